This design comes from an exercise in tuning for small area, a short achievable clock period and few clock cycles on the open sky130 flow, not from production work. RTL that was checked went through simulation tests only; none was proved equivalent to the original. Order is by start time. A run may have started before the one above it ended, and the first run may already hold edits. Not every run is shown, and edits may drop behaviour that the tests do not exercise. Only the layout flow was run in run 2; the RTL was not checked for function there.

==> design.v <==
module atc_decode (
    input  wire        clk,
    input  wire        rst,         
    input  wire        start,       
    input  wire [7:0]  in_len,      
    output wire        busy,
    output reg         src_re,
    output reg  [7:0]  src_addr,
    input  wire [7:0]  src_rdata,
    input  wire [8:0]  rd_addr,
    output reg  [31:0] rd_data
);
    localparam [7:0] MAX_FIELD_SZ = 8'd29;
    localparam [7:0] DEVCLS_LEN   = 8'd3;
    localparam [7:0] ITVL_LEN     = 8'd4;
    localparam [7:0] LEADDR_LEN   = 8'd7;
    localparam [7:0] R_OK      = 8'h00;
    localparam [7:0] R_MSGSIZE = 8'h04;
    localparam [7:0] R_BADDATA = 8'h0A;
    localparam N_U16 = 14;    
    localparam N_U32 = 7;     
    localparam [2:0] S_IDLE     = 3'd0,
                     S_LEN_REQ  = 3'd1,
                     S_LEN_WAIT = 3'd2,
                     S_TYP_REQ  = 3'd3,
                     S_TYP_WAIT = 3'd4,
                     S_CHECK    = 3'd5,
                     S_PAY_REQ  = 3'd6,
                     S_PAY_WAIT = 3'd7;
    reg [2:0] state;
    reg [7:0] pos;         
    reg [7:0] rem;         
    reg [7:0] len_b;       
    reg [7:0] typ;         
    reg [4:0] pidx;        
    reg [7:0] result;
    reg [17:0] fs_present;
    reg [3:0]  fs_complete;
    reg [7:0]  fs_flags, fs_txp, fs_lerole;
    reg [15:0] fs_appear, fs_advitvl;
    reg [7:0]  fs_u16_count, fs_u32_count;
    reg [7:0]  v_off [0:7];    
    reg [7:0]  v_n   [0:7];
    reg [31:0] fs_devcls, fs_itvl;
    reg [63:0] fs_leaddr;
    reg [15:0] u16 [0:N_U16-1];
    reg [31:0] u32 [0:N_U32-1];
    assign busy = (state != S_IDLE);
    wire [7:0] n       = len_b - 8'd1;         
    wire [7:0] pay_off = pos + 8'd2;           
    wire [7:0] rec_size = len_b + 8'd1;       
    reg       type_len_ok;      
    reg       type_copies;      
    reg       type_known;
    always @* begin
        type_len_ok = 1'b1;
        type_copies = 1'b0;
        type_known  = 1'b1;
        case (typ)
            8'h01, 8'h0A, 8'h1C: begin type_len_ok = (n == 8'd1);       type_copies = 1'b1; end
            8'h02, 8'h03:        begin type_len_ok = (n[0] == 1'b0);    type_copies = 1'b1; end
            8'h04, 8'h05:        begin type_len_ok = (n[1:0] == 2'b00); type_copies = 1'b1; end
            8'h06, 8'h07:        type_len_ok = (n[3:0] == 4'd0);
            8'h08, 8'h09:        type_len_ok = 1'b1;
            8'h0D:               begin type_len_ok = (n == DEVCLS_LEN); type_copies = 1'b1; end
            8'h12:               begin type_len_ok = (n == ITVL_LEN);   type_copies = 1'b1; end
            8'h16:               type_len_ok = (n >= 8'd2);
            8'h17:               type_len_ok = ((n % 8'd6) == 8'd0);
            8'h19, 8'h1A:        begin type_len_ok = (n == 8'd2);       type_copies = 1'b1; end
            8'h1B:               begin type_len_ok = (n == LEADDR_LEN); type_copies = 1'b1; end
            8'h20:               type_len_ok = (n >= 8'd4);
            8'h21:               type_len_ok = (n >= 8'd16);
            8'h24, 8'hFF:        type_len_ok = 1'b1;
            default:             type_known = 1'b0;
        endcase
    end
    always @* begin
        src_re   = 1'b0;
        src_addr = 8'd0;
        case (state)
            S_LEN_REQ: begin src_re = (rem != 8'd0); src_addr = pos;                  end
            S_TYP_REQ: begin src_re = 1'b1;          src_addr = pos + 8'd1;           end
            S_PAY_REQ: begin src_re = 1'b1;          src_addr = pay_off + {3'd0, pidx}; end
            default: ;
        endcase
    end
    integer i;
    always @(posedge clk) begin
        if (rst) begin
            state        <= S_IDLE;
            pos          <= 8'd0;
            rem          <= 8'd0;
            len_b        <= 8'd0;
            typ          <= 8'd0;
            pidx         <= 5'd0;
            result       <= R_OK;
            fs_present   <= 18'd0;
            fs_complete  <= 4'd0;
            fs_flags     <= 8'd0;
            fs_txp       <= 8'd0;
            fs_lerole    <= 8'd0;
            fs_appear    <= 16'd0;
            fs_advitvl   <= 16'd0;
            fs_u16_count <= 8'd0;
            fs_u32_count <= 8'd0;
            fs_devcls    <= 32'd0;
            fs_itvl      <= 32'd0;
            fs_leaddr    <= 64'd0;
            for (i = 0; i < 8; i = i + 1) begin
                v_off[i] <= 8'd0;
                v_n[i]   <= 8'd0;
            end
            for (i = 0; i < N_U16; i = i + 1) u16[i] <= 16'd0;
            for (i = 0; i < N_U32; i = i + 1) u32[i] <= 32'd0;
        end else begin
            case (state)
                S_IDLE: begin
                    if (start) begin
                        fs_present   <= 18'd0;
                        fs_complete  <= 4'd0;
                        fs_flags     <= 8'd0;
                        fs_txp       <= 8'd0;
                        fs_lerole    <= 8'd0;
                        fs_appear    <= 16'd0;
                        fs_advitvl   <= 16'd0;
                        fs_u16_count <= 8'd0;
                        fs_u32_count <= 8'd0;
                        fs_devcls    <= 32'd0;
                        fs_itvl      <= 32'd0;
                        fs_leaddr    <= 64'd0;
                        for (i = 0; i < 8; i = i + 1) begin
                            v_off[i] <= 8'd0;
                            v_n[i]   <= 8'd0;
                        end
                        for (i = 0; i < N_U16; i = i + 1) u16[i] <= 16'd0;
                        for (i = 0; i < N_U32; i = i + 1) u32[i] <= 32'd0;
                        pos   <= 8'd0;
                        rem   <= in_len;
                        state <= S_LEN_REQ;
                    end
                end
                S_LEN_REQ: begin
                    if (rem == 8'd0) begin
                        result <= R_OK;
                        state  <= S_IDLE;
                    end else begin
                        state <= S_LEN_WAIT;
                    end
                end
                S_LEN_WAIT: begin
                    len_b <= src_rdata;
                    if ({1'b0, rem} < {1'b0, src_rdata} + 9'd1) begin
                        result <= R_MSGSIZE;
                        state  <= S_IDLE;
                    end else if (src_rdata == 8'd0) begin
                        result <= R_BADDATA;
                        state  <= S_IDLE;
                    end else begin
                        state <= S_TYP_REQ;
                    end
                end
                S_TYP_REQ: state <= S_TYP_WAIT;
                S_TYP_WAIT: begin
                    typ   <= src_rdata;
                    state <= S_CHECK;
                end
                S_CHECK: begin
                    if (n > MAX_FIELD_SZ || (type_known && !type_len_ok)) begin
                        result <= R_BADDATA;
                        state  <= S_IDLE;
                    end else begin
                        case (typ)
                            8'h01: fs_present[0] <= 1'b1;
                            8'h02, 8'h03: begin
                                fs_present[1]  <= 1'b1;
                                fs_complete[0] <= typ[0];
                                fs_u16_count   <= {1'b0, n[7:1]};
                            end
                            8'h04, 8'h05: begin
                                fs_present[2]  <= 1'b1;
                                fs_complete[1] <= typ[0];
                                fs_u32_count   <= {2'b00, n[7:2]};
                            end
                            8'h06, 8'h07: begin
                                fs_present[3]  <= 1'b1;
                                fs_complete[2] <= typ[0];
                                v_off[0] <= pay_off;
                                v_n[0]   <= {4'd0, n[7:4]};
                            end
                            8'h08, 8'h09: begin
                                fs_present[4]  <= 1'b1;
                                fs_complete[3] <= typ[0];
                                v_off[1] <= pay_off;
                                v_n[1]   <= n;
                            end
                            8'h0A: fs_present[5] <= 1'b1;
                            8'h0D: fs_present[6] <= 1'b1;
                            8'h12: fs_present[7] <= 1'b1;
                            8'h16: begin
                                fs_present[8] <= 1'b1;
                                v_off[2] <= pay_off;
                                v_n[2]   <= n;
                            end
                            8'h17: begin
                                fs_present[9] <= 1'b1;
                                v_off[3] <= pay_off;
                                v_n[3]   <= n / 8'd6;
                            end
                            8'h19: fs_present[10] <= 1'b1;
                            8'h1A: fs_present[11] <= 1'b1;
                            8'h1B: fs_present[12] <= 1'b1;
                            8'h1C: fs_present[13] <= 1'b1;
                            8'h20: begin
                                fs_present[14] <= 1'b1;
                                v_off[4] <= pay_off;
                                v_n[4]   <= n;
                            end
                            8'h21: begin
                                fs_present[15] <= 1'b1;
                                v_off[5] <= pay_off;
                                v_n[5]   <= n;
                            end
                            8'h24: begin
                                fs_present[16] <= 1'b1;
                                v_off[6] <= pay_off;
                                v_n[6]   <= n;
                            end
                            8'hFF: begin
                                fs_present[17] <= 1'b1;
                                v_off[7] <= pay_off;
                                v_n[7]   <= n;
                            end
                            default: ;
                        endcase
                        pidx <= 5'd0;
                        if (type_copies && n != 8'd0) begin
                            state <= S_PAY_REQ;
                        end else begin
                            pos   <= pos + rec_size;
                            rem   <= rem - rec_size;
                            state <= S_LEN_REQ;
                        end
                    end
                end
                S_PAY_REQ: state <= S_PAY_WAIT;
                S_PAY_WAIT: begin
                    case (typ)
                        8'h01: fs_flags  <= src_rdata;
                        8'h0A: fs_txp    <= src_rdata;
                        8'h1C: fs_lerole <= src_rdata;
                        8'h02, 8'h03:
                            if (pidx[0]) u16[pidx[4:1]][15:8] <= src_rdata;
                            else         u16[pidx[4:1]][7:0]  <= src_rdata;
                        8'h04, 8'h05:
                            case (pidx[1:0])
                                2'd0: u32[pidx[4:2]][7:0]   <= src_rdata;
                                2'd1: u32[pidx[4:2]][15:8]  <= src_rdata;
                                2'd2: u32[pidx[4:2]][23:16] <= src_rdata;
                                2'd3: u32[pidx[4:2]][31:24] <= src_rdata;
                            endcase
                        8'h0D:
                            case (pidx[1:0])
                                2'd0: fs_devcls[7:0]   <= src_rdata;
                                2'd1: fs_devcls[15:8]  <= src_rdata;
                                default: fs_devcls[23:16] <= src_rdata;
                            endcase
                        8'h12:
                            case (pidx[1:0])
                                2'd0: fs_itvl[7:0]   <= src_rdata;
                                2'd1: fs_itvl[15:8]  <= src_rdata;
                                2'd2: fs_itvl[23:16] <= src_rdata;
                                2'd3: fs_itvl[31:24] <= src_rdata;
                            endcase
                        8'h19:
                            if (pidx[0]) fs_appear[15:8] <= src_rdata;
                            else         fs_appear[7:0]  <= src_rdata;
                        8'h1A:
                            if (pidx[0]) fs_advitvl[15:8] <= src_rdata;
                            else         fs_advitvl[7:0]  <= src_rdata;
                        8'h1B:
                            case (pidx[2:0])
                                3'd0: fs_leaddr[7:0]   <= src_rdata;
                                3'd1: fs_leaddr[15:8]  <= src_rdata;
                                3'd2: fs_leaddr[23:16] <= src_rdata;
                                3'd3: fs_leaddr[31:24] <= src_rdata;
                                3'd4: fs_leaddr[39:32] <= src_rdata;
                                3'd5: fs_leaddr[47:40] <= src_rdata;
                                default: fs_leaddr[55:48] <= src_rdata;
                            endcase
                        default: ;
                    endcase
                    if ({3'd0, pidx} == n - 8'd1) begin
                        pos   <= pos + rec_size;
                        rem   <= rem - rec_size;
                        state <= S_LEN_REQ;
                    end else begin
                        pidx  <= pidx + 5'd1;
                        state <= S_PAY_REQ;
                    end
                end
                default: state <= S_IDLE;
            endcase
        end
    end
    always @* begin
        rd_data = 32'd0;
        case (rd_addr)
            9'h001: rd_data = {31'd0, busy};                           
            9'h002: rd_data = {24'd0, result};                         
            9'h003: rd_data = {4'd1, LEADDR_LEN[3:0], ITVL_LEN[3:0],
                               DEVCLS_LEN[3:0], MAX_FIELD_SZ, 8'd0};   
            9'h004: rd_data = 32'h003F_7F80;                           
            9'h009: rd_data = {24'd0, pos};                            
            9'h040: rd_data = {14'd0, fs_present};
            9'h041: rd_data = {28'd0, fs_complete};
            9'h042: rd_data = {8'd0, fs_lerole, fs_txp, fs_flags};
            9'h043: rd_data = {fs_advitvl, fs_appear};
            9'h044: rd_data = {16'd0, fs_u32_count, fs_u16_count};
            9'h045: rd_data = {16'd0, v_n[0], v_off[0]};
            9'h046: rd_data = {16'd0, v_n[1], v_off[1]};
            9'h047: rd_data = {16'd0, v_n[2], v_off[2]};
            9'h048: rd_data = {16'd0, v_n[3], v_off[3]};
            9'h049: rd_data = {16'd0, v_n[4], v_off[4]};
            9'h04A: rd_data = {16'd0, v_n[5], v_off[5]};
            9'h04B: rd_data = {16'd0, v_n[6], v_off[6]};
            9'h04C: rd_data = {16'd0, v_n[7], v_off[7]};
            9'h04D: rd_data = fs_devcls;
            9'h04E: rd_data = fs_itvl;
            9'h04F: rd_data = fs_leaddr[31:0];
            9'h050: rd_data = fs_leaddr[63:32];
            default: begin
                if (rd_addr[8:4] == 5'h08 && rd_addr[3:0] < N_U16)
                    rd_data = {16'd0, u16[rd_addr[3:0]]};           
                else if (rd_addr[8:3] == 6'h20 && rd_addr[2:0] < N_U32)
                    rd_data = u32[rd_addr[2:0]];                    
            end
        endcase
    end
endmodule
==> run.sh <==
#!/bin/bash
# synth_recipe.tcl (not shown) runs the flow's synth.tcl, then flattens the netlist and writes it again
# the make line also repeats each setting of config.mk as NAME=value (left out here)
make -C /OpenROAD-flow-scripts/flow DESIGN_CONFIG=/design/flow/config.mk WORK_HOME=/design/flow/orfs CLKGATE_MAP_FILE= SYNTH_SCRIPT=/design/flow/synth_recipe.tcl finish
==> config.mk <==
export PLATFORM = sky130hd
export DESIGN_NAME = atc_decode
export DESIGN_NICKNAME = atc_decode
export VERILOG_FILES = /design/flow/design.v
export SDC_FILE = /design/flow/constraint.sdc
export NUM_CORES = 4
export LEC_CHECK = 0
export CAP_MARGIN = 20
export CORE_MARGIN = 2
export CORE_UTILIZATION = 40
export PLACE_DENSITY = 0.6
export SLEW_MARGIN = 20
==> constraint.sdc <==
create_clock -name core_clock -period 6.0 [get_ports {clk}]
set_input_delay 1.2000 -clock core_clock [delete_from_list [all_inputs] [get_ports {clk}]]
set_output_delay 1.2000 -clock core_clock [all_outputs]
set_load 0.01 [all_outputs]
==> results of run 1 <==
layer usage:
| layer | part of all wire | vias up |
|---|---|---|
| met5 | 0.00014 | - |
| met4 | 0.050 | 2 |
| met3 | 0.090 | 350 |
| met2 | 0.44 | 1628 |
| met1 | 0.42 | 16100 |
| li1 | - | 14500 |
flip-flops by register name, indices dropped and copies added (netlist names), 16 cells and up:
register / flops
fs_appear: 16
fs_leaddr: 56
fs_itvl: 32
u32: 224
v_off: 64
u16: 256
v_n: 58
fs_advitvl: 16
fs_devcls: 24
fs_present: 18
area by class of cell:
cell class / instances / area share
Sequential cell: 847 / 0.467
Multi-Input combinational cell: 2666 / 0.373
Clock buffer: 121 / 0.0543
Timing Repair Buffer: 284 / 0.0533
Tap cell: 1357 / 0.0364
Clock inverter: 46 / 0.0125
Inverter: 51 / 0.00410
cells in the mapped netlist, types with 30 or more instances:
| cell | instances | area (µm²) |
|---|---|---|
| a22oi_1 | 77 | 578 |
| ha_1 | 45 | 563 |
| nand3_1 | 106 | 531 |
| o21ai_0 | 189 | 946 |
| xnor2_1 | 32 | 280 |
| nand2_1 | 197 | 739 |
| nand4_1 | 58 | 363 |
| dfxtp_1 | 367 | 7350 |
| and2_1 | 226 | 1410 |
| mux2i_1 | 82 | 821 |
| a21oi_1 | 250 | 1250 |
| and3_1 | 74 | 463 |
| a22o_1 | 33 | 289 |
| inv_1 | 45 | 169 |
| nor3_1 | 131 | 656 |
| edfxtp_1 | 480 | 14400 |
| mux4_2 | 92 | 2070 |
| nor2_1 | 560 | 2100 |
| clkbuf_1 | 295 | 1110 |
| a31oi_1 | 69 | 432 |
| a221oi_1 | 56 | 490 |
| buf_1 | 30 | 113 |
worst max-delay path, cell delays in order:
cell and delay [ns]:
clkdlybuf4s50_1 0.47, or4b_2 0.70, or3_4 0.37, buf_4 0.17, nor2_2 0.20, buf_12 0.19, a22o_1 0.13, a221oi_1 0.04
and3_1 0.19, a41oi_1 0.37, clkdlybuf4s50_1 0.61
cells by family (layout without fill, tap and decap cells):
logic type,Yosys count,after routing,synth area share
flops,847,847,0.537
mux,199,199,0.0783
simple gates,1474,1474,0.176
buf+inv,399,502,0.0382
xor+xnor,59,59,0.0131
compound gates,886,886,0.142
fa+ha+maj,48,48,0.0154
worst min-delay path by stage:
stage | start | endpoint | depth (start not counted)
after floorplan | fs_u32_count[0] | fs_u32_count[0] | 1
after global placement | v_n[1][5] | v_n[1][5] | 1
after CTS | v_off[2][1] | v_off[2][1] | 2
after detailed placement | v_n[1][5] | v_n[1][5] | 1
final | v_n[1][5] | v_n[1][5] | 1
after global routing | v_n[1][5] | v_n[1][5] | 1
stage by stage:
step | hold WS (ns) | area (µm²) | utilization | setup TNS, ns
finish | 0.465 | 46600 | 0.465 | 0
global route | 0.476 | 46600 | 0.465 | 0
CTS | 0.463 | 46600 | 0.464 | 0
detailed placement | 0.449 | 43500 | 0.433 | -0.0874
global placement | 0.450 | 43500 | 0.433 | -0.0655
floorplan | 0.427 | 40600 | - | 0
timing repair:
action                                  CTS  global route
gates cloned                              0             1
gates resized for setup                   2             3
hold endpoints to repair                  0             0
setup buffers                             0             1
pin swaps                                 1             1
endpoints found under the setup margin    1            17
==> impl_metrics.json, run 1 <==
{
  "clkTransAtPathRegs_ns": 0.06,
  "root_buffer": "clkbuf_16",
  "multiInputGateArea_mm2": 0.0174,
  "gr-usage-met2": 0.422,
  "drt_iter0_markers": 4541,
  "cts_htree_levels": 3,
  "cts_buffers": 92,
  "grt.overflow.total": 0,
  "max_freq_mhz": 170,
  "synth_warnings": 3,
  "syn_avg_cell_area_um2": 10.4,
  "min_path_type": "flip-flop to flip-flop",
  "grt_use_met3": 0.0521,
  "dp_slack_ns": -0.0874,
  "layout_commonest_cell": "nor2_1",
  "place_inst": 5203,
  "regArea_mm2": 0.0218,
  "syn_to_final_growth_pct": 15.0,
  "cts_hold_repair.buffers": 0,
  "slew_headroom": 0.253,
  "grt_pass1_wl_mm": 212,
  "netlist_area_mm2": 0.0406,
  "start_util": 0.404,
  "grtUsageTotal": 0.275,
  "grt_start_max_net_pins": 99,
  "synthCells": 3912,
  "fin_nets": 4018,
  "crit_fanout": 13,
  "viasPerCell": 6.07,
  "rsz0062_at_grt": "false",
  "port_buffers": 69,
  "startpoint": "rd_addr[7]",
  "num_io_pins": 70,
  "worstSkewPairLatency_ns": 0.69,
  "crit_arrival_ns": 4.67,
  "syn-num-nets": 3988,
  "totalWireLength_mm": 145,
  "antenna_cells": 0,
  "r2r-start": "len_b[0]",
  "path_class": "input port to primary output",
  "crit_required_ns": 4.80,
  "period_share": 0.978,
  "tightest_slew_ns": 1.12,
  "die_y_um": 322,
  "r2r_slack_ns": 0.62,
  "maxCapViolCount": 0,
  "antenna_found_initial": 5,
  "ys_types": 89,
  "synth_edf_count": 480,
  "wire_per_inst_um": 27.0,
  "outcome": "finished clean",
  "rows": 116,
  "clock_skew_ns": 0.0368,
  "seq_area_frac_synth": 0.537,
  "crit_path_start_kind": "input port",
  "design.die.area_mm2": 0.104,
  "drive_above_1_share": 0.134,
  "slew_viol_final": 0,
  "endpoint": "rd_data[10]",
  "die_width_um": 322,
  "tritoncts": "done",
  "stdcell_count": 5372,
  "hpwl_mm": 99.0,
  "drc_errors": 0,
  "worst_slack_ns": 0.131,
  "synthArstFlopShare": 0,
  "ys.flop_type": "edfxtp_1",
  "cts.sinks": 847,
  "setup_viol": 0,
  "period_minus_slack_ns": 5.87,
  "end_kind": "primary output",
  "grt_busiest_layer": "met2",
  "coreArea_mm2": 0.100,
  "synth_seq_cells": 847,
  "met1_usage": 0.380,
  "finalHoldViolations": 0,
  "ff2ff_path_depth": 17,
  "r2r-end": "v_off[0][5]",
  "fill_cells": 9284,
  "drt_first_pass_iters": 7,
  "final_cell_mix": "nor2_1, edfxtp_1, dfxtp_1",
  "clockBufferDepth": 3,
  "grt_pass1_vias": 30600,
  "vias": 32600,
  "gp_congestion": 1.02,
  "detail-route-antenna-nets": 0
}
Testbench counts, summed over its fixed seeds: cycles 96,463.
Power of run 1 is not shown: the default activity estimate is doubtful for this run.
==> run 2: changes to the inputs <==
==> design.v (replaced) <==
module atc_decode (
    input  wire        clk,
    input  wire        rst,         
    input  wire        start,       
    input  wire [7:0]  in_len,      
    output wire        busy,
    output reg         src_re,
    output reg  [7:0]  src_addr,
    input  wire [7:0]  src_rdata,
    input  wire [8:0]  rd_addr,
    output reg  [31:0] rd_data
);
    localparam [1:0] S_IDLE = 2'd0,
                     S_LEN  = 2'd1,    
                     S_TYP  = 2'd2,    
                     S_PAY  = 2'd3;    
    localparam [3:0] D_FLAGS  = 4'd0,
                     D_U16    = 4'd1,
                     D_U32    = 4'd2,
                     D_TXP    = 4'd3,
                     D_DEVCLS = 4'd4,
                     D_ITVL   = 4'd5,
                     D_APPEAR = 4'd6,
                     D_ADVITV = 4'd7,
                     D_LEADDR = 4'd8,
                     D_LEROLE = 4'd9;
    reg [1:0] state;
    reg [7:0] pos;         
    reg [7:0] ra;          
    reg [7:0] npos;        
    reg       last;        
    reg [4:0] n;           
    reg [4:0] j;           
    reg [3:0] dest;        
    reg       res_m;       
    reg       res_a;       
    reg [17:0] fs_present;
    reg [3:0]  fs_complete;
    reg [3:0]  fs_u16_count;
    reg [2:0]  fs_u32_count;
    reg [7:0]  v_off [0:7];    
    reg        v_n0;           
    reg [4:0]  v_n1, v_n2;     
    reg [2:0]  v_n3;           
    reg [4:0]  v_n4;           
    reg [3:0]  v_n5;           
    reg [4:0]  v_n6, v_n7;     
    reg [7:0]  fs_flags, fs_txp, fs_lerole;
    reg [7:0]  fs_appear [0:1];
    reg [7:0]  fs_advitvl [0:1];
    reg [7:0]  fs_devcls [0:2];
    reg [7:0]  fs_itvl [0:3];
    reg [7:0]  fs_leaddr [0:6];
    reg [7:0]  u16 [0:27];     
    reg [7:0]  u32 [0:27];     
    assign busy = (state != S_IDLE);
    wire take  = (state == S_IDLE) && start;
    wire clr   = rst || take;             
    wire [7:0] L = src_rdata;
    wire [7:0] T = src_rdata;
    reg        len_ok;
    reg        copies;
    reg [3:0]  t_dest;
    reg [4:0]  k_idx;         
    reg        k_valid;       
    always @* begin
        len_ok  = 1'b1;
        copies  = 1'b0;
        t_dest  = D_FLAGS;
        k_idx   = 5'd0;
        k_valid = 1'b1;
        case (T)
            8'h01:        begin k_idx = 5'd0;  len_ok = (n == 5'd1); copies = 1'b1; t_dest = D_FLAGS; end
            8'h02, 8'h03: begin k_idx = 5'd1;  len_ok = !n[0];       copies = 1'b1; t_dest = D_U16; end
            8'h04, 8'h05: begin k_idx = 5'd2;  len_ok = (n[1:0] == 2'd0); copies = 1'b1; t_dest = D_U32; end
            8'h06, 8'h07: begin k_idx = 5'd3;  len_ok = (n[3:0] == 4'd0); end
            8'h08, 8'h09: begin k_idx = 5'd4;  end
            8'h0A:        begin k_idx = 5'd5;  len_ok = (n == 5'd1); copies = 1'b1; t_dest = D_TXP; end
            8'h0D:        begin k_idx = 5'd6;  len_ok = (n == 5'd3); copies = 1'b1; t_dest = D_DEVCLS; end
            8'h12:        begin k_idx = 5'd7;  len_ok = (n == 5'd4); copies = 1'b1; t_dest = D_ITVL; end
            8'h16:        begin k_idx = 5'd8;  len_ok = (n >= 5'd2); end
            8'h17:        begin k_idx = 5'd9;  len_ok = (n == 5'd0 || n == 5'd6 || n == 5'd12 ||
                                                           n == 5'd18 || n == 5'd24); end
            8'h19:        begin k_idx = 5'd10; len_ok = (n == 5'd2); copies = 1'b1; t_dest = D_APPEAR; end
            8'h1A:        begin k_idx = 5'd11; len_ok = (n == 5'd2); copies = 1'b1; t_dest = D_ADVITV; end
            8'h1B:        begin k_idx = 5'd12; len_ok = (n == 5'd7); copies = 1'b1; t_dest = D_LEADDR; end
            8'h1C:        begin k_idx = 5'd13; len_ok = (n == 5'd1); copies = 1'b1; t_dest = D_LEROLE; end
            8'h20:        begin k_idx = 5'd14; len_ok = (n >= 5'd4); end
            8'h21:        begin k_idx = 5'd15; len_ok = (n >= 5'd16); end
            8'h24:        begin k_idx = 5'd16; end
            8'hFF:        begin k_idx = 5'd17; end
            default:      k_valid = 1'b0;
        endcase
    end
    wire typ_bad  = k_valid && !len_ok;
    wire go_pay   = copies && (n != 5'd0);
    wire jlast    = (j == n - 5'd1);
    wire rec_end  = (state == S_TYP && !go_pay) || (state == S_PAY && jlast);
    reg [2:0] n_div6;
    always @* begin
        case (n)
            5'd6:    n_div6 = 3'd1;
            5'd12:   n_div6 = 3'd2;
            5'd18:   n_div6 = 3'd3;
            5'd24:   n_div6 = 3'd4;
            default: n_div6 = 3'd0;
        endcase
    end
    wire [7:0] pos_p2 = ra;                   
    wire       to_next = (state == S_TYP && !go_pay) || (state == S_PAY && jlast);
    always @* begin
        case (state)
            S_IDLE:  src_re = start && (in_len != 8'd0);
            S_LEN:   src_re = (ra != in_len);
            default: src_re = to_next ? !last : 1'b1;
        endcase
        src_addr = !busy ? 8'd0 : (to_next ? npos : ra);
    end
    wire [8:0] sum = {1'b0, ra} + {1'b0, L};    
    always @(posedge clk) begin
        ra <= src_addr + 8'd1;
        if (rst) begin
            state <= S_IDLE;
            pos   <= 8'd0;
            res_m <= 1'b0;
            res_a <= 1'b0;
        end else begin
            case (state)
                S_IDLE: if (start) begin
                    pos   <= 8'd0;
                    res_m <= 1'b0;
                    res_a <= 1'b0;
                    if (in_len != 8'd0) state <= S_LEN;
                end
                S_LEN: begin
                    n    <= L[4:0] - 5'd1;
                    npos <= sum[7:0];
                    last <= (sum == {1'b0, in_len});
                    if (sum > {1'b0, in_len}) begin
                        res_m <= 1'b1;
                        state <= S_IDLE;
                    end else if (L == 8'd0 || L > 8'd30) begin
                        res_a <= 1'b1;
                        state <= S_IDLE;
                    end else
                        state <= S_TYP;
                end
                S_TYP: begin
                    j    <= 5'd0;
                    dest <= t_dest;
                    if (typ_bad) begin
                        res_a <= 1'b1;
                        state <= S_IDLE;
                    end else if (go_pay)
                        state <= S_PAY;
                end
                S_PAY: j <= j + 5'd1;
            endcase
            if (rec_end && !(state == S_TYP && typ_bad)) begin
                pos   <= npos;
                state <= last ? S_IDLE : S_LEN;
            end
        end
    end
    wire        fs_wr = (state == S_TYP) && !typ_bad;    
    wire [17:0] k_hot = fs_wr && k_valid ? (18'd1 << k_idx) : 18'd0;
    wire [7:0]  voff_d = clr ? 8'd0 : pos_p2;
    wire [4:0]  vn_d   = clr ? 5'd0 : n;
    integer v;
    always @(posedge clk) begin
        fs_present <= clr ? 18'd0 : (fs_present | k_hot);
        if (clr) begin
            fs_complete  <= 4'd0;
            fs_u16_count <= 4'd0;
            fs_u32_count <= 3'd0;
            v_n0 <= 1'b0;
            v_n3 <= 3'd0;
        end else begin
            if (k_hot[1]) begin fs_complete[0] <= T[0]; fs_u16_count <= n[4:1]; end
            if (k_hot[2]) begin fs_complete[1] <= T[0]; fs_u32_count <= n[4:2]; end
            if (k_hot[3]) begin fs_complete[2] <= T[0]; v_n0 <= n[4]; end
            if (k_hot[4])       fs_complete[3] <= T[0];
            if (k_hot[9])       v_n3 <= n_div6;
        end
        if (clr || k_hot[3])  v_off[0] <= voff_d;
        if (clr || k_hot[4])  v_off[1] <= voff_d;
        if (clr || k_hot[8])  v_off[2] <= voff_d;
        if (clr || k_hot[9])  v_off[3] <= voff_d;
        if (clr || k_hot[14]) v_off[4] <= voff_d;
        if (clr || k_hot[15]) v_off[5] <= voff_d;
        if (clr || k_hot[16]) v_off[6] <= voff_d;
        if (clr || k_hot[17]) v_off[7] <= voff_d;
        if (clr || k_hot[4])  v_n1 <= vn_d;
        if (clr || k_hot[8])  v_n2 <= vn_d;
        if (clr || k_hot[14]) v_n4 <= vn_d;
        if (clr || k_hot[15]) v_n5 <= vn_d[3:0];
        if (clr || k_hot[16]) v_n6 <= vn_d;
        if (clr || k_hot[17]) v_n7 <= vn_d;
    end
    wire       pay   = (state == S_PAY);
    wire [7:0] wd    = clr ? 8'd0 : src_rdata;
    wire       pd_u16 = pay && dest == D_U16;
    wire       pd_u32 = pay && dest == D_U32;
    always @(posedge clk) begin
        for (v = 0; v < 28; v = v + 1) begin
            if (clr || (pd_u16 && j == v)) u16[v] <= wd;
            if (clr || (pd_u32 && j == v)) u32[v] <= wd;
        end
        for (v = 0; v < 2; v = v + 1) begin
            if (clr || (pay && dest == D_APPEAR && j == v)) fs_appear[v]  <= wd;
            if (clr || (pay && dest == D_ADVITV && j == v)) fs_advitvl[v] <= wd;
        end
        for (v = 0; v < 3; v = v + 1)
            if (clr || (pay && dest == D_DEVCLS && j == v)) fs_devcls[v] <= wd;
        for (v = 0; v < 4; v = v + 1)
            if (clr || (pay && dest == D_ITVL && j == v))   fs_itvl[v] <= wd;
        for (v = 0; v < 7; v = v + 1)
            if (clr || (pay && dest == D_LEADDR && j == v)) fs_leaddr[v] <= wd;
        if (clr || (pay && dest == D_FLAGS))  fs_flags  <= wd;
        if (clr || (pay && dest == D_TXP))    fs_txp    <= wd;
        if (clr || (pay && dest == D_LEROLE)) fs_lerole <= wd;
    end
    always @* begin
        rd_data = 32'd0;
        case (rd_addr)
            9'h001: rd_data = {31'd0, busy};                              
            9'h002: rd_data = {28'd0, res_a, res_m, res_a, 1'b0};         
            9'h003: rd_data = 32'h1743_1D00;                              
            9'h004: rd_data = 32'h003F_7F80;                              
            9'h009: rd_data = {24'd0, pos};                               
            9'h040: rd_data = {14'd0, fs_present};
            9'h041: rd_data = {28'd0, fs_complete};
            9'h042: rd_data = {8'd0, fs_lerole, fs_txp, fs_flags};
            9'h043: rd_data = {fs_advitvl[1], fs_advitvl[0], fs_appear[1], fs_appear[0]};
            9'h044: rd_data = {16'd0, 5'd0, fs_u32_count, 4'd0, fs_u16_count};
            9'h045: rd_data = {16'd0, 7'd0, v_n0, v_off[0]};
            9'h046: rd_data = {16'd0, 3'd0, v_n1, v_off[1]};
            9'h047: rd_data = {16'd0, 3'd0, v_n2, v_off[2]};
            9'h048: rd_data = {16'd0, 5'd0, v_n3, v_off[3]};
            9'h049: rd_data = {16'd0, 3'd0, v_n4, v_off[4]};
            9'h04A: rd_data = {16'd0, 3'd0, fs_present[15], v_n5, v_off[5]};
            9'h04B: rd_data = {16'd0, 3'd0, v_n6, v_off[6]};
            9'h04C: rd_data = {16'd0, 3'd0, v_n7, v_off[7]};
            9'h04D: rd_data = {8'd0, fs_devcls[2], fs_devcls[1], fs_devcls[0]};
            9'h04E: rd_data = {fs_itvl[3], fs_itvl[2], fs_itvl[1], fs_itvl[0]};
            9'h04F: rd_data = {fs_leaddr[3], fs_leaddr[2], fs_leaddr[1], fs_leaddr[0]};
            9'h050: rd_data = {8'd0, fs_leaddr[6], fs_leaddr[5], fs_leaddr[4]};
            default: begin
                if (rd_addr[8:4] == 5'h08 && rd_addr[3:0] < 4'd14)
                    rd_data = {16'd0, u16[{rd_addr[3:0], 1'b1}], u16[{rd_addr[3:0], 1'b0}]};
                else if (rd_addr[8:3] == 6'h20 && rd_addr[2:0] < 3'd7)
                    rd_data = {u32[{rd_addr[2:0], 2'd3}], u32[{rd_addr[2:0], 2'd2}],
                               u32[{rd_addr[2:0], 2'd1}], u32[{rd_addr[2:0], 2'd0}]};
            end
        endcase
    end
endmodule
--- a/config.mk
+++ b/config.mk
@@ -7,2 +7,3 @@
 export LEC_CHECK = 0
+export ABC_CLOCK_PERIOD_IN_PS = 4000
 export CAP_MARGIN = 20
@@ -11,2 +12,3 @@
 export PLACE_DENSITY = 0.6
+export SETUP_SLACK_MARGIN = 2.0
 export SLEW_MARGIN = 20
==> run 2 against run 1 <==
Sequential share of layout area up 8.8 points. Register-to-register slack better by 1.9 ns. Fmax up 22%. Die area down 19%. Critical path depth up 1. Sequential cell count down 62. First-iteration DRC count down 31%. Worst setup slack better by 1.1 ns. Via count down 28%. Synthesized cell count down 39%. Hold slack better by 0.0029 ns. Area after synthesis down 19%.
==> impl_metrics.json, run 2 <==
{
  "vias": 23600,
  "dp_slack_ns": 0.0272,
  "synth_area_leaders": "edfxtp_1, dfxtp_1, o21ai_0",
  "setup_viol": 0,
  "drt_first_pass_iters": 8,
  "worst_slack_ns": 1.20,
  "tns_ns": 0,
  "drive_above_1_share": 0.264,
  "slowest_stage": "or4b_4",
  "crit_required_ns": 4.80,
  "slew_viol_final": 0,
  "drt_iter0_markers": 3139,
  "grt_pass1_vias": 22700,
  "period_minus_slack_ns": 4.80,
  "synthCells": 2378,
  "synth_seq_cells": 785,
  "port_buffers": 69,
  "die_y_um": 291,
  "fin_nets": 2784,
  "r2r-start": "ra[1]",
  "cpPeakStageDelay_ns": 0.59,
  "reg_top3": "u16 x224, u32 x224, v_off x64",
  "end_kind": "primary output",
  "max_freq_mhz": 208,
  "synth_most_common_cell": "edfxtp_1",
  "antenna_cells": 0,
  "slew_headroom": 0.209,
  "rows": 105,
  "gp_congestion": 0.968,
  "syn-num-nets": 2443,
  "tritoncts": "done",
  "totalWireLength_mm": 112,
  "startpoint": "rd_addr[5]",
  "min_path_type": "flip-flop to flip-flop",
  "syn_avg_cell_area_um2": 13.8,
  "synth_warnings": 9,
  "final_cell_mix": "edfxtp_1, buf_4, nand2_1",
  "seq_area_frac_synth": 0.702,
  "clockBufferDepth": 3,
  "timing.hold.ws_ns": 0.468,
  "worstSkewPairLatency_ns": 0.65,
  "synthTopCellsByCount": "edfxtp_1, nand2_1, o21ai_0, clkbuf_1, a21oi_1",
  "die_width_um": 291,
  "cts.sinks": 785,
  "finalHoldViolations": 0,
  "cp_common_cell": "buf_4",
  "synthArstFlopShare": 0,
  "rsz0062_at_grt": "true",
  "coreArea_mm2": 0.0817,
  "synth_edf_count": 732,
  "grt.overflow.total": 0,
  "drc_errors": 0,
  "root_buffer": "clkbuf_16",
  "layout_commonest_cell": "edfxtp_1",
  "final_core_util": 0.508,
  "crit_path_start_kind": "input port",
  "min_from": "fs_u32_count[1]",
  "path_class": "input port to primary output",
  "netlist_area_mm2": 0.0328,
  "synth_top_area_share": 0.669,
  "period_share": 0.800,
  "outcome": "finished clean",
  "num_io_pins": 70,
  "detail-route-antenna-nets": 0,
  "crit_arrival_ns": 3.60,
  "design.die.area_mm2": 0.0844,
  "tightest_slew_ns": 1.18,
  "antenna_found_initial": 0,
  "viasPerCell": 6.14,
  "ys_types": 83,
  "cp_cell_sequence": "buf_6 > or4b_4 > or2_4 > buf_4 > nor2_4 > buf_4 > buf_4 > a32o_1 > nor3_1 > nand4_1 > o21a_1 > buf_2",
  "synth.largest_area_cell": "edfxtp_1",
  "grt_pass1_wl_mm": 161,
  "clkTransAtPathRegs_ns": 0.06,
  "cts_htree_levels": 3,
  "grt_start_max_net_pins": 84,
  "syn_to_final_growth_pct": 26.4,
  "ys.flop_type": "edfxtp_1",
  "maxCapViolCount": 0,
  "cts_buffers": 84,
  "clock_skew_ns": 0.0534,
  "start_util": 0.402,
  "grtUsageTotal": 0.260,
  "crit_fanout": 5,
  "wire_per_inst_um": 29.1,
  "hpwl_mm": 73.6
}
## run 2: cell count changes in the layout (fill, tap and decap cells not counted), sizes merged, moves of 59 or more
| cell | change |
|---|---|
| dfxtp | -314 |
| buf | +162 |
| and3 | -59 |
| nor2 | -462 |
| and2 | -207 |
| edfxtp | +252 |
| nor3 | -94 |
| mux4 | -92 |
| a21oi | -144 |
## run 2: cell families (layout without fill, tap and decap cells)
family	count (synthesis)	after routing	synth area share
buffers and inverters	193	594	0.0232
adder cells (fa/ha/maj)	37	37	0.0143
AO/OA/AOI/OAI	704	704	0.147
XOR/XNOR	35	35	0.00933
flip-flops	785	785	0.702
AND/OR/NAND/NOR	550	552	0.0814
multiplexers	74	74	0.0234
## run 2: worst max-delay path: cells and delay by family
kind | cells | cell delay, ns
AO/OA/AOI/OAI | 2 | 0.41
buffers and inverters | 5 | 0.72
AND/OR/NAND/NOR | 5 | 1.26
## run 2: area by class of cell
cell class / instances / area [µm²]
fillers: 6834 / 40200
flip-flops and latches: 785 / 23000
multi-input cells: 1402 / 10300
repair buffers: 404 / 4010
clock buffers: 106 / 2180
well taps: 1070 / 1340
clock inverters: 42 / 473
inverters: 42 / 173
## run 2: final timing paths
kind / end / slack, ns / depth (start not counted)
worst max register to register: res_a / 2.51 / 14
worst min register to register: fs_u32_count[1] / 0.47 / 2
worst max-delay path: rd_data[7] / 1.20 / 12
worst min-delay path: fs_u32_count[1] / 0.47 / 2
## run 2: stage by stage
| step | instances | cell area [µm²] |
|---|---|---|
| final | 3851 | 41500 |
| after global routing | 3851 | 41500 |
| after CTS | 3817 | 40800 |
| after detailed placement | 3568 | 36400 |
| after global placement | 3568 | 36400 |
| after floorplan | 2378 | 33300 |
## run 2: timing repair
| item | CTS | global route |
|---|---|---|
| setup buffers | 91 | 32 |
| cloned | 10 | 1 |
| endpoints found under the setup margin | 126 | 42 |
| gates resized for setup | 432 | 100 |
| hold endpoints to repair | 0 | 0 |
| hold buffers | 0 | 0 |
| pin swaps | 55 | 57 |
## run 2: routing by layer
layer | vias to the layer above | GRT usage | wire [µm]
met3 | 196 | 0.0493 | 11000
met2 | 1410 | 0.403 | 51700
li1 | 10100 | - | -
met1 | 11900 | 0.366 | 45600
met4 | 0 | 0.0924 | 3600
met5 | - | 0 | 0
Power of run 2 is not shown: the default activity estimate is doubtful for this run.
==> run 3: changes to the inputs <==
--- a/design.v
+++ b/design.v
@@ -12,6 +12,7 @@
 );
-    localparam [1:0] S_IDLE = 2'd0,
-                     S_LEN  = 2'd1,    
-                     S_TYP  = 2'd2,    
-                     S_PAY  = 2'd3;    
+    localparam [2:0] S_IDLE = 3'd0,
+                     S_LEN  = 3'd1,    
+                     S_TYP  = 3'd2,    
+                     S_PAYL = 3'd3,    
+                     S_PAY  = 3'd4;    
     localparam [3:0] D_FLAGS  = 4'd0,
@@ -26,8 +27,10 @@
                      D_LEROLE = 4'd9;
-    reg [1:0] state;
+    reg [2:0] state;
     reg [7:0] pos;         
-    reg [7:0] ra;          
+    reg [7:0] rm1;         
     reg [7:0] npos;        
     reg       last;        
+    reg       fin;         
     reg [4:0] n;           
+    reg [7:0] pa;          
     reg [4:0] j;           
@@ -96,4 +99,2 @@
     wire go_pay   = copies && (n != 5'd0);
-    wire jlast    = (j == n - 5'd1);
-    wire rec_end  = (state == S_TYP && !go_pay) || (state == S_PAY && jlast);
     reg [2:0] n_div6;
@@ -108,15 +109,19 @@
     end
-    wire [7:0] pos_p2 = ra;                   
-    wire       to_next = (state == S_TYP && !go_pay) || (state == S_PAY && jlast);
+    wire [7:0] pos_p1 = pos + 8'd1;
+    wire [7:0] pos_p2 = pos + 8'd2;
+    wire       jlast  = (pa == pos);          
     always @* begin
         case (state)
-            S_IDLE:  src_re = start && (in_len != 8'd0);
-            S_LEN:   src_re = (ra != in_len);
-            default: src_re = to_next ? !last : 1'b1;
+            S_IDLE:  begin src_re = start && (in_len != 8'd0); src_addr = 8'd0;   end
+            S_LEN:   begin src_re = (rm1 != 8'd0);             src_addr = pos_p1; end
+            S_TYP:   begin
+                if (last) begin src_re = (n != 5'd0); src_addr = pos_p2; end
+                else      begin src_re = 1'b1;        src_addr = npos;   end
+            end
+            S_PAYL:  begin src_re = 1'b1;                      src_addr = pa;     end
+            default: begin src_re = !(jlast && fin);  src_addr = jlast ? pos_p1 : pa; end
         endcase
-        src_addr = !busy ? 8'd0 : (to_next ? npos : ra);
-    end
-    wire [8:0] sum = {1'b0, ra} + {1'b0, L};    
+    end
+    wire len_cyc = (state == S_LEN) || (state == S_PAYL);
     always @(posedge clk) begin
-        ra <= src_addr + 8'd1;
         if (rst) begin
@@ -127,2 +132,8 @@
         end else begin
+            if (len_cyc) begin
+                n    <= L[4:0] - 5'd1;
+                npos <= pos_p1 + L;        
+                last <= (L == rm1);
+                rm1  <= rm1 + ~L;          
+            end
             case (state)
@@ -130,2 +141,3 @@
                     pos   <= 8'd0;
+                    rm1   <= in_len - 8'd1;
                     res_m <= 1'b0;
@@ -134,7 +146,4 @@
                 end
-                S_LEN: begin
-                    n    <= L[4:0] - 5'd1;
-                    npos <= sum[7:0];
-                    last <= (sum == {1'b0, in_len});
-                    if (sum > {1'b0, in_len}) begin
+                S_LEN, S_PAYL: begin
+                    if (L > rm1) begin
                         res_m <= 1'b1;
@@ -145,3 +154,4 @@
                     end else
-                        state <= S_TYP;
+                        state <= (state == S_LEN) ? S_TYP : S_PAY;
+                    pa <= pa + 8'd1;
                 end
@@ -150,2 +160,4 @@
                     dest <= t_dest;
+                    fin  <= last;
+                    pa   <= last ? pos + 8'd3 : pos_p2;
                     if (typ_bad) begin
@@ -153,11 +165,17 @@
                         state <= S_IDLE;
-                    end else if (go_pay)
-                        state <= S_PAY;
-                end
-                S_PAY: j <= j + 5'd1;
+                    end else begin
+                        pos <= npos;
+                        if (go_pay)
+                            state <= last ? S_PAY : S_PAYL;
+                        else
+                            state <= last ? S_IDLE : S_LEN;
+                    end
+                end
+                default: begin             
+                    j  <= j + 5'd1;
+                    pa <= pa + 8'd1;
+                    if (jlast)
+                        state <= fin ? S_IDLE : S_TYP;
+                end
             endcase
-            if (rec_end && !(state == S_TYP && typ_bad)) begin
-                pos   <= npos;
-                state <= last ? S_IDLE : S_LEN;
-            end
         end
@@ -222,35 +240,53 @@
     end
+    wire [15:0] lo = 16'd1 << rd_addr[3:0];
+    wire g_ctl = (rd_addr[8:4] == 5'h00);
+    wire g_fs  = (rd_addr[8:4] == 5'h04);
+    wire g_fs5 = (rd_addr[8:4] == 5'h05);
+    wire g_u16 = (rd_addr[8:4] == 5'h08);
+    wire g_u32 = (rd_addr[8:4] == 5'h10);
     always @* begin
         rd_data = 32'd0;
-        case (rd_addr)
-            9'h001: rd_data = {31'd0, busy};                              
-            9'h002: rd_data = {28'd0, res_a, res_m, res_a, 1'b0};         
-            9'h003: rd_data = 32'h1743_1D00;                              
-            9'h004: rd_data = 32'h003F_7F80;                              
-            9'h009: rd_data = {24'd0, pos};                               
-            9'h040: rd_data = {14'd0, fs_present};
-            9'h041: rd_data = {28'd0, fs_complete};
-            9'h042: rd_data = {8'd0, fs_lerole, fs_txp, fs_flags};
-            9'h043: rd_data = {fs_advitvl[1], fs_advitvl[0], fs_appear[1], fs_appear[0]};
-            9'h044: rd_data = {16'd0, 5'd0, fs_u32_count, 4'd0, fs_u16_count};
-            9'h045: rd_data = {16'd0, 7'd0, v_n0, v_off[0]};
-            9'h046: rd_data = {16'd0, 3'd0, v_n1, v_off[1]};
-            9'h047: rd_data = {16'd0, 3'd0, v_n2, v_off[2]};
-            9'h048: rd_data = {16'd0, 5'd0, v_n3, v_off[3]};
-            9'h049: rd_data = {16'd0, 3'd0, v_n4, v_off[4]};
-            9'h04A: rd_data = {16'd0, 3'd0, fs_present[15], v_n5, v_off[5]};
-            9'h04B: rd_data = {16'd0, 3'd0, v_n6, v_off[6]};
-            9'h04C: rd_data = {16'd0, 3'd0, v_n7, v_off[7]};
-            9'h04D: rd_data = {8'd0, fs_devcls[2], fs_devcls[1], fs_devcls[0]};
-            9'h04E: rd_data = {fs_itvl[3], fs_itvl[2], fs_itvl[1], fs_itvl[0]};
-            9'h04F: rd_data = {fs_leaddr[3], fs_leaddr[2], fs_leaddr[1], fs_leaddr[0]};
-            9'h050: rd_data = {8'd0, fs_leaddr[6], fs_leaddr[5], fs_leaddr[4]};
-            default: begin
-                if (rd_addr[8:4] == 5'h08 && rd_addr[3:0] < 4'd14)
-                    rd_data = {16'd0, u16[{rd_addr[3:0], 1'b1}], u16[{rd_addr[3:0], 1'b0}]};
-                else if (rd_addr[8:3] == 6'h20 && rd_addr[2:0] < 3'd7)
-                    rd_data = {u32[{rd_addr[2:0], 2'd3}], u32[{rd_addr[2:0], 2'd2}],
-                               u32[{rd_addr[2:0], 2'd1}], u32[{rd_addr[2:0], 2'd0}]};
-            end
-        endcase
+        rd_data = rd_data | ({32{g_ctl & lo[1]}} & {31'd0, busy});    
+        rd_data = rd_data | ({32{g_ctl & lo[2]}} & {28'd0, res_a, res_m, res_a, 1'b0});    
+        rd_data = rd_data | ({32{g_ctl & lo[3]}} & 32'h1743_1D00);    
+        rd_data = rd_data | ({32{g_ctl & lo[4]}} & 32'h003F_7F80);    
+        rd_data = rd_data | ({32{g_ctl & lo[9]}} & {24'd0, pos});    
+        rd_data = rd_data | ({32{g_fs & lo[0]}} & {14'd0, fs_present});    
+        rd_data = rd_data | ({32{g_fs & lo[1]}} & {28'd0, fs_complete});    
+        rd_data = rd_data | ({32{g_fs & lo[2]}} & {8'd0, fs_lerole, fs_txp, fs_flags});    
+        rd_data = rd_data | ({32{g_fs & lo[3]}} & {fs_advitvl[1], fs_advitvl[0], fs_appear[1], fs_appear[0]});    
+        rd_data = rd_data | ({32{g_fs & lo[4]}} & {16'd0, 5'd0, fs_u32_count, 4'd0, fs_u16_count});    
+        rd_data = rd_data | ({32{g_fs & lo[5]}} & {16'd0, 7'd0, v_n0, v_off[0]});    
+        rd_data = rd_data | ({32{g_fs & lo[6]}} & {16'd0, 3'd0, v_n1, v_off[1]});    
+        rd_data = rd_data | ({32{g_fs & lo[7]}} & {16'd0, 3'd0, v_n2, v_off[2]});    
+        rd_data = rd_data | ({32{g_fs & lo[8]}} & {16'd0, 5'd0, v_n3, v_off[3]});    
+        rd_data = rd_data | ({32{g_fs & lo[9]}} & {16'd0, 3'd0, v_n4, v_off[4]});    
+        rd_data = rd_data | ({32{g_fs & lo[10]}} & {16'd0, 3'd0, fs_present[15], v_n5, v_off[5]});    
+        rd_data = rd_data | ({32{g_fs & lo[11]}} & {16'd0, 3'd0, v_n6, v_off[6]});    
+        rd_data = rd_data | ({32{g_fs & lo[12]}} & {16'd0, 3'd0, v_n7, v_off[7]});    
+        rd_data = rd_data | ({32{g_fs & lo[13]}} & {8'd0, fs_devcls[2], fs_devcls[1], fs_devcls[0]});    
+        rd_data = rd_data | ({32{g_fs & lo[14]}} & {fs_itvl[3], fs_itvl[2], fs_itvl[1], fs_itvl[0]});    
+        rd_data = rd_data | ({32{g_fs & lo[15]}} & {fs_leaddr[3], fs_leaddr[2], fs_leaddr[1], fs_leaddr[0]});    
+        rd_data = rd_data | ({32{g_fs5 & lo[0]}} & {8'd0, fs_leaddr[6], fs_leaddr[5], fs_leaddr[4]});    
+        rd_data = rd_data | ({32{g_u16 & lo[0]}} & {16'd0, u16[1], u16[0]});    
+        rd_data = rd_data | ({32{g_u16 & lo[1]}} & {16'd0, u16[3], u16[2]});    
+        rd_data = rd_data | ({32{g_u16 & lo[2]}} & {16'd0, u16[5], u16[4]});    
+        rd_data = rd_data | ({32{g_u16 & lo[3]}} & {16'd0, u16[7], u16[6]});    
+        rd_data = rd_data | ({32{g_u16 & lo[4]}} & {16'd0, u16[9], u16[8]});    
+        rd_data = rd_data | ({32{g_u16 & lo[5]}} & {16'd0, u16[11], u16[10]});    
+        rd_data = rd_data | ({32{g_u16 & lo[6]}} & {16'd0, u16[13], u16[12]});    
+        rd_data = rd_data | ({32{g_u16 & lo[7]}} & {16'd0, u16[15], u16[14]});    
+        rd_data = rd_data | ({32{g_u16 & lo[8]}} & {16'd0, u16[17], u16[16]});    
+        rd_data = rd_data | ({32{g_u16 & lo[9]}} & {16'd0, u16[19], u16[18]});    
+        rd_data = rd_data | ({32{g_u16 & lo[10]}} & {16'd0, u16[21], u16[20]});    
+        rd_data = rd_data | ({32{g_u16 & lo[11]}} & {16'd0, u16[23], u16[22]});    
+        rd_data = rd_data | ({32{g_u16 & lo[12]}} & {16'd0, u16[25], u16[24]});    
+        rd_data = rd_data | ({32{g_u16 & lo[13]}} & {16'd0, u16[27], u16[26]});    
+        rd_data = rd_data | ({32{g_u32 & lo[0]}} & {u32[3], u32[2], u32[1], u32[0]});    
+        rd_data = rd_data | ({32{g_u32 & lo[1]}} & {u32[7], u32[6], u32[5], u32[4]});    
+        rd_data = rd_data | ({32{g_u32 & lo[2]}} & {u32[11], u32[10], u32[9], u32[8]});    
+        rd_data = rd_data | ({32{g_u32 & lo[3]}} & {u32[15], u32[14], u32[13], u32[12]});    
+        rd_data = rd_data | ({32{g_u32 & lo[4]}} & {u32[19], u32[18], u32[17], u32[16]});    
+        rd_data = rd_data | ({32{g_u32 & lo[5]}} & {u32[23], u32[22], u32[21], u32[20]});    
+        rd_data = rd_data | ({32{g_u32 & lo[6]}} & {u32[27], u32[26], u32[25], u32[24]});    
     end
--- a/config.mk
+++ b/config.mk
@@ -7,8 +7,8 @@
 export LEC_CHECK = 0
-export ABC_CLOCK_PERIOD_IN_PS = 4000
 export CAP_MARGIN = 20
 export CORE_MARGIN = 2
-export CORE_UTILIZATION = 40
-export PLACE_DENSITY = 0.6
-export SETUP_SLACK_MARGIN = 2.0
+export CORE_UTILIZATION = 65
+export CTS_BUF_LIST = sky130_fd_sc_hd__clkbuf_4
+export PLACE_DENSITY = 0.75
+export SETUP_SLACK_MARGIN = 1.5
 export SLEW_MARGIN = 20
==> run 3 against run 2 <==
Clock-buffer cell count up 172. Worst setup slack got worse by 0.043 ns. Sequential cell count grew 10. Register-to-register slack worse by 0.26 ns. Sequential share of layout area is 2.8 points higher. Utilization grew 30 points. Largest cell class unchanged. Design area decreased by 3.1%. Hold slack lost 0.0024 ns. Final cell count shrank 8.2%.
==> impl_metrics.json, run 3 <==
{
  "outcome": "finished clean",
  "totalWireLength_mm": 118,
  "multiInputGateArea_mm2": 0.00947,
  "num_io_pins": 70,
  "final_cell_mix": "edfxtp_1, clkbuf_4, buf_4",
  "viasPerCell": 7.17,
  "layout_commonest_cell": "edfxtp_1",
  "synth_warnings": 9,
  "max_freq_mhz": 206,
  "crit_cells": 10,
  "cp_cell_sequence": "buf_6 > or3b_4 > or2_4 > nor3_4 > buf_12 > buf_6 > a222oi_1 > nand4_1 > or3b_4 > buf_6",
  "root_buffer": "clkbuf_4",
  "timing.hold.ws_ns": 0.465,
  "clockBufferDepth": 3,
  "synthCells": 2240,
  "die_y_um": 228,
  "period_share": 0.807,
  "detail-route-antenna-nets": 0,
  "worst_slack_ns": 1.16,
  "r2r-start": "state[0]",
  "grt_pass1_vias": 24500,
  "antenna_found_initial": 4,
  "ys.flop_type": "edfxtp_1",
  "syn_to_final_growth_pct": 23.2,
  "period_minus_slack_ns": 4.84,
  "synthArstFlopShare": 0,
  "worstSkewPairLatency_ns": 1.06,
  "synth_top_area_share": 0.689,
  "die_width_um": 228,
  "clock_skew_ns": 0.0718,
  "grt.overflow.total": 0,
  "drt_first_pass_iters": 9,
  "netlist_area_mm2": 0.0327,
  "cts_buffers": 192,
  "crit_path_start_kind": "input port",
  "cp_common_cell": "buf_6",
  "seq_area_frac_synth": 0.717,
  "maxCapViolCount": 0,
  "final_core_util": 0.807,
  "cp_top_family": "simple AND/OR/NAND/NOR gates",
  "start_util": 0.655,
  "ys_types": 80,
  "cts.sinks": 795,
  "syn_avg_cell_area_um2": 14.6,
  "coreArea_mm2": 0.0499,
  "r2r-end": "u16[24][0]",
  "crit_fanout": 4,
  "cp_num_buf_inv": 4,
  "tightest_slew_ns": 1.29,
  "reg_top3": "u16 x224, u32 x224, v_off x64",
  "clkTransAtPathRegs_ns": 0.07,
  "r2r_slack_ns": 2.25,
  "syn-num-nets": 2307,
  "drive_above_1_share": 0.299,
  "cts_htree_levels": 4,
  "hpwl_mm": 71.6,
  "drc_errors": 0,
  "grtUsageTotal": 0.452,
  "gp_congestion": 1.02,
  "vias": 25300,
  "min_path_type": "flip-flop to flip-flop",
  "setup_viol": 0,
  "ff2ff_path_depth": 7,
  "dp_slack_ns": 0.130,
  "regArea_mm2": 0.0234,
  "startpoint": "rd_addr[6]",
  "endpoint": "rd_data[5]",
  "slowest_stage": "or3b_4",
  "tritoncts": "done",
  "port_buffers": 69,
  "grt_start_max_net_pins": 78,
  "synth_seq_cells": 795,
  "synth_area_leaders": "edfxtp_1, a22oi_1, dfxtp_1",
  "finalHoldViolations": 0,
  "crit_arrival_ns": 3.64,
  "path_class": "input port to primary output",
  "fill_cells": 2768,
  "rsz0062_at_grt": "true",
  "fin_nets": 2780,
  "grt_pass1_wl_mm": 166,
  "synth_edf_count": 749,
  "crit_required_ns": 4.80,
  "slew_viol_final": 0,
  "end_kind": "primary output",
  "synthTopCellsByCount": "edfxtp_1, a22oi_1, nand2_1, o21ai_0, nor2_1",
  "drt_iter0_markers": 4642,
  "wire_per_inst_um": 33.5,
  "synth_most_common_cell": "edfxtp_1",
  "slew_headroom": 0.139,
  "design.die.area_mm2": 0.0521,
  "tns_ns": 0,
  "rows": 82,
  "synth.largest_area_cell": "edfxtp_1",
  "cpPeakStageDelay_ns": 0.55
}
-- run 3: changes by cell type in the layout (fill, tap and decap cells not counted), moves of 24 or more --
cell,previous run,this run
a22oi_1,93,173
clkbuf_4,0,278
nand2_1,188,138
o211ai_1,27,0
a21oi_1,89,56
o21ai_0,146,88
nand4_1,22,59
a22o_1,32,56
o221ai_1,24,0
mux2i_1,48,24
clkbuf_16,86,2
clkinv_1,14,45
-- run 3: through the flow --
| stage | instances | instance area [µm²] |
|---|---|---|
| 2_1_floorplan | 2240 | 32700 |
| 3_3_place_gp | 3031 | 35300 |
| 3_5_place_dp | 3032 | 35300 |
| 4_1_cts | 3500 | 39700 |
| 5_1_grt | 3530 | 40200 |
| 6_report | 3534 | 40200 |
-- run 3: cells by family (layout without fill, tap and decap cells) --
logic type | after synthesis | in the layout | synth area share
buffers and inverters | 177 | 792 | 0.0231
other | 0 | 5 | 0
multiplexers | 26 | 26 | 0.00804
AND/OR/NAND/NOR | 536 | 538 | 0.0853
AO/OA/AOI/OAI | 608 | 608 | 0.136
adder cells (fa/ha/maj) | 39 | 39 | 0.0154
XOR/XNOR | 59 | 59 | 0.0158
flip-flops | 795 | 795 | 0.717
-- run 3: area by class of cell --
type | instances | area share
Timing Repair Buffer | 409 | 0.0972
Tap cell | 672 | 0.0209
Inverter | 45 | 0.00429
Multi-Input combinational cell | 1270 | 0.235
Sequential cell | 795 | 0.583
Antenna cell | 5 | 0.000311
Clock inverter | 60 | 0.00746
Clock buffer | 278 | 0.0519
-- run 3: timing repair --
action / in CTS / in global routing
setup buffers: 120 / 28
hold buffers: 0 / 0
resized for setup: 340 / 76
setup endpoints to repair: 41 / 34
gates cloned: 10 / 1
pin swaps: 78 / 65
-- run 3: per-layer routing --
metal,share of wire,vias up,GRT usage
li1,-,10100,-
met1,0.32,12000,0.571
met2,0.45,2594,0.676
met3,0.16,577,0.155
met4,0.077,4,0.283
met5,0.00068,-,0
-- run 3: worst min-delay path by stage --
stage | startpoint | endpoint | depth (start not counted) | slack (ns)
2_1_floorplan | fs_present[11] | fs_present[11] | 2 | 0.42
3_3_place_gp | fs_present[4] | fs_present[4] | 2 | 0.44
3_5_place_dp | fs_present[4] | fs_present[4] | 2 | 0.44
4_1_cts | fs_present[4] | fs_present[4] | 2 | 0.46
5_1_grt | fs_u16_count[0] | fs_u16_count[0] | 2 | 0.49
6_report | fs_present[4] | fs_present[4] | 2 | 0.47
-- run 3: worst min-delay path, delay by kind of cell, from the launching register on --
family | cells | cell delay (ns)
DFF | 1 | 0.32
buffers and inverters | 1 | 0.05
AOI/OAI and AO/OA | 1 | 0.05
Testbench counts for the RTL of run 3, summed over its fixed seeds: cycles 43,076.
Power of run 3 is not shown: the default activity estimate is doubtful for this run.
==> run 4: changes to the inputs <==
--- a/design.v
+++ b/design.v
@@ -240,53 +240,40 @@
     end
-    wire [15:0] lo = 16'd1 << rd_addr[3:0];
-    wire g_ctl = (rd_addr[8:4] == 5'h00);
-    wire g_fs  = (rd_addr[8:4] == 5'h04);
-    wire g_fs5 = (rd_addr[8:4] == 5'h05);
-    wire g_u16 = (rd_addr[8:4] == 5'h08);
-    wire g_u32 = (rd_addr[8:4] == 5'h10);
-    always @* begin
-        rd_data = 32'd0;
-        rd_data = rd_data | ({32{g_ctl & lo[1]}} & {31'd0, busy});    
-        rd_data = rd_data | ({32{g_ctl & lo[2]}} & {28'd0, res_a, res_m, res_a, 1'b0});    
-        rd_data = rd_data | ({32{g_ctl & lo[3]}} & 32'h1743_1D00);    
-        rd_data = rd_data | ({32{g_ctl & lo[4]}} & 32'h003F_7F80);    
-        rd_data = rd_data | ({32{g_ctl & lo[9]}} & {24'd0, pos});    
-        rd_data = rd_data | ({32{g_fs & lo[0]}} & {14'd0, fs_present});    
-        rd_data = rd_data | ({32{g_fs & lo[1]}} & {28'd0, fs_complete});    
-        rd_data = rd_data | ({32{g_fs & lo[2]}} & {8'd0, fs_lerole, fs_txp, fs_flags});    
-        rd_data = rd_data | ({32{g_fs & lo[3]}} & {fs_advitvl[1], fs_advitvl[0], fs_appear[1], fs_appear[0]});    
-        rd_data = rd_data | ({32{g_fs & lo[4]}} & {16'd0, 5'd0, fs_u32_count, 4'd0, fs_u16_count});    
-        rd_data = rd_data | ({32{g_fs & lo[5]}} & {16'd0, 7'd0, v_n0, v_off[0]});    
-        rd_data = rd_data | ({32{g_fs & lo[6]}} & {16'd0, 3'd0, v_n1, v_off[1]});    
-        rd_data = rd_data | ({32{g_fs & lo[7]}} & {16'd0, 3'd0, v_n2, v_off[2]});    
-        rd_data = rd_data | ({32{g_fs & lo[8]}} & {16'd0, 5'd0, v_n3, v_off[3]});    
-        rd_data = rd_data | ({32{g_fs & lo[9]}} & {16'd0, 3'd0, v_n4, v_off[4]});    
-        rd_data = rd_data | ({32{g_fs & lo[10]}} & {16'd0, 3'd0, fs_present[15], v_n5, v_off[5]});    
-        rd_data = rd_data | ({32{g_fs & lo[11]}} & {16'd0, 3'd0, v_n6, v_off[6]});    
-        rd_data = rd_data | ({32{g_fs & lo[12]}} & {16'd0, 3'd0, v_n7, v_off[7]});    
-        rd_data = rd_data | ({32{g_fs & lo[13]}} & {8'd0, fs_devcls[2], fs_devcls[1], fs_devcls[0]});    
-        rd_data = rd_data | ({32{g_fs & lo[14]}} & {fs_itvl[3], fs_itvl[2], fs_itvl[1], fs_itvl[0]});    
-        rd_data = rd_data | ({32{g_fs & lo[15]}} & {fs_leaddr[3], fs_leaddr[2], fs_leaddr[1], fs_leaddr[0]});    
-        rd_data = rd_data | ({32{g_fs5 & lo[0]}} & {8'd0, fs_leaddr[6], fs_leaddr[5], fs_leaddr[4]});    
-        rd_data = rd_data | ({32{g_u16 & lo[0]}} & {16'd0, u16[1], u16[0]});    
-        rd_data = rd_data | ({32{g_u16 & lo[1]}} & {16'd0, u16[3], u16[2]});    
-        rd_data = rd_data | ({32{g_u16 & lo[2]}} & {16'd0, u16[5], u16[4]});    
-        rd_data = rd_data | ({32{g_u16 & lo[3]}} & {16'd0, u16[7], u16[6]});    
-        rd_data = rd_data | ({32{g_u16 & lo[4]}} & {16'd0, u16[9], u16[8]});    
-        rd_data = rd_data | ({32{g_u16 & lo[5]}} & {16'd0, u16[11], u16[10]});    
-        rd_data = rd_data | ({32{g_u16 & lo[6]}} & {16'd0, u16[13], u16[12]});    
-        rd_data = rd_data | ({32{g_u16 & lo[7]}} & {16'd0, u16[15], u16[14]});    
-        rd_data = rd_data | ({32{g_u16 & lo[8]}} & {16'd0, u16[17], u16[16]});    
-        rd_data = rd_data | ({32{g_u16 & lo[9]}} & {16'd0, u16[19], u16[18]});    
-        rd_data = rd_data | ({32{g_u16 & lo[10]}} & {16'd0, u16[21], u16[20]});    
-        rd_data = rd_data | ({32{g_u16 & lo[11]}} & {16'd0, u16[23], u16[22]});    
-        rd_data = rd_data | ({32{g_u16 & lo[12]}} & {16'd0, u16[25], u16[24]});    
-        rd_data = rd_data | ({32{g_u16 & lo[13]}} & {16'd0, u16[27], u16[26]});    
-        rd_data = rd_data | ({32{g_u32 & lo[0]}} & {u32[3], u32[2], u32[1], u32[0]});    
-        rd_data = rd_data | ({32{g_u32 & lo[1]}} & {u32[7], u32[6], u32[5], u32[4]});    
-        rd_data = rd_data | ({32{g_u32 & lo[2]}} & {u32[11], u32[10], u32[9], u32[8]});    
-        rd_data = rd_data | ({32{g_u32 & lo[3]}} & {u32[15], u32[14], u32[13], u32[12]});    
-        rd_data = rd_data | ({32{g_u32 & lo[4]}} & {u32[19], u32[18], u32[17], u32[16]});    
-        rd_data = rd_data | ({32{g_u32 & lo[5]}} & {u32[23], u32[22], u32[21], u32[20]});    
-        rd_data = rd_data | ({32{g_u32 & lo[6]}} & {u32[27], u32[26], u32[25], u32[24]});    
+    reg [31:0] w_ctl, w_fs, w_u32;
+    reg [15:0] w_u16;
+    always @* begin
+        case (rd_addr[3:0])
+            4'h1:    w_ctl = {31'd0, busy};                              
+            4'h2:    w_ctl = {28'd0, res_a, res_m, res_a, 1'b0};         
+            4'h3:    w_ctl = 32'h1743_1D00;                              
+            4'h4:    w_ctl = 32'h003F_7F80;                              
+            4'h9:    w_ctl = {24'd0, pos};                               
+            default: w_ctl = 32'd0;
+        endcase
+        case (rd_addr[4:0])
+            5'h00:   w_fs = {14'd0, fs_present};
+            5'h01:   w_fs = {28'd0, fs_complete};
+            5'h02:   w_fs = {8'd0, fs_lerole, fs_txp, fs_flags};
+            5'h03:   w_fs = {fs_advitvl[1], fs_advitvl[0], fs_appear[1], fs_appear[0]};
+            5'h04:   w_fs = {16'd0, 5'd0, fs_u32_count, 4'd0, fs_u16_count};
+            5'h05:   w_fs = {16'd0, 7'd0, v_n0, v_off[0]};
+            5'h06:   w_fs = {16'd0, 3'd0, v_n1, v_off[1]};
+            5'h07:   w_fs = {16'd0, 3'd0, v_n2, v_off[2]};
+            5'h08:   w_fs = {16'd0, 5'd0, v_n3, v_off[3]};
+            5'h09:   w_fs = {16'd0, 3'd0, v_n4, v_off[4]};
+            5'h0A:   w_fs = {16'd0, 3'd0, fs_present[15], v_n5, v_off[5]};
+            5'h0B:   w_fs = {16'd0, 3'd0, v_n6, v_off[6]};
+            5'h0C:   w_fs = {16'd0, 3'd0, v_n7, v_off[7]};
+            5'h0D:   w_fs = {8'd0, fs_devcls[2], fs_devcls[1], fs_devcls[0]};
+            5'h0E:   w_fs = {fs_itvl[3], fs_itvl[2], fs_itvl[1], fs_itvl[0]};
+            5'h0F:   w_fs = {fs_leaddr[3], fs_leaddr[2], fs_leaddr[1], fs_leaddr[0]};
+            5'h10:   w_fs = {8'd0, fs_leaddr[6], fs_leaddr[5], fs_leaddr[4]};
+            default: w_fs = 32'd0;
+        endcase
+        w_u16 = (rd_addr[3:0] < 4'd14) ? {u16[{rd_addr[3:0], 1'b1}], u16[{rd_addr[3:0], 1'b0}]} : 16'd0;
+        w_u32 = (rd_addr[2:0] < 3'd7) ? {u32[{rd_addr[2:0], 2'd3}], u32[{rd_addr[2:0], 2'd2}],
+                                         u32[{rd_addr[2:0], 2'd1}], u32[{rd_addr[2:0], 2'd0}]} : 32'd0;
+        rd_data = ({32{rd_addr[8:4] == 5'h00}} & w_ctl)
+                | ({32{rd_addr[8:5] == 4'h2}}  & w_fs)
+                | ({32{rd_addr[8:4] == 5'h08}} & {16'd0, w_u16})
+                | ({32{rd_addr[8:3] == 6'h20}} & w_u32);
     end
--- a/config.mk
+++ b/config.mk
@@ -7,8 +7,11 @@
 export LEC_CHECK = 0
+export ABC_AREA = 1
 export CAP_MARGIN = 20
 export CORE_MARGIN = 2
-export CORE_UTILIZATION = 65
-export CTS_BUF_LIST = sky130_fd_sc_hd__clkbuf_4
-export PLACE_DENSITY = 0.75
-export SETUP_SLACK_MARGIN = 1.5
+export CORE_UTILIZATION = 80
+export CTS_BUF_LIST = sky130_fd_sc_hd__clkbuf_16
+export CTS_CLUSTER_DIAMETER = 60
+export CTS_CLUSTER_SIZE = 20
+export PLACE_DENSITY = 0.88
+export SETUP_SLACK_MARGIN = 2.0
 export SLEW_MARGIN = 20
==> run 4 against run 3 <==
The flow now stops in 5_1_grt. Area after synthesis increased by 2.9%. Synthesized cell count grew 27%.
==> impl_metrics.json, run 4 <==
{
  "synthTopCellsByCount": "edfxtp_1, nand2_1, nor2_1, inv_1, o21ai_0",
  "synth.area.mux_share": 0,
  "netlist_area_mm2": 0.0336,
  "synth_most_common_cell": "edfxtp_1",
  "placement.cell_area_mm2": 0.0358,
  "ys_types": 48,
  "die_width_um": 209,
  "hpwl_mm": 70.7,
  "grt.overflow.total": 476,
  "synth_area_leaders": "edfxtp_1, nand2_1, dfxtp_1",
  "tool.error": "[ERROR GRT-0116] Global routing finished with congestion. Check the congestion regions in the DRC Viewer.",
  "synth_xor_area_frac": 0.00886,
  "dp_slack_ns": -0.0240,
  "cts.sinks": 795,
  "die_y_um": 209,
  "synthCells": 2852,
  "rows": 75,
  "clockBufferDepth": 3,
  "root_buffer": "clkbuf_16",
  "synth-simple-area-share": 0.132,
  "syn_avg_cell_area_um2": 11.8,
  "ys.flop_type": "edfxtp_1",
  "synth_seq_cells": 795,
  "grt_start_max_net_pins": 87,
  "synthAdderAreaFrac": 0.0153,
  "synth_edf_count": 749,
  "outcome": "aborted with a tool error",
  "synth_top_area_share": 0.669,
  "start_util": 0.807,
  "cts_hold_repair.buffers": 0,
  "grtUsageTotal": 0.829,
  "haltStage": "5_1_grt",
  "syn-num-nets": 2920,
  "synth_comb_area_leader": "simple AND/OR/NAND/NOR gates",
  "gp_congestion": 1.01,
  "synth-compound-area-share": 0.111,
  "seq_area_frac_synth": 0.696,
  "num_io_pins": 70,
  "cts_buffers": 48,
  "grt_pass1_vias": 35900,
  "synth_warnings": 9,
  "port_buffers": 69,
  "synth.largest_area_cell": "edfxtp_1",
  "synthArstFlopShare": 0,
  "cts_htree_levels": 2,
  "grt_pass1_wl_mm": 259
}
==> run 4: cell count changes after synthesis, moves of 67 or more <==
cell     delta
a21oi_1    +96
a22oi_1   -164
inv_1     +154
nand2_1   +493
nand3_1    +67
nor2_1    +113
==> run 4: stage by stage <==
step,cells,TNS (ns),hold WS (ns),util
CTS,3721,0,0.479,0.966
detailed placement,3491,-0.0461,0.465,0.858
global placement,3491,0,0.446,0.858
floorplan,2852,0,0.424,-
==> run 4: timing repair <==
action,in CTS
pin swaps,135
cloned,11
resized for setup,646
setup buffers,147
setup endpoints to repair,159
==> run 4: layer usage <==
metal | track usage | overflow
met5 | 0.352 | 0
met1 | 0.853 | 10
met2 | 0.968 | 264
met4 | 0.813 | 187
met3 | 0.691 | 15
==> run 4: cells by family after synthesis <==
| kind of cell | count (synthesis) |
|---|---|
| AOI/OAI and AO/OA | 585 |
| xor gates and xnor gates | 34 |
| adders and majority gates | 40 |
| buffers and inverters | 327 |
| DFF | 795 |
| and+or+nand+nor | 1071 |
==> run 4: worst max path at each step <==
stage               start                to  slack, ns  cells after the start
2_1_floorplan         rst  fs_advitvl[0][0]       1.61                      5
3_3_place_gp   rd_addr[0]       rd_data[17]       0.16                     11
3_5_place_dp   rd_addr[3]        rd_data[1]      -0.02                     12
4_1_cts        rd_addr[0]        rd_data[2]       1.70                     14
Testbench counts for the RTL of run 4, summed over its fixed seeds: cycles 43,076.
==> run 5: changes to the inputs <==
--- a/design.v
+++ b/design.v
@@ -114,3 +114,3 @@
         case (state)
-            S_IDLE:  begin src_re = start && (in_len != 8'd0); src_addr = 8'd0;   end
+            S_IDLE:  begin src_re = start && !rst && (in_len != 8'd0); src_addr = 8'd0; end
             S_LEN:   begin src_re = (rm1 != 8'd0);             src_addr = pos_p1; end
@@ -240,2 +240,15 @@
     end
+    wire [15:0] u16_t [0:15];
+    wire [31:0] u32_t [0:7];
+    genvar gi;
+    generate
+        for (gi = 0; gi < 16; gi = gi + 1) begin : g_u16w
+            if (gi < 14) assign u16_t[gi] = {u16[2*gi+1], u16[2*gi]};
+            else         assign u16_t[gi] = 16'd0;
+        end
+        for (gi = 0; gi < 8; gi = gi + 1) begin : g_u32w
+            if (gi < 7) assign u32_t[gi] = {u32[4*gi+3], u32[4*gi+2], u32[4*gi+1], u32[4*gi]};
+            else        assign u32_t[gi] = 32'd0;
+        end
+    endgenerate
     reg [31:0] w_ctl, w_fs, w_u32;
@@ -271,5 +284,4 @@
         endcase
-        w_u16 = (rd_addr[3:0] < 4'd14) ? {u16[{rd_addr[3:0], 1'b1}], u16[{rd_addr[3:0], 1'b0}]} : 16'd0;
-        w_u32 = (rd_addr[2:0] < 3'd7) ? {u32[{rd_addr[2:0], 2'd3}], u32[{rd_addr[2:0], 2'd2}],
-                                         u32[{rd_addr[2:0], 2'd1}], u32[{rd_addr[2:0], 2'd0}]} : 32'd0;
+        w_u16 = u16_t[rd_addr[3:0]];
+        w_u32 = u32_t[rd_addr[2:0]];
         rd_data = ({32{rd_addr[8:4] == 5'h00}} & w_ctl)
--- a/config.mk
+++ b/config.mk
@@ -10,3 +10,3 @@
 export CORE_MARGIN = 2
-export CORE_UTILIZATION = 80
+export CORE_UTILIZATION = 70
 export CTS_BUF_LIST = sky130_fd_sc_hd__clkbuf_16
@@ -14,3 +14,3 @@
 export CTS_CLUSTER_SIZE = 20
-export PLACE_DENSITY = 0.88
+export PLACE_DENSITY = 0.8
 export SETUP_SLACK_MARGIN = 2.0
==> run 5 against run 4 <==
The run now finishes clean. Synthesized cell count rose by 1.6%. Area after synthesis decreased by 0.31%.
==> impl_metrics.json, run 5 <==
{
  "wl_met1_mm": 36.4,
  "detail-route-antenna-nets": 0,
  "wl_met2_mm": 52.1,
  "synth_warnings": 9,
  "cp_cell_sequence": "buf_12 > inv_2 > nand2_2 > buf_4 > nor2_1 > nand2_2 > buf_4 > nor2_1 > a211oi_2 > nand3_2 > o21ai_2 > nand4_1 > buf_2",
  "totalWireLength_mm": 115,
  "cp_top_family": "simple AND/OR/NAND/NOR gates",
  "crit_cells": 13,
  "wl_met3_mm": 17.3,
  "grt.overflow.total": 0,
  "cts_htree_levels": 2,
  "startpoint": "rd_addr[1]",
  "die_y_um": 223,
  "port_buffers": 69,
  "rows": 80,
  "drive_above_1_share": 0.217,
  "synth_seq_cells": 795,
  "synth_edf_count": 749,
  "design.die.area_mm2": 0.0496,
  "max_freq_mhz": 224,
  "layout_commonest_cell": "edfxtp_1",
  "period_minus_slack_ns": 4.47,
  "ys_types": 52,
  "cp_num_buf_inv": 5,
  "die_width_um": 223,
  "synthCells": 2897,
  "num_io_pins": 70,
  "finalHoldViolations": 0,
  "drt_first_pass_iters": 9,
  "final_cell_mix": "edfxtp_1, nand2_1, buf_4",
  "gp_congestion": 0.950,
  "r2r-start": "state[2]",
  "synth_top_area_share": 0.671,
  "grtUsageTotal": 0.448,
  "synth.largest_area_cell": "edfxtp_1",
  "min_path_type": "flip-flop to flip-flop",
  "syn-num-nets": 2965,
  "start_util": 0.706,
  "grt_pass1_wl_mm": 162,
  "crit_path_start_kind": "input port",
  "tritoncts": "done",
  "syn_to_final_growth_pct": 20.3,
  "cts_buffers": 49,
  "grt_pass1_vias": 25500,
  "reg_top3": "u16 x224, u32 x224, v_off x64",
  "grt_start_max_net_pins": 78,
  "root_buffer": "clkbuf_16",
  "worstSkewPairLatency_ns": 0.65,
  "endpoint": "rd_data[7]",
  "slowest_stage": "nor2_1",
  "netlist_area_mm2": 0.0335,
  "worst_hold_path.num_cells": 2,
  "rsz0062_at_grt": "true",
  "ys.flop_type": "edfxtp_1",
  "drc_errors": 0,
  "end_kind": "primary output",
  "viasPerCell": 7.00,
  "r2r-end": "u16[26][2]",
  "clockBufferDepth": 3,
  "vias": 26900,
  "syn_avg_cell_area_um2": 11.6,
  "ff2ff_path_depth": 4,
  "synth_area_leaders": "edfxtp_1, nand2_1, dfxtp_1",
  "tightest_slew_ns": 1.25,
  "wire_per_inst_um": 29.9,
  "crit_required_ns": 4.80,
  "synthTopCellsByCount": "nand2_1, edfxtp_1, nor2_1, inv_1, o21ai_0",
  "maxCapViolCount": 0,
  "synth_most_common_cell": "nand2_1",
  "multiInputGateArea_mm2": 0.0104,
  "r2r_slack_ns": 2.46,
  "coreArea_mm2": 0.0474,
  "slew_headroom": 0.159,
  "regArea_mm2": 0.0234,
  "crit_arrival_ns": 3.27,
  "dr.max_layer_used": "met5",
  "tns_ns": 0,
  "crit_fanout": 6,
  "seq_area_frac_synth": 0.699,
  "hpwl_mm": 67.1,
  "outcome": "finished clean",
  "cts.sinks": 795,
  "antenna_found_initial": 5,
  "clkTransAtPathRegs_ns": 0.08,
  "drt_iter0_markers": 5050,
  "synthArstFlopShare": 0,
  "slew_viol_final": 0,
  "path_class": "input port to primary output",
  "setup_viol": 0,
  "clock_skew_ns": 0.0384,
  "period_share": 0.745,
  "fill_cells": 2226,
  "fin_nets": 3273,
  "cpPeakStageDelay_ns": 0.35
}
==> run 5: worst min-delay path by stage <==
stage / from / endpoint / slack [ns]
2_1_floorplan: last / fin / 0.42
3_3_place_gp: fs_present[4] / fs_present[4] / 0.45
3_5_place_dp: fs_u16_count[0] / fs_u16_count[0] / 0.46
4_1_cts: fs_u16_count[0] / fs_u16_count[0] / 0.47
5_1_grt: fs_present[10] / fs_present[10] / 0.48
6_report: fs_present[10] / fs_present[10] / 0.47
==> run 5: logic make-up after synthesis <==
group / share of synthesized area
AND/OR/NAND/NOR: 0.156
flip-flops: 0.699
AO/OA/AOI/OAI: 0.0852
buffers and inverters: 0.0350
adder cells (fa/ha/maj): 0.0154
XOR/XNOR: 0.00993
multiplexers: 0.000299
==> run 5: layout make-up <==
class,instances,share of cell area
flip-flops and latches,795,0.581
multi-input cells,1796,0.257
repair buffers,364,0.0856
clock buffers,50,0.0310
inverters,199,0.0205
well taps,615,0.0191
clock inverters,29,0.00562
diodes,2,0.000124
==> run 5: layer usage <==
layer / global-route usage / vias up
met4: 0.249 / 10
li1: - / 10900
met1: 0.573 / 12600
met2: 0.706 / 2713
met5: 0 / -
met3: 0.120 / 670
==> run 5: what timing repair did <==
action	4_1_cts	5_1_grt
hold endpoints to repair	0	0
cloned	7	2
setup buffers	111	31
resized for setup	553	92
hold buffers	0	0
pin swaps	118	71
endpoints found under the setup margin	134	133
==> run 5: metrics by stage <==
step / std cells / hold WS, ns / utilization / worst slack [ns] / cell area (µm²)
floorplan: 2897 / 0.424 / - / 1.77 / 33500
global placement: 3615 / 0.453 / 0.754 / 0.195 / 35800
detailed placement: 3618 / 0.459 / 0.755 / 0.167 / 35800
CTS: 3815 / 0.472 / 0.836 / 1.69 / 39700
global route: 3849 / 0.479 / 0.850 / 1.53 / 40300
finish: 3850 / 0.465 / 0.850 / 1.53 / 40300
==> run 5: worst reg2reg max path, delay by kind of cell, from the launching register on <==
kind	cells	cell delay [ns]
simple gates	2	1.34
compound gates	1	1.20
flops	1	0.50
buf+inv	1	0.11
Testbench counts for the RTL of run 5, summed over its fixed seeds: cycles 43,076.
Power of run 5 is not shown: the default activity estimate is doubtful for this run.
==> run 6: changes to the inputs <==
--- a/config.mk
+++ b/config.mk
@@ -10,3 +10,3 @@
 export CORE_MARGIN = 2
-export CORE_UTILIZATION = 70
+export CORE_UTILIZATION = 60
 export CTS_BUF_LIST = sky130_fd_sc_hd__clkbuf_16
@@ -14,3 +14,3 @@
 export CTS_CLUSTER_SIZE = 20
-export PLACE_DENSITY = 0.8
+export PLACE_DENSITY = 0.72
 export SETUP_SLACK_MARGIN = 2.0
==> run 6 against run 5 <==
Synthesized cell count is the same. Still clean on timing, DRC and antenna. Design area grew 2.7%. Global-route usage shrank 8.8 points. Wire length shrank 7.5%. Worst setup slack gained 0.089 ns. Clock skew shrank 0.011 ns. Register-to-register slack lost 0.10 ns. Non-clock buffer count grew 30. Utilization shrank 10 points. Sequential share of layout area shrank 1.5 points. Fmax grew 2.0%.
==> impl_metrics.json, run 6 <==
{
  "max_freq_mhz": 228,
  "cp_common_cell": "buf_4",
  "rsz0062_at_grt": "true",
  "num_io_pins": 70,
  "syn_avg_cell_area_um2": 11.6,
  "multiInputGateArea_mm2": 0.0107,
  "crit_path_start_kind": "input port",
  "cts_htree_levels": 2,
  "wl_met1_mm": 39.1,
  "gp_congestion": 1.02,
  "min_path_type": "flip-flop to flip-flop",
  "clockBufferDepth": 3,
  "antenna_found_initial": 3,
  "timing.hold.ws_ns": 0.464,
  "wl_met2_mm": 49.3,
  "synth_most_common_cell": "nand2_1",
  "clock_skew_ns": 0.0277,
  "slew_viol_final": 0,
  "clkTransAtPathRegs_ns": 0.07,
  "seq_area_frac_synth": 0.699,
  "finalHoldViolations": 0,
  "synth_top_area_share": 0.671,
  "dr.max_layer_used": "met5",
  "grtUsageTotal": 0.361,
  "end_kind": "primary output",
  "synth_edf_count": 749,
  "fill_cells": 3495,
  "crit_required_ns": 4.80,
  "synthArstFlopShare": 0,
  "outcome": "finished clean",
  "drive_above_1_share": 0.238,
  "cpPeakStageDelay_ns": 0.57,
  "cts.sinks": 795,
  "grt_start_max_net_pins": 78,
  "slowest_stage": "o21ai_0",
  "cts_hold_repair.buffers": 0,
  "ys_types": 52,
  "setup_viol": 0,
  "syn_to_final_growth_pct": 23.5,
  "slew_headroom": 0.280,
  "period_minus_slack_ns": 4.38,
  "grt_pass1_wl_mm": 151,
  "crit_fanout": 10,
  "synth_warnings": 9,
  "detail-route-antenna-nets": 0,
  "wire_per_inst_um": 26.4,
  "synth_area_leaders": "edfxtp_1, nand2_1, dfxtp_1",
  "tritoncts": "done",
  "final_cell_mix": "edfxtp_1, nand2_1, buf_4",
  "coreArea_mm2": 0.0552,
  "ys.flop_type": "edfxtp_1",
  "root_buffer": "clkbuf_16",
  "vias": 25300,
  "fin_nets": 3309,
  "tightest_slew_ns": 1.07,
  "start_util": 0.607,
  "die_width_um": 240,
  "crit_arrival_ns": 3.18,
  "hpwl_mm": 64.8,
  "wl_met3_mm": 12.3,
  "totalWireLength_mm": 106,
  "regArea_mm2": 0.0234,
  "drt_first_pass_iters": 6,
  "stdcell_count": 4020,
  "place_inst": 3739,
  "syn-num-nets": 2965,
  "synthCells": 2897,
  "cp_top_family": "compound AO/OA/AOI/OAI gates",
  "synth_seq_cells": 795,
  "reg_top3": "u16 x224, u32 x224, v_off x64",
  "die_y_um": 240,
  "cts_buffers": 51,
  "grt_pass1_vias": 23900,
  "worstSkewPairLatency_ns": 0.65,
  "period_share": 0.730,
  "design.die.area_mm2": 0.0578,
  "synth.largest_area_cell": "edfxtp_1",
  "drc_errors": 0,
  "cp_cell_sequence": "buf_12 > inv_2 > nand2_4 > nor2_4 > nand2_2 > buf_4 > buf_4 > o21ai_0 > o211ai_1 > buf_2",
  "port_buffers": 69,
  "drt_iter0_markers": 3662,
  "grt.overflow.total": 0,
  "viasPerCell": 6.30,
  "layout_commonest_cell": "edfxtp_1",
  "netlist_area_mm2": 0.0335,
  "cp_num_buf_inv": 5,
  "synthTopCellsByCount": "nand2_1, edfxtp_1, nor2_1, inv_1, o21ai_0",
  "path_class": "input port to primary output",
  "tns_ns": 0,
  "rows": 86,
  "maxCapViolCount": 0
}
run 6: cell counts after synthesis:
No cell type changed its count.
run 6: final cells by class:
type,count,area share
clock inverters,31,0.00614
repair inverters,4,0.000665
flip-flops and latches,795,0.566
well taps,748,0.0226
diodes,1,0.0000605
clock buffers,52,0.0314
repair buffers,394,0.0953
multi-input cells,1796,0.258
inverters,199,0.0199
run 6: kinds of logic after synthesis:
group	Yosys count	share of synthesized area
DFF	795	0.699
adders and majority gates	40	0.0154
and+or+nand+nor	1252	0.156
buffers and inverters	306	0.0350
muxes	1	0.000299
xor gates and xnor gates	38	0.00993
AOI/OAI and AO/OA	465	0.0852
run 6: repair_timing:
action	4_1_cts	5_1_grt
pin swaps	133	119
gates resized for setup	583	173
endpoints found under the setup margin	134	127
setup buffers	125	55
cloned	14	3
run 6: worst min-delay path, stage by stage (launching register included):
cell and delay, ns:
dfxtp_1 0.30, inv_1 0.06, a21oi_1 0.06
run 6: worst paths after layout:
path         depth (start not counted)             to           from  slack [ns]
max reg2reg                          6      u16[9][7]       state[2]        2.36
min                                  2  fs_present[8]  fs_present[8]        0.46
max                                 10    rd_data[14]     rd_addr[1]        1.62
min reg2reg                          2  fs_present[8]  fs_present[8]        0.46
run 6: metrics by stage:
stage | utilization | area [µm²] | setup slack [ns]
after detailed placement | 0.651 | 35900 | 0.203
after global routing | 0.750 | 41400 | 1.57
final | 0.750 | 41400 | 1.62
after floorplan | - | 33500 | 1.77
after CTS | 0.730 | 40300 | 1.71
after global placement | 0.651 | 35900 | 0.215
run 6: per-layer routing:
metal | global-route usage | up-vias
li1 | - | 11000
met1 | 0.489 | 12300
met2 | 0.568 | 1703
met3 | 0.0782 | 352
met4 | 0.156 | 2
met5 | 0 | -
Power of run 6 is not shown: the default activity estimate is doubtful for this run.
==> run 7: changes to the inputs <==
--- a/design.v
+++ b/design.v
@@ -30,3 +30,2 @@
     reg [7:0] rm1;         
-    reg [7:0] npos;        
     reg       last;        
@@ -111,2 +110,3 @@
     wire [7:0] pos_p2 = pos + 8'd2;
+    wire [7:0] npos   = pos_p2 + {3'd0, n};   
     wire       jlast  = (pa == pos);          
@@ -134,3 +134,2 @@
                 n    <= L[4:0] - 5'd1;
-                npos <= pos_p1 + L;        
                 last <= (L == rm1);
@@ -253,2 +252,11 @@
     endgenerate
+    wire [7:0] v_set;
+    generate
+        for (gi = 0; gi < 8; gi = gi + 1) begin : g_vset
+            assign v_set[gi] = |v_off[gi];
+        end
+    endgenerate
+    wire [17:0] present = {v_set[7], v_set[6], v_set[5], v_set[4], fs_present[13:10],
+                           v_set[3], v_set[2], fs_present[7:5], v_set[1], v_set[0],
+                           fs_present[2:0]};
     reg [31:0] w_ctl, w_fs, w_u32;
@@ -265,3 +273,3 @@
         case (rd_addr[4:0])
-            5'h00:   w_fs = {14'd0, fs_present};
+            5'h00:   w_fs = {14'd0, present};
             5'h01:   w_fs = {28'd0, fs_complete};
@@ -275,3 +283,3 @@
             5'h09:   w_fs = {16'd0, 3'd0, v_n4, v_off[4]};
-            5'h0A:   w_fs = {16'd0, 3'd0, fs_present[15], v_n5, v_off[5]};
+            5'h0A:   w_fs = {16'd0, 3'd0, v_set[5], v_n5, v_off[5]};
             5'h0B:   w_fs = {16'd0, 3'd0, v_n6, v_off[6]};
--- a/config.mk
+++ b/config.mk
@@ -10,3 +10,3 @@
 export CORE_MARGIN = 2
-export CORE_UTILIZATION = 60
+export CORE_UTILIZATION = 70
 export CTS_BUF_LIST = sky130_fd_sc_hd__clkbuf_16
@@ -14,4 +14,4 @@
 export CTS_CLUSTER_SIZE = 20
-export PLACE_DENSITY = 0.72
-export SETUP_SLACK_MARGIN = 2.0
+export PLACE_DENSITY = 0.8
+export SETUP_SLACK_MARGIN = 2.5
 export SLEW_MARGIN = 20
==> run 7 against run 6 <==
Critical path depth rose by 4. Sequential cell count fell by 16. Worst setup slack got worse by 0.72 ns. Clock-buffer cell count did not move. Die area fell by 15%. Critical endpoint is now rd_data[19]. Highest routed layer unchanged.
==> impl_metrics.json, run 7 <==
{
  "grt_pass1_wl_mm": 172,
  "reg_top3": "u16 x224, u32 x224, v_off x64",
  "coreArea_mm2": 0.0468,
  "synth_area_leaders": "edfxtp_1, nand2_1, o21ai_0",
  "period_share": 0.850,
  "clockBufferDepth": 3,
  "fin_nets": 3261,
  "vias": 29200,
  "die_width_um": 222,
  "grtUsageTotal": 0.482,
  "slew_headroom": 0.216,
  "finalHoldViolations": 0,
  "min_path_type": "flip-flop to flip-flop",
  "worstSkewPairLatency_ns": 0.67,
  "synthCells": 2848,
  "slowest_stage": "a221oi_1",
  "outcome": "finished clean",
  "synth.largest_area_cell": "edfxtp_1",
  "drc_errors": 0,
  "cp_num_buf_inv": 6,
  "drt_first_pass_iters": 20,
  "synthTopCellsByCount": "edfxtp_1, nand2_1, nor2_1, inv_1, o21ai_0",
  "clock_skew_ns": 0.0317,
  "cts_htree_levels": 2,
  "crit_arrival_ns": 3.90,
  "cts.sinks": 779,
  "drive_above_1_share": 0.260,
  "tightest_slew_ns": 1.18,
  "synth_edf_count": 741,
  "syn_to_final_growth_pct": 23.0,
  "port_buffers": 69,
  "synth_top_area_share": 0.669,
  "gp_congestion": 0.962,
  "crit_fanout": 17,
  "path_class": "input port to primary output",
  "rows": 79,
  "ys.flop_type": "edfxtp_1",
  "cts_buffers": 48,
  "syn_avg_cell_area_um2": 11.7,
  "ys_types": 57,
  "synth_warnings": 9,
  "detail-route-antenna-nets": 0,
  "period_minus_slack_ns": 5.10,
  "tns_ns": 0,
  "drt_iter0_markers": 6421,
  "max_freq_mhz": 196,
  "crit_required_ns": 4.80,
  "r2r_slack_ns": 2.42,
  "totalWireLength_mm": 131,
  "cpPeakStageDelay_ns": 0.78,
  "viasPerCell": 7.62,
  "start_util": 0.711,
  "grt.overflow.total": 0,
  "clkTransAtPathRegs_ns": 0.07,
  "layout_commonest_cell": "edfxtp_1",
  "tritoncts": "done",
  "grt_start_max_net_pins": 78,
  "end_kind": "primary output",
  "seq_area_frac_synth": 0.692,
  "cp_common_cell": "buf_12",
  "syn-num-nets": 2914,
  "synth_most_common_cell": "edfxtp_1",
  "maxCapViolCount": 0,
  "cp_cell_sequence": "buf_12 > inv_8 > nor2_4 > nand2_4 > buf_4 > clkinvlp_4 > buf_12 > nand2_1 > nand3_1 > a221oi_1 > a21oi_1 > o21ai_2 > nand3_2 > buf_6",
  "crit_path_start_kind": "input port",
  "antenna_found_initial": 9,
  "synth_seq_cells": 779,
  "final_cell_mix": "edfxtp_1, nand2_1, buf_4",
  "grt_pass1_vias": 26800,
  "setup_viol": 0,
  "num_io_pins": 70,
  "root_buffer": "clkbuf_16",
  "cp_top_family": "compound AO/OA/AOI/OAI gates",
  "rsz0062_at_grt": "true",
  "die_y_um": 222,
  "wire_per_inst_um": 34.1,
  "hpwl_mm": 65.7,
  "slew_viol_final": 0,
  "synthArstFlopShare": 0,
  "design.die.area_mm2": 0.0492,
  "netlist_area_mm2": 0.0332
}
run 7: what timing repair did:
action	CTS	global route
setup buffers	139	56
hold buffers	0	0
gates resized for setup	628	148
gates cloned	10	3
endpoints found under the setup margin	1004	246
pin swaps	143	74
run 7: cell families after synthesis:
family / count (synthesis) / share of synthesized area
compound gates: 495 / 0.0943
mux: 1 / 0.000301
flops: 779 / 0.692
simple gates: 1199 / 0.154
xor+xnor: 34 / 0.00896
fa+ha+maj: 38 / 0.0148
buf+inv: 302 / 0.0358
run 7: worst paths after layout:
path	startpoint	end	depth (start not counted)
worst max-delay path	rd_addr[0]	rd_data[19]	14
worst min-delay path	fs_present[2]	fs_present[2]	2
worst max register to register	state[2]	fs_itvl[1][6]	7
worst min register to register	fs_present[2]	fs_present[2]	2
run 7: final cells by class:
| cell class | instances | area [µm²] |
|---|---|---|
| Antenna cell | 9 | 22.5 |
| Clock buffer | 52 | 1300 |
| Clock inverter | 22 | 169 |
| Fill cell | 1823 | 5870 |
| Inverter | 199 | 925 |
| Multi-Input combinational cell | 1769 | 10900 |
| Sequential cell | 779 | 23000 |
| Tap cell | 607 | 759 |
| Timing Repair Buffer | 395 | 3710 |
| Timing Repair inverter | 3 | 21.3 |
run 7: worst min-delay path, stage by stage, from the launching register on:
cell,delay (ns)
dfxtp_1,0.30
inv_1,0.06
a21oi_1,0.06
run 7: stage by stage:
stage | setup slack (ns) | area [µm²] | utilization | hold slack [ns] | cells
global placement | 0.346 | 35500 | 0.760 | 0.455 | 3541
CTS | 1.79 | 39800 | 0.852 | 0.470 | 3765
detailed placement | 0.200 | 35500 | 0.760 | 0.457 | 3542
global route | 1.01 | 40900 | 0.874 | 0.495 | 3829
floorplan | 1.71 | 33700 | - | 0.424 | 2848
finish | 0.900 | 40900 | 0.874 | 0.468 | 3835
run 7: per-layer routing:
metal  part of all wire  track usage  vias up  routed length, µm
met4               0.11        0.303       10              14300
met3               0.18        0.177     1257              23200
met2               0.42        0.741     3573              55200
met1               0.29        0.580    13400              37800
li1                   -            -    10900                  -
met5             0.0017       0.0254        -                228
Testbench counts for the RTL of run 7, summed over its fixed seeds: cycles 43,076.
Power of run 7 is not shown: the default activity estimate is doubtful for this run.
==> run 8: changes to the inputs <==
--- a/config.mk
+++ b/config.mk
@@ -15,3 +15,3 @@
 export PLACE_DENSITY = 0.8
-export SETUP_SLACK_MARGIN = 2.5
+export SETUP_SLACK_MARGIN = 2.0
 export SLEW_MARGIN = 20
==> run 8 against run 7 <==
Die area unchanged. Register-to-register slack about the same. Clock skew grew 0.00063 ns. Clock-buffer cell count is 2 lower. Synthesized cell count did not move. Worst setup slack improved by 0.52 ns. Sequential cell count stayed put. Design area shrank 1.4%. Global-route usage is 4.4 points lower. Non-clock buffer count down 13.
==> impl_metrics.json, run 8 <==
{
  "slew_viol_final": 0,
  "worstSkewPairLatency_ns": 0.66,
  "fin_nets": 3247,
  "period_share": 0.763,
  "clock_skew_ns": 0.0324,
  "syn_avg_cell_area_um2": 11.7,
  "crit_cells": 13,
  "syn-num-nets": 2914,
  "crit_arrival_ns": 3.38,
  "min_path_type": "flip-flop to flip-flop",
  "netlist_area_mm2": 0.0332,
  "drive_above_1_share": 0.232,
  "coreArea_mm2": 0.0468,
  "cp_num_buf_inv": 5,
  "die_y_um": 222,
  "antenna_found_initial": 7,
  "clkTransAtPathRegs_ns": 0.07,
  "worst_slack_ns": 1.42,
  "drt_iter0_markers": 5578,
  "cts_htree_levels": 2,
  "cp_cell_sequence": "buf_12 > inv_8 > nor2_4 > nand2_8 > clkinvlp_4 > buf_6 > nand2_1 > nand3_1 > a221oi_1 > nand2_1 > a21oi_4 > nand2_1 > buf_2",
  "gp_congestion": 0.948,
  "maxCapViolCount": 0,
  "final_area_mm2": 0.0403,
  "drc_errors": 0,
  "stdcell_count": 3820,
  "cts.sinks": 779,
  "cpPeakStageDelay_ns": 0.47,
  "r2r_slack_ns": 2.41,
  "synth_warnings": 9,
  "synth_top_area_share": 0.669,
  "cp_top_family": "compound AO/OA/AOI/OAI gates",
  "endpoint": "rd_data[16]",
  "grt_start_max_net_pins": 78,
  "finalHoldViolations": 0,
  "hpwl_mm": 65.5,
  "path_class": "input port to primary output",
  "synth_most_common_cell": "edfxtp_1",
  "cp_common_cell": "nand2_1",
  "synth_edf_count": 741,
  "tightest_slew_ns": 1.26,
  "wire_per_inst_um": 30.9,
  "ys_types": 57,
  "port_buffers": 69,
  "ff2ff_path_depth": 4,
  "drt_first_pass_iters": 9,
  "tns_ns": 0,
  "viasPerCell": 7.20,
  "grt_pass1_wl_mm": 159,
  "ys.flop_type": "edfxtp_1",
  "reg_top3": "u16 x224, u32 x224, v_off x64",
  "crit_fanout": 18,
  "max_freq_mhz": 219,
  "cts_buffers": 49,
  "synthArstFlopShare": 0,
  "slowest_stage": "a221oi_1",
  "root_buffer": "clkbuf_16",
  "clockBufferDepth": 3,
  "final_cell_mix": "edfxtp_1, nand2_1, buf_4",
  "period_minus_slack_ns": 4.58,
  "place_inst": 3554,
  "rows": 79,
  "crit_required_ns": 4.80,
  "die_width_um": 222,
  "r2r-end": "u32[6][1]",
  "grt_pass1_vias": 25500,
  "synth.largest_area_cell": "edfxtp_1",
  "synthCells": 2848,
  "start_util": 0.711,
  "rsz0062_at_grt": "true",
  "outcome": "finished clean",
  "dp_slack_ns": 0.285,
  "slew_headroom": 0.161,
  "synth_seq_cells": 779,
  "cts_hold_repair.buffers": 0,
  "syn_to_final_growth_pct": 21.3,
  "placement.cell_area_mm2": 0.0354,
  "grtUsageTotal": 0.438,
  "layout_commonest_cell": "edfxtp_1",
  "startpoint": "rd_addr[0]",
  "detail-route-antenna-nets": 0,
  "r2r-start": "state[2]",
  "grt.overflow.total": 0,
  "synthTopCellsByCount": "edfxtp_1, nand2_1, nor2_1, inv_1, o21ai_0",
  "design.die.area_mm2": 0.0492,
  "totalWireLength_mm": 118,
  "end_kind": "primary output",
  "tritoncts": "done",
  "vias": 27500,
  "num_io_pins": 70,
  "setup_viol": 0,
  "synth_area_leaders": "edfxtp_1, nand2_1, o21ai_0",
  "crit_path_start_kind": "input port",
  "seq_area_frac_synth": 0.692
}
run 8: cell counts after synthesis:
No cell type changed its count.
run 8: per-stage QoR:
stage | util | hold slack [ns]
CTS | 0.838 | 0.472
global placement | 0.757 | 0.458
finish | 0.862 | 0.469
global route | 0.862 | 0.489
floorplan | - | 0.424
detailed placement | 0.757 | 0.461
run 8: cell type report:
cell class / instances / area, µm²
diodes: 6 / 15.0
repair inverters: 2 / 10.0
repair buffers: 382 / 3600
clock inverters: 27 / 208
fillers: 2053 / 6450
flip-flops and latches: 779 / 23000
inverters: 199 / 878
well taps: 607 / 759
clock buffers: 50 / 1250
multi-input cells: 1768 / 10600
run 8: how the worst min path moves through the flow:
stage / start / endpoint / slack (ns) / cells past startpoint
after CTS: fs_present[5] / fs_present[5] / 0.47 / 2
after global routing: v_n3[2] / v_n3[2] / 0.49 / 2
after floorplan: last / fin / 0.42 / 0
final: fs_present[5] / fs_present[5] / 0.47 / 2
after global placement: v_n3[0] / v_n3[0] / 0.46 / 2
after detailed placement: fs_present[5] / fs_present[5] / 0.46 / 2
run 8: kinds of logic (layout without fill, tap and decap cells):
logic type / Yosys count / count (layout) / share of synthesized area
mux: 1 / 1 / 0.000301
compound gates: 495 / 495 / 0.0943
fa+ha+maj: 38 / 38 / 0.0148
xor+xnor: 34 / 34 / 0.00896
other cells: 0 / 6 / 0
flops: 779 / 779 / 0.692
buf+inv: 302 / 660 / 0.0358
simple gates: 1199 / 1200 / 0.154
run 8: routing by layer:
metal / routed length [µm] / GRT usage / up-vias
li1: - / - / 10900
met1: 36800 / 0.560 / 12700
met2: 52200 / 0.687 / 2974
met3: 18600 / 0.116 / 856
met4: 10300 / 0.248 / 6
met5: 46 / 0 / -
run 8: worst reg2reg max path, cell delays in order, from the launching register on:
cell	delay, ns
dfxtp_1	0.51
inv_1	0.20
nor2_1	0.58
nand2_1	0.84
o21ai_1	1.08
run 8: repair_timing:
| action | CTS | global route |
|---|---|---|
| pin swaps | 100 | 102 |
| endpoints found under the setup margin | 108 | 130 |
| gates resized for setup | 542 | 182 |
| gates cloned | 6 | 2 |
| setup buffers | 126 | 48 |
Power of run 8 is not shown: the default activity estimate is doubtful for this run.

## static timing again, ports no longer ideal
The flow's constraints put no driver on any port. The routed layouts listed below were extracted and timed again, unchanged, in two steps.
Step 1 assumes that a clkbuf_16 drives the clock port and a buf_2 every other input.
Step 2 times the ports against the registers' clock, not the clock port: input delays grow and output delays shrink by t, the midpoint of the rising clock arrivals with the driver on.
a / b / c = ideal / step 1 / step 2; a / b = the first two.
run	shift t [ns]	setup WS [ns]	worst register clock-pin slew, ns
run 1	0.748	0.131 / 0.102 / 0.102	0.07 / 0.07
run 2	0.694	1.200 / 1.158 / 1.158	0.06 / 0.06
run 3	1.085	1.157 / 1.126 / 0.882	0.12 / 0.12
run 5	0.699	1.528 / 1.404 / 1.404	0.10 / 0.10
run 6	0.702	1.617 / 1.518 / 1.395	0.09 / 0.09
run 7	0.726	0.900 / 0.655 / 0.655	0.10 / 0.10
run 8	0.693	1.424 / 1.317 / 1.317	0.10 / 0.10
After both steps every run listed still meets setup and hold. The setup slack of run 3, which loses most, moves by -0.031 ns with the drivers and by -0.275 ns with both steps.
